From an optimization exercise on the open Yosys and OpenROAD flow, aimed at small area and few clock cycles; shortcuts taken in it are not production practice. The RTL was checked by simulation tests, not by an equivalence proof against the original design. Order is by start time. A run may have started before the one above it ended, and the first run may already hold edits. Not every run is shown, and edits may drop behaviour that the tests do not exercise. No activity file was given, so power comes from the tool's default toggle rates.

==> design/flow/design.v <==
module ccbd (
    input  wire        clk,
    input  wire        rst,         
    input  wire        restart,
    input  wire        in_valid,
    input  wire [7:0]  in_data,
    output wire        in_ready,
    input  wire        in_close,
    output reg         frm_valid,
    input  wire        frm_ack,
    output wire [31:0] frm_seq,
    output wire [31:0] frm_len,
    output wire [31:0] frm_wid,
    output wire [31:0] frm_hgt,
    input  wire [7:0]  fb_raddr,
    output wire [7:0]  fb_rdata,
    output reg         rpt_valid,
    output reg  [2:0]  rpt_code,
    output reg  [7:0]  rpt_byte,
    output wire [2:0]  st,
    output wire [3:0]  status,
    output wire [2:0]  last_err,
    output wire [7:0]  err_byte
);
    localparam FB_DEPTH = 256;
    localparam [2:0] S_SEEK   = 3'd0,
                     S_HEADER = 3'd1,
                     S_BODY   = 3'd2,
                     S_CLOSED = 3'd4,
                     S_FAULT  = 3'd5;
    localparam [2:0] E_CCE = 3'd1,
                     E_TSE = 3'd2,
                     E_FSM = 3'd3,
                     E_MV  = 3'd5;
    reg  [2:0]  st_r;
    reg  [3:0]  hidx;
    reg  [31:0] len_r, wid_r, hgt_r;
    reg         ph;
    reg  [3:0]  hnib;
    reg  [8:0]  bcnt;
    reg  [31:0] seq;
    reg  [31:0] frm_seq_r;
    reg  [3:0]  status_r;
    reg  [2:0]  last_err_r;
    reg  [7:0]  err_byte_r;
    reg  [7:0]  fb [0:FB_DEPTH-1];
    assign in_ready = (st_r == S_SEEK || st_r == S_HEADER || st_r == S_BODY) && !frm_valid;
    wire take_byte  = in_valid && in_ready;
    wire take_close = in_close && !in_valid && in_ready;
    wire [31:0] hdr_len = len_r;
    wire [31:0] hdr_wid = wid_r;
    wire [31:0] hdr_hgt = {in_data, hgt_r[23:0]};
    wire [63:0] area_px   = hdr_wid * hdr_hgt;
    wire [63:0] len_px    = {29'd0, hdr_len, 3'b000};
    wire        hdr_match = (area_px == len_px);
    wire        hdr_fits  = (hdr_len <= FB_DEPTH);
    wire        hdr_ok    = hdr_match && hdr_fits;
    wire        tag_ok    = (in_data[3:0] == 4'hF);
    wire [8:0]  bcnt_next = bcnt + 9'd1;
    wire        body_last = (bcnt_next == len_r[8:0]);
    always @(posedge clk) begin
        rpt_valid <= 1'b0;
        if (rst) begin
            st_r       <= S_SEEK;
            hidx       <= 4'd0;
            ph         <= 1'b0;
            bcnt       <= 9'd0;
            seq        <= 32'd0;
            status_r   <= 4'd0;
            last_err_r <= 3'd0;
            err_byte_r <= 8'd0;
            frm_valid  <= 1'b0;
        end else if (restart) begin
            st_r       <= S_SEEK;
            hidx       <= 4'd0;
            ph         <= 1'b0;
            bcnt       <= 9'd0;
            status_r   <= 4'd0;
            last_err_r <= 3'd0;
            err_byte_r <= 8'd0;
            frm_valid  <= 1'b0;
        end else if (frm_valid) begin
            if (frm_ack)
                frm_valid <= 1'b0;
        end else if (take_byte) begin
            case (st_r)
                S_SEEK: begin
                    if (in_data == 8'h00) begin
                        st_r <= S_HEADER;
                        hidx <= 4'd0;
                    end else begin
                        status_r[0] <= 1'b1;
                        last_err_r  <= E_MV;
                        err_byte_r  <= in_data;
                        rpt_valid   <= 1'b1;
                        rpt_code    <= E_MV;
                        rpt_byte    <= in_data;
                    end
                end
                S_HEADER: begin
                    case (hidx)
                        4'd0:  len_r[7:0]   <= in_data;
                        4'd1:  len_r[15:8]  <= in_data;
                        4'd2:  len_r[23:16] <= in_data;
                        4'd3:  len_r[31:24] <= in_data;
                        4'd4:  wid_r[7:0]   <= in_data;
                        4'd5:  wid_r[15:8]  <= in_data;
                        4'd6:  wid_r[23:16] <= in_data;
                        4'd7:  wid_r[31:24] <= in_data;
                        4'd8:  hgt_r[7:0]   <= in_data;
                        4'd9:  hgt_r[15:8]  <= in_data;
                        4'd10: hgt_r[23:16] <= in_data;
                        default: hgt_r[31:24] <= in_data;
                    endcase
                    if (hidx == 4'd11) begin
                        hidx <= 4'd0;
                        if (hdr_ok) begin
                            bcnt <= 9'd0;
                            ph   <= 1'b0;
                            if (hdr_len == 32'd0) begin
                                frm_valid <= 1'b1;
                                frm_seq_r <= seq;
                                seq       <= seq + 32'd1;
                                st_r      <= S_SEEK;
                            end else begin
                                st_r <= S_BODY;
                            end
                        end else begin
                            status_r[1] <= 1'b1;
                            last_err_r  <= E_FSM;
                            err_byte_r  <= 8'd0;
                            rpt_valid   <= 1'b1;
                            rpt_code    <= E_FSM;
                            rpt_byte    <= 8'd0;
                            st_r        <= S_SEEK;
                        end
                    end else begin
                        hidx <= hidx + 4'd1;
                    end
                end
                S_BODY: begin
                    if (!tag_ok) begin
                        status_r[2] <= 1'b1;
                        last_err_r  <= E_CCE;
                        err_byte_r  <= in_data;
                        rpt_valid   <= 1'b1;
                        rpt_code    <= E_CCE;
                        rpt_byte    <= in_data;
                        st_r        <= S_FAULT;
                    end else if (!ph) begin
                        hnib <= in_data[7:4];
                        ph   <= 1'b1;
                    end else begin
                        fb[bcnt[7:0]] <= {hnib, in_data[7:4]};
                        bcnt <= bcnt_next;
                        ph   <= 1'b0;
                        if (body_last) begin
                            frm_valid <= 1'b1;
                            frm_seq_r <= seq;
                            seq       <= seq + 32'd1;
                            st_r      <= S_SEEK;
                        end
                    end
                end
                default: ;
            endcase
        end else if (take_close) begin
            if (st_r == S_SEEK) begin
                st_r <= S_CLOSED;
            end else begin
                status_r[3] <= 1'b1;
                last_err_r  <= E_TSE;
                err_byte_r  <= 8'd0;
                rpt_valid   <= 1'b1;
                rpt_code    <= E_TSE;
                rpt_byte    <= 8'd0;
                st_r        <= S_FAULT;
            end
        end
    end
    assign frm_seq  = frm_seq_r;
    assign frm_len  = len_r;
    assign frm_wid  = wid_r;
    assign frm_hgt  = hgt_r;
    assign fb_rdata = fb[fb_raddr];
    assign st       = st_r;
    assign status   = status_r;
    assign last_err = last_err_r;
    assign err_byte = err_byte_r;
endmodule
==> design/flow/run.sh <==
#!/bin/bash
# synth_recipe.tcl (not shown) runs the flow's synth.tcl, then flattens the netlist and writes it again
# the make line also repeats each setting of config.mk as NAME=value (left out here)
make -C /OpenROAD-flow-scripts/flow DESIGN_CONFIG=/design/flow/config.mk WORK_HOME=/design/flow/orfs CLKGATE_MAP_FILE= SYNTH_SCRIPT=/design/flow/synth_recipe.tcl finish
==> design/flow/config.mk <==
export PLATFORM = sky130hd
export DESIGN_NAME = ccbd
export DESIGN_NICKNAME = ccbd
export VERILOG_FILES = /design/flow/design.v
export SDC_FILE = /design/flow/constraint.sdc
export NUM_CORES = 4
export LEC_CHECK = 0
export CAP_MARGIN = 20
export CORE_MARGIN = 2
export CORE_UTILIZATION = 40
export SLEW_MARGIN = 20
==> design/flow/constraint.sdc <==
create_clock -name core_clock -period 12.0 [get_ports {clk}]
set_input_delay 2.4000 -clock core_clock [delete_from_list [all_inputs] [get_ports {clk}]]
set_output_delay 2.4000 -clock core_clock [all_outputs]
set_load 0.01 [all_outputs]
==> results of run 1 <==
[cells by family (layout without fill, tap and decap cells)]
group	count (synthesis)	after routing	synth area share [%]
simple gates	1928	1928	7.44
compound gates	360	360	1.96
fa+ha+maj	1168	1168	17.8
flops	2257	2257	55.9
xor+xnor	83	83	0.606
buf+inv	984	1307	3.10
mux	727	727	13.2
other cells	0	7	0
[layout by cell type (no fill, tap or decap), types with 12 or more instances in the layout]
cell type,count
clkbuf_1,50
nor2_1,397
nor2b_1,38
a21o_1,17
clkdlybuf4s50_1,174
o21ai_1,17
nor3_1,39
buf_4,157
nor4_1,28
clkinv_1,49
mux4_2,680
mux2i_1,16
o21ai_0,63
buf_12,21
inv_1,536
clkinv_2,27
o21a_1,16
a31oi_1,15
xor2_1,31
bufinv_16,21
ha_1,272
nand2_1,861
nand3_1,38
a211oi_1,12
and2_1,371
clkbuf_16,231
nand4_1,63
and3_1,17
mux2_1,27
and4_1,12
dfxtp_1,66
fa_1,896
a21oi_1,114
xnor2_1,52
edfxtp_1,2191
[registers in the layout, summed over array words and instances (netlist names), 9 cells and up]
register   cells
hgt_r         32
bcnt           9
frm_seq_r     32
len_r         32
wid_r         32
seq           32
fb          2048
[through the flow]
stage	instance area (µm²)	utilization (%)	power, mW	setup slack, ps	hold slack, ps
after global routing	134000	44.8	23.2	522	480
after floorplan	120000	-	13.0	551	423
after global placement	127000	42.4	15.3	-12.7	440
after CTS	134000	44.8	22.2	1190	463
after detailed placement	127000	42.4	15.3	285	451
final	134000	44.8	22.2	992	455
[how the worst max path moves through the flow]
stage	slack (ps)	start	cells after the start	endpoint
after global routing	520	in_data[0]	27	bcnt[1]
after detailed placement	280	in_data[0]	28	frm_seq_r[17]
after CTS	1190	in_data[0]	26	seq[12]
final	990	in_data[0]	28	frm_seq_r[6]
after floorplan	550	in_data[0]	25	frm_seq_r[0]
after global placement	-10	in_data[0]	28	frm_seq_r[16]
[layout make-up]
cell class,instances,area (µm²)
clock inverters,117,1150
flip-flops and latches,2257,67100
inverters,536,2010
diodes,7,17.5
multi-input cells,4266,49200
repair buffers,372,3590
fillers,26000,165000
well taps,3958,4950
clock buffers,282,5980
[worst max-delay path: cells and delay by family]
kind            cells  cell delay, ps
fa+ha+maj           9            4210
compound gates      4            1090
simple gates        7            2330
buf+inv             7            1290
xor+xnor            1             280
[power by group]
group	internal [mW]	switching [mW]
Sequential	8.58	0.00252
Combinational	2.34	4.33
Clock	3.97	2.98
Total	14.9	7.31
[per-layer routing]
layer / up-vias / wire length [µm]
met5: - / 27
met4: 4 / 8540
met3: 491 / 27200
met2: 2947 / 155000
met1: 36100 / 139000
li1: 27700 / -
==> flow_summary_export.csv, run 1 <==
group,metric,value,unit
synth,synth_area_leaders,"edfxtp_1 55%, fa_1 15%, mux4_2 13%, ha_1 2.8%, nand2_1 2.7%",
timing,fin_skew,97.4,ps
clock_network,cts_tree,"done",
synth,synth_ff_type,"edfxtp_1",
final_layout,drive_above_1_share,15.5,%
synth,netlist_area,120000,µm²
synth,yosysSeqAreaShare,55.9,%
final_layout,area_growth,11.7,%
grt,met3_usage,3.91,%
placed_design,dp.cells,11400,
grt,grt_pass1_vias,70600,
synth,syn_area_per_cell,16.0,µm²
drt,drt-initial-drc-count,6891,
synth,synth.largest_area_cell,"edfxtp_1",
timing,tightest_slew,1220,ps
grt,grt_max_degree,242,
drt,via_per_inst,5.70,
final_layout,finalNonFillerCells,11800,
synth,synth_top_area_share,54.8,%
synth,post-synth-top-count-cell,"edfxtp_1",
hold_path,holdPathEnd,"status_r[0]",
clock_network,path_clk_slew,60,ps
power,p_per_area,166,nW/µm²
timing,final_hold_viol_count,0,
clock_network,numCtsBuffers,229,
grt,grt_usage,21.9,%
grt,grt-busiest-layer,"met2",
clock_network,clock-root-buffer,"clkbuf_16",
setup_path,r2r-end,"frm_seq_r[6]",
setup_path,path_class,"in2reg",
setup_path,start_kind,"input port",
timing,finalMaxSlewViolations,0,
floorplanning,die_x,552,µm
synth,synth_cells,7507,
floorplanning,start_util,40.1,%
timing,setup_tns,0,ps
grt,grtUsageMet1,31.5,%
grt,grt_pass1_wl,490000,µm
final_layout,final_nets,8852,
clock_network,htreeDepth,4,
hold_path,hp-start,"status_r[0]",
synth,synth-edff-count,2191,
timing,fin_crit_sh,91.7,%
job,drv_cap,0,
power,p_leak,45.0,nW
setup_path,path_max_fanout,32,
clock_network,hold_buffers,0,
grt,antenna_found_initial,16,
timing,grt_setup_unrepaired,"no",
setup_path,rr_startpoint,"hgt_r[8]",
clock_network,cts_buffer_depth,4,
drt,dr.pass1.iters,6,
clock_network,cts.sinks,2257,
placed_design,gp_congestion,0.924,
placed_design,io_buffers,189,
floorplanning,rows,201,
hold_path,whs_path_depth,2,
clock_network,postCtsResizedCells,0,
drt,wl,331000,µm
drt,drc,0,
clock_network,clk-insertion-delay-late,930,ps
synth,synthArstFlopShare,0,%
setup_path,worstPathRequired,12630,ps
drt,post_drt_wl_per_cell,28.0,µm
outcome,status,"timing/DRC/antenna clean",
timing,relSlewSlack,18.8,%
drt,ant_nets,0,
setup_path,slowest_stage,"or4_1",
floorplanning,io_pins,190,
setup_path,ff2ff_setup_slack,1030,ps
timing,fmax,90.8,MHz
timing,setup_viol,0,
floorplanning,fp.dieH,552,µm
placed_design,hpwl,222000,µm
synth,yosysWarnings,1,
setup_path,cp.arrival,11640,ps
grt,gr-total-overflow,0,
drt,vias,67200,
timing,finalCriticalPeriod,11010,ps
synth,synthDistinctLibCells,87,
grt,met2_usage,34.5,%
floorplanning,core,299000,µm²
setup_path,max_stage_delay,650,ps
setup_path,crit_path_end_kind,"flop",
synth,synth-seq-cells,2257,
setup_path,ff2ff_path_depth,26,
synth,synth_common_cells,"2191 x edfxtp_1, 896 x fa_1, 861 x nand2_1",
setup_path,cpMostUsedCell,"fa_1",
power,vdd_drop_max,0.212,mV
clock_network,postCtsSetupBuffers,0,
hold_path,min-delay-path-class,"reg2reg",
floorplanning,dieArea,304000,µm²
Testbench counts, summed over its fixed seeds: cycles 38,806.
==> run 2, diff against run 1 <==
--- a/design/flow/design.v
+++ b/design/flow/design.v
@@ -16,6 +16,6 @@
     output wire [7:0]  fb_rdata,
     output reg         rpt_valid,
-    output reg  [2:0]  rpt_code,
-    output reg  [7:0]  rpt_byte,
+    output wire [2:0]  rpt_code,
+    output wire [7:0]  rpt_byte,
     output wire [2:0]  st,
     output wire [3:0]  status,
@@ -23,5 +23,4 @@
     output wire [7:0]  err_byte
 );
-    localparam FB_DEPTH = 256;
     localparam [2:0] S_SEEK   = 3'd0,
                      S_HEADER = 3'd1,
@@ -38,25 +37,49 @@
     reg         ph;
     reg  [3:0]  hnib;
-    reg  [8:0]  bcnt;
+    reg  [7:0]  bcnt;
+    reg  [7:0]  dcnt;
     reg  [31:0] seq;
-    reg  [31:0] frm_seq_r;
     reg  [3:0]  status_r;
     reg  [2:0]  last_err_r;
     reg  [7:0]  err_byte_r;
-    reg  [7:0]  fb [0:FB_DEPTH-1];
-    assign in_ready = (st_r == S_SEEK || st_r == S_HEADER || st_r == S_BODY) && !frm_valid;
+    reg  [2047:0] ring;
+    wire [7:0]  bcnt_rot = {bcnt[6:0], bcnt[7]};
+    wire [7:0]  wpos     = dcnt - bcnt_rot;
+    wire        wpos_ok  = (wpos[5:0] == 6'd0) || (wpos == 8'hFF);
+    wire in_body  = (st_r == S_BODY);
+    wire stall    = in_body && ph && !wpos_ok;
+    assign in_ready = !st_r[2] && !frm_valid && !stall;
     wire take_byte  = in_valid && in_ready;
     wire take_close = in_close && !in_valid && in_ready;
-    wire [31:0] hdr_len = len_r;
-    wire [31:0] hdr_wid = wid_r;
-    wire [31:0] hdr_hgt = {in_data, hgt_r[23:0]};
-    wire [63:0] area_px   = hdr_wid * hdr_hgt;
-    wire [63:0] len_px    = {29'd0, hdr_len, 3'b000};
-    wire        hdr_match = (area_px == len_px);
-    wire        hdr_fits  = (hdr_len <= FB_DEPTH);
-    wire        hdr_ok    = hdr_match && hdr_fits;
+    wire [31:0] hdr_hgt   = {in_data, hgt_r[23:0]};
+    wire        len_fits  = (len_r[31:9] == 23'd0) && (!len_r[8] || (len_r[7:0] == 8'd0));
+    wire        len_zero  = (len_r == 32'd0);
+    wire        wh_zero   = (wid_r == 32'd0) || (hdr_hgt == 32'd0);
+    wire        wh_small  = (wid_r[31:12] == 20'd0) && (hdr_hgt[31:12] == 20'd0);
+    wire [23:0] prod      = wid_r[11:0] * hgt_r[11:0];
+    wire        prod_eq   = (prod == {12'd0, len_r[8:0], 3'b000});
+    wire        hdr_ok    = len_fits && (wh_small ? prod_eq : (len_zero && wh_zero));
     wire        tag_ok    = (in_data[3:0] == 4'hF);
-    wire [8:0]  bcnt_next = bcnt + 9'd1;
-    wire        body_last = (bcnt_next == len_r[8:0]);
+    wire        body_last = ({1'b0, bcnt} + 9'd1 == len_r[8:0]);
+    wire        body_wr   = take_byte && in_body && tag_ok && ph;
+    wire        body_first = take_byte && in_body && tag_ok && !ph && (bcnt == 8'd0);
+    wire [7:0]  wbyte     = {hnib, in_data[7:4]};
+    integer i;
+    always @(posedge clk) begin
+        ring <= {ring[2039:0], ring[2047:2040]};
+        if (body_wr) begin
+            if (wpos == 8'd0)   ring[7:0]       <= wbyte;
+            if (wpos == 8'd64)  ring[519:512]   <= wbyte;
+            if (wpos == 8'd128) ring[1031:1024] <= wbyte;
+            if (wpos == 8'd192) ring[1543:1536] <= wbyte;
+            if (wpos == 8'd255) ring[2047:2040] <= wbyte;
+        end
+    end
+    always @(posedge clk) begin
+        if (rst || body_first)
+            dcnt <= 8'd0;
+        else
+            dcnt <= dcnt + 8'd1;
+    end
     always @(posedge clk) begin
         rpt_valid <= 1'b0;
@@ -65,5 +88,5 @@
             hidx       <= 4'd0;
             ph         <= 1'b0;
-            bcnt       <= 9'd0;
+            bcnt       <= 8'd0;
             seq        <= 32'd0;
             status_r   <= 4'd0;
@@ -75,12 +98,16 @@
             hidx       <= 4'd0;
             ph         <= 1'b0;
-            bcnt       <= 9'd0;
+            bcnt       <= 8'd0;
             status_r   <= 4'd0;
             last_err_r <= 3'd0;
             err_byte_r <= 8'd0;
             frm_valid  <= 1'b0;
+            if (frm_valid)
+                seq <= seq + 32'd1;
         end else if (frm_valid) begin
-            if (frm_ack)
+            if (frm_ack) begin
                 frm_valid <= 1'b0;
+                seq       <= seq + 32'd1;
+            end
         end else if (take_byte) begin
             case (st_r)
@@ -94,6 +121,4 @@
                         err_byte_r  <= in_data;
                         rpt_valid   <= 1'b1;
-                        rpt_code    <= E_MV;
-                        rpt_byte    <= in_data;
                     end
                 end
@@ -116,10 +141,8 @@
                         hidx <= 4'd0;
                         if (hdr_ok) begin
-                            bcnt <= 9'd0;
+                            bcnt <= 8'd0;
                             ph   <= 1'b0;
-                            if (hdr_len == 32'd0) begin
+                            if (len_zero) begin
                                 frm_valid <= 1'b1;
-                                frm_seq_r <= seq;
-                                seq       <= seq + 32'd1;
                                 st_r      <= S_SEEK;
                             end else begin
@@ -131,6 +154,4 @@
                             err_byte_r  <= 8'd0;
                             rpt_valid   <= 1'b1;
-                            rpt_code    <= E_FSM;
-                            rpt_byte    <= 8'd0;
                             st_r        <= S_SEEK;
                         end
@@ -145,6 +166,4 @@
                         err_byte_r  <= in_data;
                         rpt_valid   <= 1'b1;
-                        rpt_code    <= E_CCE;
-                        rpt_byte    <= in_data;
                         st_r        <= S_FAULT;
                     end else if (!ph) begin
@@ -152,11 +171,8 @@
                         ph   <= 1'b1;
                     end else begin
-                        fb[bcnt[7:0]] <= {hnib, in_data[7:4]};
-                        bcnt <= bcnt_next;
+                        bcnt <= bcnt + 8'd1;
                         ph   <= 1'b0;
                         if (body_last) begin
                             frm_valid <= 1'b1;
-                            frm_seq_r <= seq;
-                            seq       <= seq + 32'd1;
                             st_r      <= S_SEEK;
                         end
@@ -173,15 +189,16 @@
                 err_byte_r  <= 8'd0;
                 rpt_valid   <= 1'b1;
-                rpt_code    <= E_TSE;
-                rpt_byte    <= 8'd0;
                 st_r        <= S_FAULT;
             end
         end
     end
-    assign frm_seq  = frm_seq_r;
+    wire [7:0] rpos = dcnt + ~{fb_raddr[6:0], fb_raddr[7]};
+    assign fb_rdata = ring[rpos*8 +: 8];
+    assign frm_seq  = seq;
     assign frm_len  = len_r;
     assign frm_wid  = wid_r;
     assign frm_hgt  = hgt_r;
-    assign fb_rdata = fb[fb_raddr];
+    assign rpt_code = last_err_r;
+    assign rpt_byte = err_byte_r;
     assign st       = st_r;
     assign status   = status_r;
==> run 2 against run 1 <==
Effect of this change: still clean; die area fell by 41%; combinational power decreased by 88%; final cell count down 41%; clock power down 4.9%; critical path type is now in2out; largest cell class unchanged.
==> flow_summary_export.csv, run 2 <==
group,metric,value,unit
final_layout,finalNonFillerCells,6971,
setup_path,r2r-end,"err_byte_r[4]",
synth,yosysSeqAreaShare,64.9,%
synth,synth.largest_area_cell,"dfxtp_1",
synth,synth_area_leaders,"dfxtp_1 61%, mux4_2 22%, edfxtp_1 4.3%, fa_1 2.9%, ha_1 1.5%",
outcome,status,"timing/DRC/antenna clean",
placed_design,gp_congestion,0.803,
final_layout,final_common_cell,"dfxtp_1",
clock_network,postCtsSetupBuffers,0,
clock_network,clock-root-buffer,"clkbuf_16",
setup_path,start_kind,"input port",
clock_network,postCtsResizedCells,0,
hold_path,min-delay-path-class,"reg2reg",
grt,grt_max_degree,83,
clock_network,path_clk_slew,60,ps
grt,grt_pass1_wl,213000,µm
floorplanning,io_pins,190,
clock_network,cts_tree,"done",
drt,post_drt_wl_per_cell,19.2,µm
synth,synth_ff_type,"dfxtp_1",
final_layout,drive_above_1_share,24.5,%
floorplanning,die_x,423,µm
setup_path,ff2ff_path_depth,18,
drt,drc,0,
setup_path,rr_startpoint,"hgt_r[3]",
timing,hold_slack,302,ps
grt,antenna_found_initial,5,
drt,via_per_inst,4.99,
placed_design,hpwl,83100,µm
floorplanning,dieArea,179000,µm²
timing,finalMaxSlewViolations,0,
timing,fin_skew,50.5,ps
drt,wl,134000,µm
clock_network,cts_buffer_depth,3,
grt,grt_pass1_vias,36500,
clock_network,numCtsBuffers,204,
placed_design,dp.cells,6593,
synth,synth_cells,4227,
hold_path,whs_path_depth,0,
timing,relSlewSlack,27.3,%
final_layout,multi_input_area,23300,µm²
floorplanning,rows,153,
clock_network,htreeDepth,4,
synth,synthDistinctLibCells,72,
clock_network,cts.sinks,2221,
setup_path,max_stage_delay,1280,ps
power,p_per_area,181,nW/µm²
timing,fin_crit_sh,84.7,%
power,finalPower,14.8,mW
clock_network,hold_buffers,0,
synth,post-synth-top-count-cell,"dfxtp_1",
power,vdd_drop_max,0.142,mV
synth,synth-seq-cells,2221,
timing,setup_viol,0,
hold_path,hp-start,"ring[726]",
grt,grt_usage,15.2,%
clock_network,clk-insertion-delay-late,810,ps
synth,synth-edff-count,100,
hold_path,holdPathEnd,"ring[734]",
setup_path,cpMostUsedCell,"mux4_2",
synth,synth_top_area_share,60.6,%
setup_path,ff2ff_setup_slack,4580,ps
synth,synth_common_cells,"2121 x dfxtp_1, 672 x mux4_2, 139 x nand2_1",
drt,vias,34800,
grt,gr-total-overflow,0,
final_layout,final_nets,4682,
setup_path,path_class,"in2out",
setup_path,crit_path_end_kind,"output pin",
floorplanning,core,174000,µm²
setup_path,worstPathRequired,9600,ps
final_layout,seq_area,45500,µm²
final_layout,area_growth,16.7,%
power,p_leak,30.7,nW
synth,yosysWarnings,1,
setup_path,cp.arrival,7770,ps
timing,finalCriticalPeriod,10170,ps
setup_path,crit_chain,"clkdlybuf4s50_1 -> inv_1 -> ha_4 -> inv_1 -> fa_4 -> buf_4 -> mux4_2 -> mux4_2 -> mux4_2 -> a211oi_1 -> a21oi_1 -> clkdlybuf4s50_1",
synth,synthArstFlopShare,0,%
final_layout,layout_common_cells,"2121 x dfxtp_1, 672 x mux4_2, 208 x clkbuf_16, 189 x clkdlybuf4s50_1, 139 x nand2_1",
final_layout,largest_reg_flops,2048,
timing,tightest_slew,1090,ps
setup_path,slowest_stage,"fa_4",
drt,drt-initial-drc-count,1932,
final_layout,nFillCells,14800,
floorplanning,start_util,40.3,%
timing,grt_setup_unrepaired,"no",
synth,syn_area_per_cell,16.6,µm²
synth,netlist_area,70100,µm²
job,drv_cap,0,
drt,dr.pass1.iters,5,
floorplanning,fp.dieH,423,µm
timing,setup_tns,0,ps
timing,final_hold_viol_count,0,
placed_design,io_buffers,189,
timing,fmax,98.3,MHz
drt,ant_nets,0,
setup_path,path_max_fanout,30,
## run 2: changes by cell type after synthesis, moves of 37 or more
cell      previous run  this run
fa_1               896       102
nand4_1             63        18
ha_1               272        84
and2_1             371        93
nor2_1             398        79
mux2_2               4        41
nand2_1            861       139
clkbuf_1           373       128
dfxtp_1             66      2121
edfxtp_1          2191       100
a21oi_1            115        56
inv_1              536       138
## run 2: worst max-delay path: cells and delay by family
| family | cells | cell delay (ps) |
|---|---|---|
| adders and majority gates | 2 | 1450 |
| muxes | 3 | 1490 |
| buffers and inverters | 5 | 1720 |
| AOI/OAI and AO/OA | 2 | 670 |
## run 2: stage by stage
step	setup WS, ps	cell area [µm²]	utilization [%]
after floorplan	3610	70100	-
after global placement	1650	74800	43.0
after detailed placement	1690	74800	43.0
after CTS	1690	81800	47.0
after global routing	1640	81800	47.0
final	1830	81800	47.0
## run 2: worst max-delay path by stage
stage                        to  slack, ps   startpoint  depth (start not counted)
global placement    fb_rdata[5]       1650  fb_raddr[7]                         13
finish              fb_rdata[1]       1830  fb_raddr[7]                         12
floorplan           fb_rdata[0]       3610  fb_raddr[7]                         13
detailed placement  fb_rdata[1]       1690  fb_raddr[7]                         12
global route        fb_rdata[1]       1640  fb_raddr[7]                         12
CTS                 fb_rdata[1]       1690  fb_raddr[7]                         12
## run 2: kinds of logic (layout without fill, tap and decap cells)
kind of cell,after synthesis,in the layout,share of synthesized area [%]
fa+ha+maj,186,186,4.41
simple gates,480,480,3.51
xor+xnor,73,73,0.912
flops,2221,2221,64.9
compound gates,185,185,1.80
mux,732,732,22.5
buf+inv,350,768,1.96
other cells,0,1,0
## run 2: power by group
part | internal (mW) | switching [mW] | total [mW]
logic | 0.332 | 0.475 | 0.807
clock network | 3.86 | 2.75 | 6.61
registers | 7.43 | 0.00460 | 7.43
## run 2: per-layer routing
layer  GRT usage [%]  up-vias  wire [µm]
met2            23.1      765      60100
met5               0        -          0
met1            21.9    17900      64600
met3            2.97      203       6140
li1                -    15900          -
met4            4.52        0       3060
## run 2: cell type report
class	count	area share (%)
clock buffers	283	7.15
flip-flops and latches	2221	55.6
diodes	1	0.00306
repair buffers	253	3.11
multi-input cells	1656	28.5
clock inverters	94	1.45
well taps	2325	3.56
inverters	138	0.633
Testbench counts for the RTL of run 2, summed over its fixed seeds: cycles 38,806.
==> run 3, diff against run 2 <==
--- a/design/flow/design.v
+++ b/design/flow/design.v
@@ -57,6 +57,10 @@
     wire        wh_zero   = (wid_r == 32'd0) || (hdr_hgt == 32'd0);
     wire        wh_small  = (wid_r[31:12] == 20'd0) && (hdr_hgt[31:12] == 20'd0);
-    wire [23:0] prod      = wid_r[11:0] * hgt_r[11:0];
-    wire        prod_eq   = (prod == {12'd0, len_r[8:0], 3'b000});
+    wire        wid_lt64  = (wid_r[11:6] == 6'd0);
+    wire        hgt_lt64  = (hgt_r[11:6] == 6'd0);
+    wire [11:0] mul_a     = wid_lt64 ? hgt_r[11:0] : wid_r[11:0];
+    wire [5:0]  mul_b     = wid_lt64 ? wid_r[5:0]  : hgt_r[5:0];
+    wire [17:0] prod      = mul_a * mul_b;
+    wire        prod_eq   = (wid_lt64 || hgt_lt64) && (prod == {6'd0, len_r[8:0], 3'b000});
     wire        hdr_ok    = len_fits && (wh_small ? prod_eq : (len_zero && wh_zero));
     wire        tag_ok    = (in_data[3:0] == 4'hF);
@@ -194,5 +198,20 @@
     end
     wire [7:0] rpos = dcnt + ~{fb_raddr[6:0], fb_raddr[7]};
-    assign fb_rdata = ring[rpos*8 +: 8];
+    wire [15:0] rsel_lo = 16'd1 << rpos[3:0];
+    wire [15:0] rsel_hi = 16'd1 << rpos[7:4];
+    genvar gb, gg, gj;
+    generate
+        for (gb = 0; gb < 8; gb = gb + 1) begin : g_rbit
+            wire [15:0] row;
+            for (gg = 0; gg < 16; gg = gg + 1) begin : g_row
+                wire [15:0] d;
+                for (gj = 0; gj < 16; gj = gj + 1) begin : g_col
+                    assign d[gj] = ring[(gg*16+gj)*8 + gb];
+                end
+                ccbd_ao16 u_row (.d(d), .s(rsel_lo), .y(row[gg]));
+            end
+            ccbd_ao16 u_col (.d(row), .s(rsel_hi), .y(fb_rdata[gb]));
+        end
+    endgenerate
     assign frm_seq  = seq;
     assign frm_len  = len_r;
@@ -206,2 +225,36 @@
     assign err_byte = err_byte_r;
 endmodule
+module ccbd_ao16 (
+    input  wire [15:0] d,
+    input  wire [15:0] s,
+    output wire        y
+);
+    wire [5:0] n;
+    ccbd_aoi222 u0 (.a(d[2:0]),   .b(s[2:0]),   .y(n[0]));
+    ccbd_aoi222 u1 (.a(d[5:3]),   .b(s[5:3]),   .y(n[1]));
+    ccbd_aoi222 u2 (.a(d[8:6]),   .b(s[8:6]),   .y(n[2]));
+    ccbd_aoi222 u3 (.a(d[11:9]),  .b(s[11:9]),  .y(n[3]));
+    ccbd_aoi222 u4 (.a(d[14:12]), .b(s[14:12]), .y(n[4]));
+    ccbd_nand2  u5 (.a(d[15]),    .b(s[15]),    .y(n[5]));
+    ccbd_nand6  u6 (.a(n), .y(y));
+endmodule
+module ccbd_aoi222 (
+    input  wire [2:0] a,
+    input  wire [2:0] b,
+    output wire       y
+);
+    assign y = ~((a[0] & b[0]) | (a[1] & b[1]) | (a[2] & b[2]));
+endmodule
+module ccbd_nand2 (
+    input  wire a,
+    input  wire b,
+    output wire y
+);
+    assign y = ~(a & b);
+endmodule
+module ccbd_nand6 (
+    input  wire [5:0] a,
+    output wire       y
+);
+    assign y = ~(&a);
+endmodule
--- a/design/flow/config.mk
+++ b/design/flow/config.mk
@@ -8,4 +8,8 @@
 export CAP_MARGIN = 20
 export CORE_MARGIN = 2
-export CORE_UTILIZATION = 40
+export CORE_UTILIZATION = 30
+export CTS_BUF_LIST = sky130_fd_sc_hd__clkbuf_8
+export CTS_CLUSTER_DIAMETER = 50
+export CTS_CLUSTER_SIZE = 16
 export SLEW_MARGIN = 20
+export SYNTH_HIERARCHICAL = 1
==> run 3 against run 2 <==
Effect of this change: still clean; synthesized cell count rose by 0.99%; global-route usage is 0.34 points higher; combinational power decreased by 39%; sequential share of layout area grew 9.4 points; utilization is 12 points lower; final cell count rose by 5.9%; critical path type unchanged; largest cell class unchanged.
==> flow_summary_export.csv, run 3 <==
group,metric,value,unit
timing,relSlewSlack,23.1,%
clock_network,clk-insertion-delay-late,930,ps
timing,setup_slack,1870,ps
grt,antenna_found_initial,5,
grt,gr-total-overflow,0,
setup_path,cp.arrival,7730,ps
power,vdd_drop_max,0.126,mV
synth,synth-seq-cells,2221,
timing,setup_viol,0,
setup_path,crit_chain,"clkdlybuf4s50_1 -> inv_1 -> ha_1 -> inv_1 -> fa_1 -> nand2b_1 -> nor2_4 -> buf_4 -> a222oi_1 -> and4_1 -> nand3_1 -> a222oi_1 -> and4_1 -> nand3_1 -> clkdlybuf4s50_1",
synth,synthArstFlopShare,0,%
synth,synth.largest_area_cell,"dfxtp_1",
grt,grt_pass1_vias,39200,
drt,drc,0,
clock_network,path_clk_slew,100,ps
final_layout,multi_input_area,15500,µm²
timing,setup_tns,0,ps
drt,drt-initial-drc-count,6100,
floorplanning,die_x,456,µm
clock_network,hold_buffers,0,
drt,dr.pass1.iters,9,
timing,final_hold_viol_count,0,
synth,synthDistinctLibCells,73,
floorplanning,rows,165,
clock_network,clock-root-buffer,"clkbuf_8",
timing,tightest_slew,1150,ps
power,finalPower,11.7,mW
setup_path,ff2ff_path_depth,18,
setup_path,max_stage_delay,850,ps
hold_path,min-delay-path-class,"reg2reg",
clock_network,cts_tree,"done",
clock_network,htreeDepth,4,
drt,vias,39000,
setup_path,path_max_fanout,19,
synth,syn_area_per_cell,14.3,µm²
drt,via_per_inst,5.29,
placed_design,gp_congestion,0.850,
clock_network,postCtsSetupBuffers,0,
timing,finalCriticalPeriod,10130,ps
synth,post-synth-top-count-cell,"dfxtp_1",
synth,yosysWarnings,7,
timing,fmax,98.7,MHz
synth,synth_area_leaders,"dfxtp_1 69%, a222oi_1 11%, edfxtp_1 4.9%, and4_1 2.0%, nand2_1 1.6%",
final_layout,layout_common_cells,"2121 x dfxtp_1, 680 x a222oi_1, 262 x nand2_1, 189 x clkdlybuf4s50_1, 175 x clkbuf_8",
final_layout,nFillCells,19600,
clock_network,numCtsBuffers,167,
synth,synth_top_area_share,69.4,%
synth,netlist_area,61200,µm²
final_layout,final_common_cell,"dfxtp_1",
placed_design,place_ws,1920,ps
setup_path,path_class,"in2out",
synth,yosysSeqAreaShare,74.3,%
setup_path,crit_path_end_kind,"output pin",
grt,grt_usage,15.5,%
floorplanning,fp.dieH,456,µm
setup_path,start_kind,"input port",
drt,ant_nets,0,
synth,synth-edff-count,100,
synth,synth_ff_type,"dfxtp_1",
floorplanning,io_pins,190,
final_layout,seq_area,45500,µm²
grt,grt_max_degree,77,
drt,post_drt_wl_per_cell,22.5,µm
power,p_per_area,167,nW/µm²
timing,finalMaxSlewViolations,0,
final_layout,drive_above_1_share,8.25,%
grt,grt_pass1_wl,251000,µm
floorplanning,start_util,30.2,%
timing,grt_setup_unrepaired,"no",
clock_network,postCtsResizedCells,0,
hold_path,whs_path_depth,0,
setup_path,worstPathRequired,9600,ps
timing,fin_crit_sh,84.4,%
setup_path,ff2ff_setup_slack,4720,ps
drt,wl,166000,µm
timing,fin_skew,57.8,ps
synth,synth_common_cells,"2121 x dfxtp_1, 680 x a222oi_1, 262 x nand2_1",
synth,synth_cells,4269,
power,p_leak,24.7,nW
job,drv_cap,0,
final_layout,largest_reg_flops,2048,
outcome,status,"timing/DRC/antenna clean",
placed_design,io_buffers,189,
placed_design,dpl_cell_area,67200,µm²
final_layout,area_growth,14.4,%
floorplanning,dieArea,208000,µm²
floorplanning,core,203000,µm²
clock_network,cts_buffer_depth,3,
setup_path,slowest_stage,"a222oi_1",
clock_network,cts.sinks,2221,
final_layout,fin_area,70000,µm²
placed_design,hpwl,97600,µm
final_layout,final_nets,4774,
-- run 3: stage by stage --
step                      util [%]  hold WS [ps]  cells
after floorplan                  -           330   4269
after global placement        33.2           332   7162
after detailed placement      33.2           335   7164
after CTS                     34.6           307   7376
after global routing          34.6           294   7378
final                         34.6           307   7381
-- run 3: cell type report --
type | count | share of cell area, %
Sequential cell | 2221 | 64.9
Multi-Input combinational cell | 1941 | 22.1
Inverter | 72 | 0.386
Timing Repair Buffer | 258 | 3.78
Clock buffer | 175 | 3.44
Clock inverter | 37 | 0.597
Tap cell | 2672 | 4.77
Antenna cell | 5 | 0.0179
-- run 3: cell families after synthesis --
group | after synthesis | synth area share, %
multiplexers | 64 | 1.13
XOR/XNOR | 80 | 1.14
AND/OR/NAND/NOR | 883 | 7.67
AO/OA/AOI/OAI | 823 | 12.6
adder cells (fa/ha/maj) | 91 | 2.39
buffers and inverters | 107 | 0.738
flip-flops | 2221 | 74.3
-- run 3: where the power goes --
part / internal (mW) / leakage [nW] / switching, mW
registers: 7.42 / 18.0 / 0.00489
clock network: 1.43 / 1.47 / 2.33
logic: 0.0843 / 5.26 / 0.407
-- run 3: path summary, 6_finish.rpt --
path               startpoint       endpoint
setup / recovery  fb_raddr[7]    fb_rdata[3]
hold / removal      ring[732]      ring[740]
setup reg to reg     wid_r[6]  last_err_r[0]
hold reg to reg     ring[732]      ring[740]
-- run 3: layer usage --
metal | track usage, % | share of wire, %
met5 | 0 | 0
met2 | 24.4 | 45
met4 | 4.46 | 2.2
met3 | 2.91 | 8.1
met1 | 21.6 | 45
-- run 3: per-module statistics from Yosys, one instance, submodules excluded, excerpt --
module | area [µm²] | times used
ccbd | 52000 | 1
ccbd_aoi222 | 10.0 | 680
ccbd_nand2 | 3.75 | 136
ccbd_nand6 | 13.8 | 136
-- run 3: worst max-delay path, delay by kind of cell --
kind	cells	cell delay (ps)
simple gates	6	1690
compound gates	2	1150
buf+inv	5	1440
fa+ha+maj	2	1020
Testbench counts for the RTL of run 3, summed over its fixed seeds: cycles 38,806.
==> run 4, diff against run 3 <==
==> design/flow/flow/run.sh (new file) <==
#!/bin/bash
set -euo pipefail
export BUFFER_PORTS_ARGS="-buffer_cell sky130_fd_sc_hd__buf_1"
export CTS_ARGS="-sink_clustering_enable -repair_clock_nets -dont_use_dummy_load -buf_list sky130_fd_sc_hd__clkbuf_8 -sink_clustering_size 16 -sink_clustering_max_diameter 50"
bash standard.sh finish > standard_flow.log 2>&1
==> design/flow/standard.sh (new file) <==
#!/bin/bash
# synth_recipe.tcl (not shown) runs the flow's synth.tcl, then flattens the netlist and writes it again
# the make line also repeats each setting of config.mk as NAME=value (left out here)
make -C /OpenROAD-flow-scripts/flow DESIGN_CONFIG=/design/flow/config.mk WORK_HOME=/design/flow/orfs CLKGATE_MAP_FILE= SYNTH_SCRIPT=/design/flow/synth_recipe.tcl "${@:-finish}"
removed: design/flow/run.sh
==> run 4 against run 3 <==
Effect of this change: still clean on timing, DRC and antenna; die area stayed put; via count is 0.34% lower; sequential share of layout area is 1.7 points higher; clock power down 8.5%; non-clock buffer count is 2 higher; critical path depth stayed put; final area down 2.5%; combinational power down 5.1%; global-route usage decreased by 0.22 points; register-to-register slack worse by 80 ps; final cell count down 0.58%; first-iteration DRC count grew 0.74%.
==> flow_summary_export.csv, run 4 <==
group,metric,value,unit
outcome,status,"timing/DRC/antenna clean",
placed_design,hpwl,96400,µm
synth,yosysWarnings,7,
floorplanning,io_pins,190,
final_layout,final_common_cell,"dfxtp_1",
drt,maxUsedRoutingLayer,"met4",
setup_path,crit_path_end_kind,"output pin",
timing,setup_tns,0,ps
synth,synth_common_cells,"2121 x dfxtp_1, 680 x a222oi_1, 262 x nand2_1",
synth,netlist_area,61200,µm²
timing,fmax,106,MHz
synth,synth-edff-count,100,
timing,relSlewSlack,13.8,%
final_layout,nFillCells,19500,
final_layout,fin_area,68300,µm²
timing,tightest_slew,1290,ps
clock_network,clock-root-buffer,"clkbuf_8",
drt,dr.pass1.iters,8,
synth,yosysSeqAreaShare,74.3,%
final_layout,area_growth,11.5,%
setup_path,path_class,"in2out",
setup_path,ff2ff_setup_slack,4640,ps
power,p_leak,24.0,nW
power,vdd_drop_max,0.113,mV
synth,synth_area_leaders,"dfxtp_1 69%, a222oi_1 11%, edfxtp_1 4.9%, and4_1 2.0%, nand2_1 1.6%",
grt,grt_usage,15.3,%
synth,synth.largest_area_cell,"dfxtp_1",
final_layout,largest_reg_flops,2048,
timing,grt_setup_unrepaired,"no",
drt,wl_met2,72800,µm
setup_path,cp.arrival,7020,ps
hold_path,hp-start,"ring[1388]",
clock_network,cts_tree,"done",
timing,finalMaxSlewViolations,0,
clock_network,postCtsSetupBuffers,0,
power,p_per_area,166,nW/µm²
drt,met1_length,73600,µm
job,drv_cap,0,
floorplanning,core,203000,µm²
floorplanning,start_util,30.2,%
final_layout,final_nets,4778,
drt,vias,38900,
setup_path,worstPathRequired,9600,ps
grt,grt_max_degree,105,
drt,wl,165000,µm
clock_network,cts.sinks,2221,
grt,gr-total-overflow,0,
grt,grt_pass1_vias,39000,
synth,synth_top_area_share,69.4,%
clock_network,htreeDepth,4,
floorplanning,dieArea,208000,µm²
clock_network,clk-insertion-delay-late,900,ps
clock_network,numCtsBuffers,169,
timing,finalCriticalPeriod,9420,ps
clock_network,path_clk_slew,80,ps
grt,antenna_found_initial,7,
drt,route.met3.wl,13600,µm
synth,synth_cells,4269,
drt,ant_nets,0,
drt,drt-initial-drc-count,6145,
floorplanning,rows,165,
placed_design,io_buffers,189,
timing,fin_crit_sh,78.5,%
final_layout,drive_above_1_share,7.42,%
synth,synthDistinctLibCells,73,
setup_path,ff2ff_path_depth,18,
floorplanning,fp.dieH,456,µm
setup_path,start_kind,"input port",
drt,via_per_inst,5.30,
drt,post_drt_wl_per_cell,22.4,µm
synth,synthArstFlopShare,0,%
grt,grt_pass1_wl,248000,µm
clock_network,hold_buffers,0,
placed_design,dpl_cell_area,65900,µm²
timing,fin_skew,118,ps
setup_path,rr_startpoint,"wid_r[7]",
hold_path,min-delay-path-class,"reg2reg",
final_layout,layout_common_cells,"2121 x dfxtp_1, 680 x a222oi_1, 262 x nand2_1, 186 x buf_1, 169 x clkbuf_8",
setup_path,r2r-end,"err_byte_r[7]",
placed_design,gp_congestion,0.832,
clock_network,cts_buffer_depth,3,
drt,drc,0,
hold_path,whs_path_depth,0,
timing,setup_viol,0,
synth,post-synth-top-count-cell,"dfxtp_1",
hold_path,holdPathEnd,"ring[1396]",
synth,syn_area_per_cell,14.3,µm²
setup_path,path_max_fanout,104,
timing,final_hold_viol_count,0,
floorplanning,die_x,456,µm
clock_network,postCtsResizedCells,0,
synth,synth-seq-cells,2221,
synth,synth_ff_type,"dfxtp_1",
[run 4: cell counts after synthesis]
Identical to the previous run, type by type.
[run 4: kinds of logic after synthesis]
kind of cell / share of synthesized area (%)
compound gates: 12.6
xor+xnor: 1.14
fa+ha+maj: 2.39
buf+inv: 0.738
flops: 74.3
mux: 1.13
simple gates: 7.67
[run 4: worst max-delay path by stage]
stage	start	to	slack, ps	depth (start not counted)
floorplan	fb_raddr[7]	fb_rdata[0]	1140	12
global placement	fb_raddr[0]	fb_rdata[1]	2540	16
detailed placement	fb_raddr[7]	fb_rdata[3]	2610	15
CTS	fb_raddr[7]	fb_rdata[3]	2590	15
global route	fb_raddr[7]	fb_rdata[1]	2410	15
finish	fb_raddr[7]	fb_rdata[1]	2580	15
[run 4: Yosys stat by module (local to each module, per instance), excerpt]
| module | cells | times used |
|---|---|---|
| ccbd | 3181 | 1 |
| ccbd_nand6 | 2 | 136 |
| ccbd_aoi222 | 1 | 680 |
| ccbd_nand2 | 1 | 136 |
[run 4: power breakdown]
group          internal [mW]  switching [mW]
combinational         0.0718           0.394
sequential              7.42         0.00517
clock                   1.26            2.18
[run 4: per-stage QoR]
stage               power, mW  cells  utilization, %  hold slack (ps)  setup WS [ps]
floorplan                7.78   4269               -              330           1140
global placement         8.05   7165            32.5              331           2540
detailed placement       8.05   7165            32.5              334           2610
CTS                      11.4   7334            33.7              228           2590
global route             11.7   7337            33.7              214           2410
finish                   11.3   7338            33.7              221           2580
[run 4: per-layer routing]
metal / vias up / track usage (%)
met3: 278 / 2.92
met2: 1706 / 23.7
li1: 17400 / -
met4: 0 / 4.97
met1: 19500 / 21.4
met5: - / 0
[run 4: worst max-delay path: stages]
cell	delay, ps
buf_1	120
inv_1	80
ha_1	180
inv_1	60
fa_1	810
nand2b_1	430
nor2_4	90
buf_12	280
a222oi_1	370
and4_1	230
nand3_1	90
a222oi_1	860
and4_1	490
nand3_1	200
buf_1	190
[run 4: final cells by class]
cell class / count / area [µm²] / area share [%]
Sequential cell: 2221 / 45500 / 66.6
Clock buffer: 169 / 2330 / 3.41
Inverter: 72 / 270 / 0.396
Multi-Input combinational cell: 1941 / 15400 / 22.6
Tap cell: 2672 / 3340 / 4.90
Antenna cell: 3 / 7.51 / 0.0110
Timing Repair Buffer: 260 / 1410 / 2.06
==> run 5, diff against run 4 <==
--- a/design/flow/design.v
+++ b/design/flow/design.v
@@ -57,11 +57,26 @@
     wire        wh_zero   = (wid_r == 32'd0) || (hdr_hgt == 32'd0);
     wire        wh_small  = (wid_r[31:12] == 20'd0) && (hdr_hgt[31:12] == 20'd0);
-    wire        wid_lt64  = (wid_r[11:6] == 6'd0);
-    wire        hgt_lt64  = (hgt_r[11:6] == 6'd0);
-    wire [11:0] mul_a     = wid_lt64 ? hgt_r[11:0] : wid_r[11:0];
-    wire [5:0]  mul_b     = wid_lt64 ? wid_r[5:0]  : hgt_r[5:0];
-    wire [17:0] prod      = mul_a * mul_b;
-    wire        prod_eq   = (wid_lt64 || hgt_lt64) && (prod == {6'd0, len_r[8:0], 3'b000});
+    reg  [12:0] macc;
+    reg         mbad;
+    reg  [2:0]  mul_h, mul_t;
+    always @* begin
+        case (hidx[1:0])
+            2'd0:    begin mul_h = in_data[2:0];  mul_t = 3'd0;        end
+            2'd1:    begin mul_h = hgt_r[5:3];    mul_t = len_r[2:0];  end
+            2'd2:    begin mul_h = hgt_r[8:6];    mul_t = len_r[5:3];  end
+            default: begin mul_h = hgt_r[11:9];   mul_t = len_r[8:6];  end
+        endcase
+    end
+    wire [15:0] mul_s     = ((hidx[1:0] == 2'd0) ? 16'd0 : {3'd0, macc})
+                            + wid_r[11:0] * mul_h;
+    wire        mul_bad   = (mul_s[2:0] != mul_t) || ((hidx[1:0] != 2'd0) && mbad);
+    wire        prod_eq   = !mul_bad && (mul_s[15:3] == 13'd0);
     wire        hdr_ok    = len_fits && (wh_small ? prod_eq : (len_zero && wh_zero));
+    always @(posedge clk) begin
+        if (take_byte && (st_r == S_HEADER)) begin
+            macc <= mul_s[15:3];
+            mbad <= mul_bad;
+        end
+    end
     wire        tag_ok    = (in_data[3:0] == 4'hF);
     wire        body_last = ({1'b0, bcnt} + 9'd1 == len_r[8:0]);
@@ -198,18 +213,18 @@
     end
     wire [7:0] rpos = dcnt + ~{fb_raddr[6:0], fb_raddr[7]};
-    wire [15:0] rsel_lo = 16'd1 << rpos[3:0];
-    wire [15:0] rsel_hi = 16'd1 << rpos[7:4];
+    wire [31:0] rsel_lo = 32'd1 << rpos[4:0];
+    wire [7:0]  rsel_hi = 8'd1 << rpos[7:5];
     genvar gb, gg, gj;
     generate
         for (gb = 0; gb < 8; gb = gb + 1) begin : g_rbit
-            wire [15:0] row;
-            for (gg = 0; gg < 16; gg = gg + 1) begin : g_row
-                wire [15:0] d;
-                for (gj = 0; gj < 16; gj = gj + 1) begin : g_col
-                    assign d[gj] = ring[(gg*16+gj)*8 + gb];
-                end
-                ccbd_ao16 u_row (.d(d), .s(rsel_lo), .y(row[gg]));
+            wire [7:0] row;
+            for (gg = 0; gg < 8; gg = gg + 1) begin : g_row
+                wire [31:0] d;
+                for (gj = 0; gj < 32; gj = gj + 1) begin : g_col
+                    assign d[gj] = ring[(gg*32+gj)*8 + gb];
+                end
+                ccbd_ao32 u_row (.d(d), .s(rsel_lo), .y(row[gg]));
             end
-            ccbd_ao16 u_col (.d(row), .s(rsel_hi), .y(fb_rdata[gb]));
+            ccbd_ao8 u_col (.d(row), .s(rsel_hi), .y(fb_rdata[gb]));
         end
     endgenerate
@@ -225,17 +240,31 @@
     assign err_byte = err_byte_r;
 endmodule
-module ccbd_ao16 (
-    input  wire [15:0] d,
-    input  wire [15:0] s,
+module ccbd_ao32 (
+    input  wire [31:0] d,
+    input  wire [31:0] s,
     output wire        y
 );
-    wire [5:0] n;
-    ccbd_aoi222 u0 (.a(d[2:0]),   .b(s[2:0]),   .y(n[0]));
-    ccbd_aoi222 u1 (.a(d[5:3]),   .b(s[5:3]),   .y(n[1]));
-    ccbd_aoi222 u2 (.a(d[8:6]),   .b(s[8:6]),   .y(n[2]));
-    ccbd_aoi222 u3 (.a(d[11:9]),  .b(s[11:9]),  .y(n[3]));
-    ccbd_aoi222 u4 (.a(d[14:12]), .b(s[14:12]), .y(n[4]));
-    ccbd_nand2  u5 (.a(d[15]),    .b(s[15]),    .y(n[5]));
-    ccbd_nand6  u6 (.a(n), .y(y));
+    wire [11:0] n;
+    genvar k;
+    generate
+        for (k = 0; k < 10; k = k + 1) begin : g_aoi
+            ccbd_aoi222 u (.a(d[3*k+2:3*k]), .b(s[3*k+2:3*k]), .y(n[k]));
+        end
+    endgenerate
+    ccbd_nand2  u10 (.a(d[30]), .b(s[30]), .y(n[10]));
+    ccbd_nand2  u11 (.a(d[31]), .b(s[31]), .y(n[11]));
+    ccbd_nand12 u12 (.a(n), .y(y));
+endmodule
+module ccbd_ao8 (
+    input  wire [7:0] d,
+    input  wire [7:0] s,
+    output wire       y
+);
+    wire [3:0] n;
+    ccbd_aoi222 u0 (.a(d[2:0]), .b(s[2:0]), .y(n[0]));
+    ccbd_aoi222 u1 (.a(d[5:3]), .b(s[5:3]), .y(n[1]));
+    ccbd_nand2  u2 (.a(d[6]), .b(s[6]), .y(n[2]));
+    ccbd_nand2  u3 (.a(d[7]), .b(s[7]), .y(n[3]));
+    ccbd_nand4  u4 (.a(n), .y(y));
 endmodule
 module ccbd_aoi222 (
@@ -253,8 +282,14 @@
     assign y = ~(a & b);
 endmodule
-module ccbd_nand6 (
-    input  wire [5:0] a,
+module ccbd_nand4 (
+    input  wire [3:0] a,
     output wire       y
 );
     assign y = ~(&a);
 endmodule
+module ccbd_nand12 (
+    input  wire [11:0] a,
+    output wire        y
+);
+    assign y = ~(&a);
+endmodule
==> run 5 against run 4 <==
Effect of this change: still clean on timing, DRC and antenna; final cell count decreased by 1.3%; utilization increased by 0.15 points; final area decreased by 0.77%; clock skew decreased by 15 ps; maximum frequency decreased by 5.5%; die area decreased by 1.2%; via count increased by 0.32%; register-to-register slack improved by 390 ps; critical path type unchanged; critical endpoint is now fb_rdata[6]; largest cell class unchanged.
==> flow_summary_export.csv, run 5 <==
group,metric,value,unit
drt,dr.pass1.iters,11,
clock_network,clk-insertion-delay-late,950,ps
clock_network,numCtsBuffers,173,
synth,yosysWarnings,7,
synth,synth_top_area_share,70.2,%
power,p_leak,24.2,nW
floorplanning,rows,164,
synth,synth_common_cells,"2121 x dfxtp_1, 659 x a222oi_1, 235 x nand2_1",
drt,via_per_inst,5.39,
setup_path,worstPathRequired,9600,ps
timing,final_hold_viol_count,0,
timing,finalMaxSlewViolations,0,
synth,post-synth-top-count-cell,"dfxtp_1",
placed_design,hpwl,102000,µm
job,drv_cap,0,
final_layout,multi_input_area,14400,µm²
timing,tightest_slew,1130,ps
floorplanning,start_util,30.2,%
clock_network,htreeDepth,4,
floorplanning,io_pins,190,
final_layout,final_nets,4669,
setup_path,cp.arrival,7570,ps
final_layout,seq_area,45900,µm²
clock_network,clock-root-buffer,"clkbuf_8",
synth,netlist_area,60500,µm²
placed_design,place_ws,1970,ps
final_layout,final_common_cell,"dfxtp_1",
placed_design,io_buffers,189,
power,vdd_drop_max,0.128,mV
clock_network,cts_buffer_depth,3,
placed_design,gp_congestion,0.825,
drt,wl,175000,µm
timing,grt_setup_unrepaired,"no",
hold_path,min-delay-path-class,"reg2reg",
outcome,status,"timing/DRC/antenna clean",
clock_network,postCtsResizedCells,0,
clock_network,hold_buffers,0,
floorplanning,fp.dieH,453,µm
grt,gr-total-overflow,0,
synth,synth_cells,4176,
grt,antenna_found_initial,8,
timing,fin_crit_sh,83.1,%
clock_network,cts_tree,"done",
synth,synthArstFlopShare,0,%
synth,yosysSeqAreaShare,75.9,%
synth,synth-edff-count,114,
timing,fin_skew,104,ps
setup_path,path_class,"in2out",
floorplanning,core,200000,µm²
clock_network,cts.sinks,2235,
grt,grt_max_degree,62,
power,finalPower,11.4,mW
final_layout,finalNonFillerCells,7243,
timing,finalCriticalPeriod,9970,ps
timing,relSlewSlack,24.4,%
final_layout,final_util,33.9,%
clock_network,path_clk_slew,100,ps
timing,setup_slack,2030,ps
final_layout,largest_reg_flops,2048,
drt,post_drt_wl_per_cell,24.1,µm
final_layout,nFillCells,19400,
synth,syn_area_per_cell,14.5,µm²
final_layout,fin_area,67700,µm²
timing,hold_slack,271,ps
drt,ant_nets,0,
clock_network,postCtsSetupBuffers,0,
synth,synth_ff_type,"dfxtp_1",
synth,synth_area_leaders,"dfxtp_1 70%, a222oi_1 11%, edfxtp_1 5.7%, nand4_1 2.2%, nand2_1 1.5%",
placed_design,dpl_cell_area,65300,µm²
synth,synthDistinctLibCells,74,
setup_path,ff2ff_setup_slack,5030,ps
final_layout,layout_common_cells,"2121 x dfxtp_1, 659 x a222oi_1, 235 x nand2_1, 212 x nand4_1, 188 x buf_1",
setup_path,crit_path_end_kind,"output pin",
placed_design,dp.cells,7063,
timing,setup_viol,0,
grt,grt_pass1_vias,38000,
timing,setup_tns,0,ps
drt,drc,0,
power,p_per_area,169,nW/µm²
synth,synth.largest_area_cell,"dfxtp_1",
grt,grt_pass1_wl,255000,µm
floorplanning,die_x,453,µm
final_layout,drive_above_1_share,7.75,%
final_layout,area_growth,12.0,%
synth,synth-seq-cells,2235,
grt,grt_usage,16.4,%
setup_path,path_max_fanout,29,
timing,fmax,100,MHz
setup_path,start_kind,"input port",
floorplanning,dieArea,205000,µm²
drt,vias,39000,
drt,drt-initial-drc-count,6578,
[run 5: cell count changes after synthesis, moves of 14 or more]
cell and delta:
a222oi_1 -21, fa_1 -19, nor2_1 -19, and4_1 -134
nand3_1 -127, nand2_1 -27, xnor2_1 -15, mux2i_1 -18
or3_1 +75, or2_2 -24, nand4_1 +203, edfxtp_1 +14
[run 5: area by class of cell]
| cell class | instances | area share (%) |
|---|---|---|
| diodes | 6 | 0.0222 |
| inverters | 69 | 0.382 |
| clock buffers | 173 | 3.52 |
| flip-flops and latches | 2235 | 67.7 |
| multi-input cells | 1829 | 21.2 |
| repair buffers | 275 | 2.21 |
| well taps | 2656 | 4.91 |
[run 5: path summary, 6_finish.rpt]
kind,to,depth (start not counted),start
setup / recovery,fb_rdata[6],18,fb_raddr[7]
hold / removal,ring[1627],0,ring[1619]
setup reg to reg,status_r[1],18,hidx[0]
hold reg to reg,ring[1627],0,ring[1619]
[run 5: where the power goes]
group	switching (mW)	internal [mW]	total (mW)	leakage, nW
Sequential	0.00431	7.48	7.48	18.1
Clock	2.23	1.29	3.51	1.24
Combinational	0.348	0.0788	0.426	4.89
[run 5: logic make-up (layout without fill, tap and decap cells)]
| group | count (synthesis) | in the layout | synth area share, % |
|---|---|---|---|
| compound gates | 810 | 810 | 12.6 |
| xor+xnor | 72 | 72 | 1.04 |
| fa+ha+maj | 64 | 64 | 1.62 |
| buf+inv | 112 | 517 | 0.807 |
| flops | 2235 | 2235 | 75.9 |
| mux | 46 | 46 | 0.844 |
| other cells | 0 | 6 | 0 |
| simple gates | 837 | 837 | 7.16 |
[run 5: Yosys stat by module, one instance, submodules excluded, a selection]
module | cells | cell area, µm² | times used
ccbd_aoi222 | 1 | 10.0 | 656
ccbd_nand2 | 1 | 3.75 | 144
ccbd | 3112 | 51700 | 1
ccbd_nand4 | 1 | 6.26 | 8
ccbd_nand12 | 4 | 25.0 | 64
[run 5: layer usage]
layer	vias up	wire length, µm	GRT usage [%]	share of wire [%]
li1	17200	-	-	-
met1	19500	75400	22.5	43
met2	2020	77800	25.5	45
met3	317	16300	3.27	9.3
met4	0	5280	6.13	3.0
met5	-	0	0	0
[run 5: worst max-delay path, stage by stage]
cell and delay [ps]:
buf_1 80, inv_1 70, ha_1 180, inv_1 60, fa_1 420, inv_1 80
a21oi_1 70, o21bai_1 220, xnor2_1 300, or3_1 460, nor2_4 260, buf_4 450
a222oi_1 420, nand4_1 170, or3_1 390, a222oi_1 890, nand4_1 390, buf_1 230
Testbench counts for the RTL of run 5, summed over its fixed seeds: cycles 38,806.
==> run 6, diff against run 5 <==
==> design/flow/flow/run.sh (replaced) <==
#!/bin/bash
set -euo pipefail
export BUFFER_PORTS_ARGS="-buffer_cell sky130_fd_sc_hd__buf_1"
export CTS_ARGS="-sink_clustering_enable -repair_clock_nets -dont_use_dummy_load -buf_list sky130_fd_sc_hd__clkbuf_8 -sink_clustering_size 18 -sink_clustering_max_diameter 50"
bash standard.sh finish > standard_flow.log 2>&1
==> design/flow/config.mk (replaced) <==
export PLATFORM = sky130hd
export DESIGN_NAME = ccbd
export DESIGN_NICKNAME = ccbd
export VERILOG_FILES = /design/flow/design.v
export SDC_FILE = /design/flow/constraint.sdc
export NUM_CORES = 4
export LEC_CHECK = 0
export CAP_MARGIN = 5
export CORE_MARGIN = 2
export CORE_UTILIZATION = 30
export SLEW_MARGIN = 5
export SYNTH_HIERARCHICAL = 1
==> run 6 against run 5 <==
Effect of this change: count of clock-buffer cells in the layout fell by 16; sequential share of layout area is 0.26 points higher; maximum frequency fell by 0.83%; register-to-register slack got worse by 60 ps; first-iteration DRC count decreased by 4.5%; hold slack got worse by 1.2 ps; sequential power about the same; routed wire length is 0.17% lower; critical endpoint unchanged; largest cell class unchanged.
==> flow_summary_export.csv, run 6 <==
group,metric,value,unit
grt,grt_usage,16.4,%
power,vdd_drop_max,0.124,mV
synth,yosys.area_share.adder,1.62,%
timing,final_hold_viol_count,0,
placed_design,io_buffers,189,
synth,synth.mux.area_fraction,0.844,%
hold_path,min-delay-path-class,"reg2reg",
synth,synth-seq-cells,2235,
clock_network,clk-insertion-delay-late,920,ps
placed_design,place_ws,1940,ps
drt,ant_nets,0,
timing,relSlewSlack,22.0,%
floorplanning,die_x,453,µm
timing,fin_skew,100,ps
floorplanning,rows,164,
synth,yosysWarnings,7,
synth,synth_common_cells,"2121 x dfxtp_1, 659 x a222oi_1, 235 x nand2_1",
setup_path,cpMostUsedCell,"inv_1",
timing,finalMaxSlewViolations,0,
synth,netlist_area,60500,µm²
final_layout,finalNonFillerCells,7222,
final_layout,final_util,33.7,%
hold_path,whs_path_depth,0,
grt,antenna_found_initial,5,
drt,drc,0,
floorplanning,core,200000,µm²
synth,synth-edff-count,114,
final_layout,multi_input_area,14400,µm²
synth,syn_area_per_cell,14.5,µm²
job,drv_cap,0,
synth,synth_area_leaders,"dfxtp_1 70%, a222oi_1 11%, edfxtp_1 5.7%, nand4_1 2.2%, nand2_1 1.5%",
timing,finalCriticalPeriod,10050,ps
clock_network,path_clk_slew,100,ps
drt,vias,38800,
power,p_per_area,167,nW/µm²
placed_design,hpwl,102000,µm
timing,setup_viol,0,
setup_path,crit_chain,"buf_1 -> inv_1 -> ha_1 -> inv_1 -> fa_1 -> inv_1 -> a21oi_1 -> o21bai_1 -> xnor2_1 -> or3_1 -> nor2_4 -> buf_4 -> a222oi_1 -> nand4_1 -> or3_1 -> a222oi_1 -> nand4_1 -> buf_1",
clock_network,cts_buffer_depth,3,
timing,setup_slack,1950,ps
placed_design,dp.cells,7063,
synth,synth_ff_type,"dfxtp_1",
drt,post_drt_wl_per_cell,24.2,µm
drt,via_per_inst,5.37,
outcome,status,"timing/DRC/antenna clean",
setup_path,max_stage_delay,900,ps
setup_path,ff2ff_path_depth,18,
setup_path,path_class,"in2out",
synth,post-synth-top-count-cell,"dfxtp_1",
final_layout,layout_common_cells,"2121 x dfxtp_1, 659 x a222oi_1, 235 x nand2_1, 212 x nand4_1, 188 x buf_1",
clock_network,postCtsResizedCells,0,
synth,synth_top_area_share,70.2,%
final_layout,drive_above_1_share,7.41,%
synth,yosysSeqAreaShare,75.9,%
synth,synth-compound-area-share,12.6,%
final_layout,nFillCells,19400,
grt,grt_max_degree,62,
setup_path,crit_path_end_kind,"output pin",
setup_path,worstPathRequired,9600,ps
final_layout,largest_reg_flops,2048,
clock_network,postCtsSetupBuffers,0,
timing,fmax,99.5,MHz
timing,grt_setup_unrepaired,"no",
drt,dr.pass1.iters,10,
clock_network,clock-root-buffer,"clkbuf_8",
drt,drt-initial-drc-count,6283,
grt,grt_pass1_wl,255000,µm
final_layout,seq_area,45900,µm²
synth,yosys.area_share.simple,7.16,%
floorplanning,dieArea,205000,µm²
setup_path,slowest_stage,"a222oi_1",
setup_path,cp.arrival,7650,ps
clock_network,htreeDepth,4,
synth,synthDistinctLibCells,74,
setup_path,start_kind,"input port",
clock_network,numCtsBuffers,157,
clock_network,cts_tree,"done",
synth,synthXorXnorAreaFrac,1.04,%
synth,synth.largest_area_cell,"dfxtp_1",
grt,gr-total-overflow,0,
floorplanning,start_util,30.2,%
floorplanning,fp.dieH,453,µm
final_layout,final_common_cell,"dfxtp_1",
synth,synth_cells,4176,
drt,wl,174000,µm
power,p_leak,24.1,nW
synth,synth_comb_area_leader,"compound AO/OA/AOI/OAI gates",
final_layout,final_nets,4652,
timing,tightest_slew,1170,ps
clock_network,hold_buffers,0,
timing,setup_tns,0,ps
setup_path,path_max_fanout,29,
synth,synthArstFlopShare,0,%
placed_design,gp_congestion,0.825,
floorplanning,io_pins,190,
final_layout,area_growth,11.6,%
grt,grt_pass1_vias,37900,
timing,fin_crit_sh,83.8,%
clock_network,cts.sinks,2235,
## run 6: cell counts after synthesis
No cell type changed its count.
## run 6: worst max-delay path: cells and delay by family
kind                     cells  cell delay [ps]
buffers and inverters        6             1000
XOR/XNOR                     1              300
AND/OR/NAND/NOR              5             1740
adder cells (fa/ha/maj)      2              600
AO/OA/AOI/OAI                4             1610
## run 6: path summary, 6_finish.rpt
check,endpoint,slack [ps],startpoint
hold / removal,ring[1063],270,ring[1055]
setup / recovery,fb_rdata[6],1950,fb_raddr[7]
setup reg to reg,rpt_valid,4970,hidx[0]
hold reg to reg,ring[1063],270,ring[1055]
## run 6: logic make-up after synthesis
| logic type | count (synthesis) |
|---|---|
| buf+inv | 112 |
| flops | 2235 |
| mux | 46 |
| simple gates | 837 |
| compound gates | 810 |
| xor+xnor | 72 |
| fa+ha+maj | 64 |
## run 6: report_power, final
| part | switching [mW] | leakage (nW) | internal (mW) |
|---|---|---|---|
| logic | 0.347 | 4.89 | 0.0790 |
| clock network | 2.19 | 1.13 | 1.17 |
| registers | 0.00421 | 18.1 | 7.48 |
## run 6: layout make-up
class,instances,area share [%]
antenna,2,0.00742
clock buffer,157,3.20
inverter,69,0.384
multi-input combinational,1829,21.3
sequential,2235,68.0
tap,2656,4.92
timing repair buffer,274,2.20
## run 6: modules after synthesis, one instance, submodules excluded, a selection
module / flops+latches / cells inside
ccbd_nand12: 0 / 4
ccbd_nand4: 0 / 1
ccbd_aoi222: 0 / 1
ccbd: 2235 / 3112
ccbd_nand2: 0 / 1
## run 6: layer usage
metal / track usage, % / part of all wire, % / vias up
met1: 22.7 / 43 / 19400
met3: 2.90 / 9.0 / 298
li1: - / - / 17100
met5: 0 / 0 / -
met4: 5.05 / 2.9 / 0
met2: 25.9 / 45 / 1931
## run 6: stage by stage
step                power, mW  cell area [µm²]  hold WS (ps)
floorplan                7.82            60500           330
global placement         8.07            65300           332
detailed placement       8.07            65300           334
CTS                      11.3            67500           241
global route             11.6            67500           255
finish                   11.3            67500           270
==> run 7, diff against run 6 <==
--- a/design/flow/design.v
+++ b/design/flow/design.v
@@ -34,5 +34,7 @@
     reg  [2:0]  st_r;
     reg  [3:0]  hidx;
-    reg  [31:0] len_r, wid_r, hgt_r;
+    reg  [31:0] wid_r, hgt_r;
+    reg  [8:0]  len_r;
+    reg         len_big;
     reg         ph;
     reg  [3:0]  hnib;
@@ -53,6 +55,6 @@
     wire take_close = in_close && !in_valid && in_ready;
     wire [31:0] hdr_hgt   = {in_data, hgt_r[23:0]};
-    wire        len_fits  = (len_r[31:9] == 23'd0) && (!len_r[8] || (len_r[7:0] == 8'd0));
-    wire        len_zero  = (len_r == 32'd0);
+    wire        len_fits  = !len_big && (!len_r[8] || (len_r[7:0] == 8'd0));
+    wire        len_zero  = !len_big && (len_r == 9'd0);
     wire        wh_zero   = (wid_r == 32'd0) || (hdr_hgt == 32'd0);
     wire        wh_small  = (wid_r[31:12] == 20'd0) && (hdr_hgt[31:12] == 20'd0);
@@ -145,7 +147,10 @@
                     case (hidx)
                         4'd0:  len_r[7:0]   <= in_data;
-                        4'd1:  len_r[15:8]  <= in_data;
-                        4'd2:  len_r[23:16] <= in_data;
-                        4'd3:  len_r[31:24] <= in_data;
+                        4'd1:  begin
+                                   len_r[8] <= in_data[0];
+                                   len_big  <= (in_data[7:1] != 7'd0);
+                               end
+                        4'd2,
+                        4'd3:  len_big <= len_big || (in_data != 8'd0);
                         4'd4:  wid_r[7:0]   <= in_data;
                         4'd5:  wid_r[15:8]  <= in_data;
@@ -230,5 +235,5 @@
     endgenerate
     assign frm_seq  = seq;
-    assign frm_len  = len_r;
+    assign frm_len  = {23'd0, len_r};
     assign frm_wid  = wid_r;
     assign frm_hgt  = hgt_r;
==> design/flow/flow/run.sh (replaced) <==
#!/bin/bash
set -euo pipefail
export BUFFER_PORTS_ARGS="-buffer_cell sky130_fd_sc_hd__buf_1"
export CTS_ARGS="-sink_clustering_enable -repair_clock_nets -dont_use_dummy_load -buf_list sky130_fd_sc_hd__clkbuf_8 -sink_clustering_size 16 -sink_clustering_max_diameter 50"
bash standard.sh finish > standard_flow.log 2>&1
--- a/design/flow/config.mk
+++ b/design/flow/config.mk
@@ -6,7 +6,10 @@
 export NUM_CORES = 4
 export LEC_CHECK = 0
-export CAP_MARGIN = 5
+export CAP_MARGIN = 20
 export CORE_MARGIN = 2
 export CORE_UTILIZATION = 30
-export SLEW_MARGIN = 5
+export CTS_BUF_LIST = sky130_fd_sc_hd__clkbuf_8
+export CTS_CLUSTER_DIAMETER = 50
+export CTS_CLUSTER_SIZE = 16
+export SLEW_MARGIN = 20
 export SYNTH_HIERARCHICAL = 1
==> run 7 against run 6 <==
Effect of this change: critical endpoint is now fb_rdata[2]; sequential power down 1%; still clean on timing, DRC and antenna; critical path type unchanged; final area is 0.74% lower; critical path depth unchanged; utilization is 0.076 points lower.
==> flow_summary_export.csv, run 7 <==
group,metric,value,unit
power,p_sw,2.54,mW
synth,yosysWarnings,7,
synth,synth-edff-count,92,
final_layout,final_common_cell,"dfxtp_1",
clock_network,postCtsSetupBuffers,0,
hold_path,min-delay-path-class,"reg2reg",
grt,gr-total-overflow,0,
synth,synthArstFlopShare,0,%
synth,yosys.area_share.adder,1.64,%
timing,setup_tns,0,ps
timing,fmax,101,MHz
floorplanning,dieArea,203000,µm²
synth,synth_top_area_share,70.9,%
drt,dr.pass1.iters,12,
timing,tightest_slew,1140,ps
final_layout,final_nets,4635,
setup_path,slowest_stage,"buf_4",
clock_network,cts_tree,"done",
timing,setup_viol,0,
setup_path,start_kind,"input port",
timing,final_hold_viol_count,0,
setup_path,crit_family,"simple AND/OR/NAND/NOR gates",
timing,finalMaxSlewViolations,0,
grt,grt_pass1_wl,251000,µm
power,combPwrFrac,3.7,%
synth,synth-seq-cells,2213,
synth,synth.mux.area_fraction,0.854,%
final_layout,layout_common_cells,"2121 x dfxtp_1, 659 x a222oi_1, 236 x nand2_1, 218 x nand4_1, 168 x clkbuf_8",
floorplanning,fp.dieH,451,µm
grt,grt_max_degree,56,
drt,vias,38500,
clock_network,hold_buffers,0,
floorplanning,die_x,451,µm
timing,hold_slack,257,ps
timing,fin_crit_sh,82.2,%
timing,relSlewSlack,24.0,%
synth,yosysSeqAreaShare,75.5,%
clock_network,path_clk_slew,100,ps
synth,synthDistinctLibCells,78,
hold_path,hp-start,"ring[1289]",
setup_path,crit_path_start,"fb_raddr[7]",
clock_network,numCtsBuffers,168,
final_layout,largest_reg_flops,2048,
clock_network,cts.sinks,2213,
synth,synth_cells,4167,
outcome,status,"timing/DRC/antenna clean",
power,swShare,22.5,%
floorplanning,start_util,30.1,%
synth,synth_common_cells,"2121 x dfxtp_1, 659 x a222oi_1, 237 x nand2_1",
setup_path,path_max_fanout,48,
synth,post-synth-top-count-cell,"dfxtp_1",
drt,post_drt_wl_per_cell,23.9,µm
setup_path,max_stage_delay,910,ps
setup_path,worstPathRequired,9600,ps
timing,finalCriticalPeriod,9860,ps
synth,yosys.area_share.simple,7.18,%
power,p_per_area,168,nW/µm²
clock_network,htreeDepth,4,
final_layout,area_growth,11.8,%
synth,synth.largest_area_cell,"dfxtp_1",
setup_path,crit_buf_inv,6,
placed_design,hpwl,103000,µm
placed_design,io_buffers,166,
grt,grt_usage,16.3,%
power,internal-power,8.72,mW
floorplanning,io_pins,190,
power,vdd_drop_max,0.127,mV
setup_path,rr_startpoint,"hidx[0]",
synth,synth_area_leaders,"dfxtp_1 71%, a222oi_1 11%, edfxtp_1 4.6%, nand4_1 2.3%, nand2_1 1.5%",
clock_network,postCtsResizedCells,0,
setup_path,cp.arrival,7460,ps
clock_network,clk-insertion-delay-late,940,ps
setup_path,path_class,"in2out",
drt,wl,172000,µm
synth,synth_comb_area_leader,"compound AO/OA/AOI/OAI gates",
synth,synthXorXnorAreaFrac,0.994,%
timing,fin_skew,157,ps
timing,grt_setup_unrepaired,"no",
power,p_leak,24.1,nW
floorplanning,core,199000,µm²
clock_network,clock-root-buffer,"clkbuf_8",
synth,synth-compound-area-share,12.9,%
final_layout,drive_above_1_share,7.79,%
placed_design,gp_congestion,0.823,
power,seqPwrFrac,65.7,%
drt,ant_nets,0,
setup_path,cpMostUsedCell,"inv_1",
grt,antenna_found_initial,5,
drt,via_per_inst,5.34,
power,clockPowerShare,30.6,%
synth,synth_ff_type,"dfxtp_1",
drt,drt-initial-drc-count,6677,
setup_path,crit_path_end_kind,"output pin",
job,drv_cap,0,
floorplanning,rows,164,
synth,netlist_area,59900,µm²
power,finalPower,11.3,mW
clock_network,cts_buffer_depth,3,
synth,syn_area_per_cell,14.4,µm²
grt,grt_pass1_vias,37800,
drt,drc,0,
setup_path,crit_chain,"buf_1 -> inv_1 -> ha_1 -> inv_1 -> fa_1 -> inv_1 -> a21oi_1 -> o21bai_1 -> xor2_1 -> nand3b_1 -> nor2_4 -> buf_4 -> nand2_1 -> nand4_1 -> or3_1 -> nand2_1 -> nand4_1 -> buf_1",
-- run 7: through the flow --
| step | util (%) | setup WS, ps | instances | instance area, µm² |
|---|---|---|---|---|
| detailed placement | 32.5 | 2140 | 7035 | 64700 |
| global placement | 32.5 | 2050 | 7035 | 64600 |
| floorplan | - | 3000 | 4189 | 60000 |
| CTS | 33.6 | 2110 | 7203 | 67000 |
| finish | 33.7 | 2140 | 7208 | 67000 |
| global route | 33.6 | 1940 | 7204 | 67000 |
-- run 7: final cells by class --
cell class	count	area, µm²
fillers	19400	132000
flip-flops and latches	2213	45200
multi-input cells	1851	14500
well taps	2656	3320
clock buffers	168	2310
repair buffers	251	1410
inverters	64	240
diodes	5	12.5
-- run 7: layer usage --
| metal | GRT usage (%) | vias up | wire, µm |
|---|---|---|---|
| li1 | - | 17000 | - |
| met1 | 22.5 | 19200 | 74800 |
| met2 | 25.3 | 1987 | 76300 |
| met3 | 3.54 | 255 | 16800 |
| met4 | 5.12 | 0 | 4130 |
| met5 | 0 | - | 0 |
-- run 7: path summary, 6_finish.rpt --
path,end,slack (ps),cells after the start
setup / recovery,fb_rdata[2],2140,18
hold / removal,ring[1297],260,0
setup reg to reg,err_byte_r[1],4950,19
hold reg to reg,ring[1297],260,0
-- run 7: logic make-up after synthesis --
family	Yosys count
fa+ha+maj	64
xor+xnor	68
flops	2213
other cells	1
mux	46
simple gates	826
compound gates	824
buf+inv	125
-- run 7: worst reg2reg max path: stages (launching register included) --
cell       delay, ps
dfxtp_1          360
inv_1            100
ha_1             730
a222oi_1         260
mux2i_1          840
nand2_1          180
fa_1             540
inv_1             50
fa_1             560
inv_1             60
fa_1             470
xnor2_1          170
a2111oi_0        430
o211ai_1         200
a2111oi_0        530
nand4_1          270
nor2_1           390
a31oi_1          240
a21oi_2          410
a22o_1           190
-- run 7: power groups by stage --
stage / Clock, mW / Sequential, mW / Combinational [mW]
after global routing: 3.78 / 7.40 / 0.431
after global placement: 0 / 7.57 / 0.404
after detailed placement: 0 / 7.57 / 0.407
after floorplan: 0 / 7.57 / 0.180
after CTS: 3.52 / 7.39 / 0.408
final: 3.45 / 7.39 / 0.419
-- run 7: modules after synthesis (local to each module, per instance), excerpt --
module | copies in the design | flops+latches
ccbd_nand4 | 8 | 0
ccbd_nand2 | 144 | 0
ccbd_aoi222 | 656 | 0
ccbd | 1 | 2213
ccbd_nand12 | 64 | 0
Testbench counts for the RTL of run 7, summed over its fixed seeds: cycles 38,806.
==> run 8, diff against run 7 <==
--- a/design/flow/design.v
+++ b/design/flow/design.v
@@ -34,5 +34,8 @@
     reg  [2:0]  st_r;
     reg  [3:0]  hidx;
-    reg  [31:0] wid_r, hgt_r;
+    reg  [11:0] wid_r, hgt_r;
+    reg  [19:0] hi_r;
+    reg         hi_wid;
+    reg         hgt_big;
     reg  [8:0]  len_r;
     reg         len_big;
@@ -54,9 +57,9 @@
     wire take_byte  = in_valid && in_ready;
     wire take_close = in_close && !in_valid && in_ready;
-    wire [31:0] hdr_hgt   = {in_data, hgt_r[23:0]};
     wire        len_fits  = !len_big && (!len_r[8] || (len_r[7:0] == 8'd0));
     wire        len_zero  = !len_big && (len_r == 9'd0);
-    wire        wh_zero   = (wid_r == 32'd0) || (hdr_hgt == 32'd0);
-    wire        wh_small  = (wid_r[31:12] == 20'd0) && (hdr_hgt[31:12] == 20'd0);
+    wire        hgt_hi_nz = hgt_big || (in_data != 8'd0);
+    wire        wh_zero   = (!hi_wid && (wid_r == 12'd0)) || (!hgt_hi_nz && (hgt_r == 12'd0));
+    wire        wh_small  = !hi_wid && !hgt_hi_nz;
     reg  [12:0] macc;
     reg         mbad;
@@ -71,5 +74,5 @@
     end
     wire [15:0] mul_s     = ((hidx[1:0] == 2'd0) ? 16'd0 : {3'd0, macc})
-                            + wid_r[11:0] * mul_h;
+                            + wid_r * mul_h;
     wire        mul_bad   = (mul_s[2:0] != mul_t) || ((hidx[1:0] != 2'd0) && mbad);
     wire        prod_eq   = !mul_bad && (mul_s[15:3] == 13'd0);
@@ -154,11 +157,24 @@
                         4'd3:  len_big <= len_big || (in_data != 8'd0);
                         4'd4:  wid_r[7:0]   <= in_data;
-                        4'd5:  wid_r[15:8]  <= in_data;
-                        4'd6:  wid_r[23:16] <= in_data;
-                        4'd7:  wid_r[31:24] <= in_data;
+                        4'd5:  begin
+                                   wid_r[11:8] <= in_data[3:0];
+                                   hi_r[3:0]   <= in_data[7:4];
+                               end
+                        4'd6:  hi_r[11:4]   <= in_data;
+                        4'd7:  begin
+                                   hi_r[19:12] <= in_data;
+                                   hi_wid      <= (hi_r[11:0] != 12'd0) || (in_data != 8'd0);
+                               end
                         4'd8:  hgt_r[7:0]   <= in_data;
-                        4'd9:  hgt_r[15:8]  <= in_data;
-                        4'd10: hgt_r[23:16] <= in_data;
-                        default: hgt_r[31:24] <= in_data;
+                        4'd9:  begin
+                                   hgt_r[11:8] <= in_data[3:0];
+                                   hgt_big     <= (in_data[7:4] != 4'd0);
+                                   if (!hi_wid) hi_r[3:0] <= in_data[7:4];
+                               end
+                        4'd10: begin
+                                   hgt_big     <= hgt_big || (in_data != 8'd0);
+                                   if (!hi_wid) hi_r[11:4] <= in_data;
+                               end
+                        default: if (!hi_wid) hi_r[19:12] <= in_data;
                     endcase
                     if (hidx == 4'd11) begin
@@ -236,6 +252,6 @@
     assign frm_seq  = seq;
     assign frm_len  = {23'd0, len_r};
-    assign frm_wid  = wid_r;
-    assign frm_hgt  = hgt_r;
+    assign frm_wid  = {hi_wid ? hi_r : 20'd0, wid_r};
+    assign frm_hgt  = {hi_wid ? 20'd0 : hi_r, hgt_r};
     assign rpt_code = last_err_r;
     assign rpt_byte = err_byte_r;
==> design/flow/flow/run.sh (replaced) <==
#!/bin/bash
set -euo pipefail
export BUFFER_PORTS_ARGS="-buffer_cell sky130_fd_sc_hd__buf_1"
export CTS_ARGS="-sink_clustering_enable -repair_clock_nets -dont_use_dummy_load -buf_list sky130_fd_sc_hd__clkbuf_8 -sink_clustering_size 18 -sink_clustering_max_diameter 50"
bash standard.sh finish > standard_flow.log 2>&1
==> design/flow/config.mk (replaced) <==
export PLATFORM = sky130hd
export DESIGN_NAME = ccbd
export DESIGN_NICKNAME = ccbd
export VERILOG_FILES = /design/flow/design.v
export SDC_FILE = /design/flow/constraint.sdc
export NUM_CORES = 4
export LEC_CHECK = 0
export CAP_MARGIN = 5
export CORE_MARGIN = 2
export CORE_UTILIZATION = 30
export SLEW_MARGIN = 5
export SYNTH_HIERARCHICAL = 1
==> run 8 against run 7 <==
Effect of this change: routed wire length fell by 1.4%; setup slack improved by 4.4 ps; global-route usage fell by 0.12 points; critical path depth rose by 1; synthesized area fell by 0.57%; critical path type unchanged; critical endpoint is now fb_rdata[3].
==> flow_summary_export.csv, run 8 <==
group,metric,value,unit
clock_network,cts.sinks,2195,
timing,finalCriticalPeriod,9860,ps
hold_path,hp-start,"ring[1572]",
setup_path,r2r-end,"bcnt[6]",
synth,synth_area_leaders,"dfxtp_1 71%, a222oi_1 11%, edfxtp_1 3.7%, nand4_1 2.2%, nand2_1 1.4%",
timing,setup_tns,0,ps
final_layout,nFillCells,19300,
setup_path,start_kind,"input port",
outcome,status,"timing/DRC/antenna clean",
floorplanning,fp.dieH,450,µm
placed_design,gp_congestion,0.831,
synth,yosysWarnings,7,
setup_path,ff2ff_path_depth,18,
grt,grt_pass1_wl,249000,µm
clock_network,path_clk_slew,100,ps
floorplanning,dieArea,202000,µm²
clock_network,cts_buffer_depth,3,
hold_path,holdPathEnd,"ring[1580]",
grt,antenna_found_initial,15,
synth,yosysSeqAreaShare,75.0,%
floorplanning,die_x,450,µm
timing,setup_slack,2140,ps
setup_path,path_max_fanout,28,
drt,post_drt_wl_per_cell,23.6,µm
drt,via_per_inst,5.34,
synth,synthArstFlopShare,0,%
grt,gr-total-overflow,0,
timing,fmax,101,MHz
synth,syn_area_per_cell,14.3,µm²
drt,drt-initial-drc-count,6782,
setup_path,worstPathRequired,9600,ps
synth,post-synth-top-count-cell,"dfxtp_1",
clock_network,clk-insertion-delay-late,930,ps
timing,fin_crit_sh,82.1,%
drt,drc,0,
clock_network,cts_tree,"done",
synth,synth_common_cells,"2121 x dfxtp_1, 659 x a222oi_1, 215 x nand2_1",
clock_network,hold_buffers,0,
clock_network,htreeDepth,4,
setup_path,slowest_stage,"a222oi_1",
clock_network,numCtsBuffers,151,
drt,vias,38300,
setup_path,crit_buf_inv,7,
final_layout,drive_above_1_share,7.36,%
timing,tightest_slew,1410,ps
setup_path,rr_startpoint,"hidx[0]",
clock_network,postCtsSetupBuffers,0,
setup_path,max_stage_delay,720,ps
timing,finalMaxSlewViolations,0,
setup_path,path_class,"in2out",
final_layout,final_common_cell,"dfxtp_1",
placed_design,hpwl,102000,µm
placed_design,io_buffers,166,
synth,synth-edff-count,74,
final_layout,area_growth,11.3,%
setup_path,cp.arrival,7460,ps
setup_path,crit_family,"compound AO/OA/AOI/OAI gates",
timing,fin_skew,130,ps
synth,synth_cells,4176,
placed_design,place_ws,2100,ps
floorplanning,rows,163,
power,p_per_area,166,nW/µm²
power,vdd_drop_max,0.136,mV
final_layout,reg.largest.list,"ring (2048), seq (32), hi_r (20)",
final_layout,largest_reg_flops,2048,
final_layout,final_nets,4625,
timing,relSlewSlack,5.92,%
drt,ant_nets,0,
drt,dr.pass1.iters,10,
hold_path,whs_path_depth,0,
synth,synthDistinctLibCells,74,
synth,synth-seq-cells,2195,
floorplanning,start_util,30.2,%
setup_path,crit_path_end_kind,"output pin",
grt,grt_max_degree,65,
job,drv_cap,0,
synth,netlist_area,59600,µm²
timing,final_hold_viol_count,0,
clock_network,clock-root-buffer,"clkbuf_8",
floorplanning,core,197000,µm²
hold_path,min-delay-path-class,"reg2reg",
synth,synth_ff_type,"dfxtp_1",
setup_path,ff2ff_setup_slack,4850,ps
synth,synth_top_area_share,71.3,%
synth,synth.largest_area_cell,"dfxtp_1",
power,p_leak,24.0,nW
grt,grt_usage,16.2,%
floorplanning,io_pins,190,
grt,grt_pass1_vias,37200,
timing,grt_setup_unrepaired,"no",
setup_path,cpMostUsedCell,"inv_1",
timing,setup_viol,0,
clock_network,postCtsResizedCells,0,
setup_path,crit_chain,"buf_1 -> inv_1 -> ha_1 -> inv_1 -> fa_1 -> inv_1 -> a21oi_1 -> o21bai_1 -> xor2_1 -> nand3_1 -> nor2_4 -> buf_4 -> buf_4 -> a222oi_1 -> nand4_1 -> or3_1 -> a222oi_1 -> nand4_1 -> buf_1",
final_layout,layout_common_cells,"2121 x dfxtp_1, 659 x a222oi_1, 215 x nand2_1, 211 x nand4_1, 166 x buf_1",
drt,wl,170000,µm
## run 8: how the worst max path moves through the flow
stage / startpoint / to / cells after the start
2_1_floorplan: fb_raddr[7] / fb_rdata[0] / 15
3_3_place_gp: fb_raddr[7] / fb_rdata[3] / 19
3_5_place_dp: fb_raddr[7] / fb_rdata[3] / 19
4_1_cts: fb_raddr[7] / fb_rdata[3] / 19
5_1_grt: fb_raddr[7] / fb_rdata[3] / 19
6_report: fb_raddr[7] / fb_rdata[3] / 19
## run 8: layout make-up
cell class	count	area [µm²]	area share (%)
Clock buffer	151	2080	3.13
Multi-Input combinational cell	1860	14600	22.0
Inverter	69	259	0.391
Antenna cell	3	7.51	0.0113
Sequential cell	2195	44700	67.4
Tap cell	2640	3300	4.98
Timing Repair Buffer	262	1410	2.12
## run 8: stage by stage
| stage | power, mW | instances | instance area, µm² | util, % | hold slack (ps) |
|---|---|---|---|---|---|
| after floorplan | 7.67 | 4198 | 59700 | - | 330 |
| after global placement | 7.89 | 7026 | 64200 | 32.5 | 332 |
| after CTS | 11.1 | 7177 | 66300 | 33.6 | 234 |
| after detailed placement | 7.90 | 7026 | 64200 | 32.5 | 334 |
| after global routing | 11.3 | 7180 | 66300 | 33.6 | 240 |
| final | 11.0 | 7180 | 66300 | 33.6 | 241 |
## run 8: modules after synthesis (local to each module, per instance), excerpt
| module | copies in the design | cells inside |
|---|---|---|
| ccbd | 1 | 3112 |
| ccbd_nand12 | 64 | 4 |
| ccbd_aoi222 | 656 | 1 |
| ccbd_nand4 | 8 | 1 |
| ccbd_nand2 | 144 | 1 |
## run 8: cells by family after synthesis
| group | count (synthesis) | share of synthesized area [%] |
|---|---|---|
| multiplexers | 46 | 0.859 |
| AO/OA/AOI/OAI | 822 | 13.0 |
| XOR/XNOR | 67 | 0.985 |
| other | 1 | 0.00629 |
| buffers and inverters | 143 | 1.12 |
| adder cells (fa/ha/maj) | 64 | 1.65 |
| AND/OR/NAND/NOR | 838 | 7.41 |
| flip-flops | 2195 | 75.0 |
## run 8: report_power, final
group | leakage, nW | internal, mW | switching, mW
sequential | 17.7 | 7.32 | 0.00463
clock | 1.09 | 1.13 | 2.13
combinational | 5.18 | 0.0766 | 0.332
## run 8: layer usage
layer	up-vias	track usage (%)	part of all wire (%)
met5	-	0	0
met2	1880	25.1	44
met4	0	5.03	2.9
li1	17000	-	-
met1	19200	22.7	44
met3	312	2.91	8.8
Testbench counts for the RTL of run 8, summed over its fixed seeds: cycles 38,806.
==> run 9, diff against run 8 <==
==> design/flow/flow/run.sh (replaced) <==
#!/bin/bash
set -euo pipefail
export BUFFER_PORTS_ARGS="-buffer_cell sky130_fd_sc_hd__buf_1"
export CTS_ARGS="-sink_clustering_enable -repair_clock_nets -dont_use_dummy_load -buf_list sky130_fd_sc_hd__clkbuf_8 -sink_clustering_size 20 -sink_clustering_max_diameter 40"
bash standard.sh finish > standard_flow.log 2>&1
--- a/design/flow/config.mk
+++ b/design/flow/config.mk
@@ -8,5 +8,5 @@
 export CAP_MARGIN = 5
 export CORE_MARGIN = 2
-export CORE_UTILIZATION = 30
+export CORE_UTILIZATION = 40
 export SLEW_MARGIN = 5
 export SYNTH_HIERARCHICAL = 1
==> run 9 against run 8 <==
Effect of this change: synthesized area unchanged; global-route usage increased by 5.7 points; routed wire length grew 0.55%; largest power group unchanged; final cell count fell by 9.5%; critical path type unchanged; highest routed layer unchanged; utilization increased by 11 points; maximum frequency decreased by 0.28%.
==> flow_summary_export.csv, run 9 <==
group,metric,value,unit
timing,setup_viol,0,
floorplanning,core,148000,µm²
timing,finalMaxSlewViolations,0,
setup_path,worstPathRequired,9600,ps
power,p_leak,24.3,nW
synth,synth-compound-area-share,13.0,%
final_layout,nFillCells,13300,
timing,final_hold_viol_count,0,
clock_network,cts_tree,"done",
synth,synthXorXnorAreaFrac,0.985,%
synth,synth.mux.area_fraction,0.859,%
floorplanning,die_x,390,µm
timing,fin_skew,91.2,ps
drt,via_per_inst,5.91,
timing,fmax,101,MHz
synth,netlist_area,59600,µm²
timing,tightest_slew,1430,ps
hold_path,whs_path_depth,0,
synth,synth-seq-cells,2195,
final_layout,largest_reg_flops,2048,
timing,finalCriticalPeriod,9880,ps
grt,grt_pass1_wl,249000,µm
clock_network,numCtsBuffers,194,
synth,yosysSeqAreaShare,75.0,%
clock_network,hold_buffers,0,
clock_network,cts.sinks,2195,
final_layout,area_growth,10.7,%
final_layout,final_nets,4655,
grt,gr-total-overflow,0,
synth,synthArstFlopShare,0,%
final_layout,reg.largest.list,"ring (2048), seq (32), hi_r (20)",
setup_path,path_max_fanout,28,
power,vdd_drop_max,0.128,mV
synth,synth_ff_type,"dfxtp_1",
placed_design,io_buffers,166,
setup_path,crit_path_end_kind,"output pin",
synth,yosys.area_share.simple,7.41,%
power,finalPower,11.4,mW
hold_path,min-delay-path-class,"reg2reg",
drt,drt-initial-drc-count,6631,
grt,grt_pass1_vias,37700,
grt,grt_usage,21.8,%
grt,antenna_found_initial,7,
floorplanning,fp.dieH,390,µm
synth,synth-edff-count,74,
synth,post-synth-top-count-cell,"dfxtp_1",
timing,hold_slack,255,ps
drt,dr.pass1.iters,11,
setup_path,start_kind,"input port",
clock_network,postCtsSetupBuffers,0,
grt,grt_max_degree,65,
placed_design,gp_congestion,0.819,
final_layout,final_common_cell,"dfxtp_1",
placed_design,place_ws,2240,ps
clock_network,clk-insertion-delay-late,920,ps
synth,synth_top_area_share,71.3,%
drt,drc,0,
setup_path,cp.arrival,7480,ps
clock_network,postCtsResizedCells,0,
final_layout,drive_above_1_share,7.99,%
timing,setup_tns,0,ps
floorplanning,dieArea,152000,µm²
synth,syn_area_per_cell,14.3,µm²
clock_network,clock-root-buffer,"clkbuf_8",
synth,synth_cells,4176,
drt,wl,171000,µm
clock_network,path_clk_slew,90,ps
floorplanning,rows,141,
floorplanning,io_pins,190,
synth,yosys.area_share.adder,1.65,%
final_layout,layout_common_cells,"2121 x dfxtp_1, 659 x a222oi_1, 215 x nand2_1, 211 x nand4_1, 194 x clkbuf_8",
timing,fin_crit_sh,82.4,%
timing,setup_slack,2120,ps
synth,synth_area_leaders,"dfxtp_1 71%, a222oi_1 11%, edfxtp_1 3.7%, nand4_1 2.2%, nand2_1 1.4%",
synth,synth.largest_area_cell,"dfxtp_1",
drt,post_drt_wl_per_cell,26.3,µm
drt,ant_nets,0,
synth,synth_comb_area_leader,"compound AO/OA/AOI/OAI gates",
placed_design,hpwl,99300,µm
drt,vias,38400,
setup_path,path_class,"in2out",
power,p_per_area,173,nW/µm²
job,drv_cap,0,
synth,synthDistinctLibCells,74,
outcome,status,"timing/DRC/antenna clean",
floorplanning,start_util,40.3,%
clock_network,cts_buffer_depth,3,
synth,yosysWarnings,7,
timing,grt_setup_unrepaired,"no",
setup_path,ff2ff_path_depth,19,
synth,synth_common_cells,"2121 x dfxtp_1, 659 x a222oi_1, 215 x nand2_1",
timing,relSlewSlack,4.24,%
clock_network,htreeDepth,4,
run 9: where the power goes:
| part | leakage (nW) | switching [mW] | internal, mW |
|---|---|---|---|
| logic | 5.12 | 0.341 | 0.0757 |
| registers | 17.7 | 0.00488 | 7.32 |
| clock network | 1.39 | 2.20 | 1.43 |
| total | 24.3 | 2.55 | 8.83 |
run 9: through the flow:
| stage | area (µm²) | instances | util [%] |
|---|---|---|---|
| 3_5_place_dp | 63300 | 6303 | 42.8 |
| 6_report | 66000 | 6499 | 44.6 |
| 3_3_place_gp | 63300 | 6303 | 42.8 |
| 4_1_cts | 66000 | 6497 | 44.6 |
| 2_1_floorplan | 59700 | 4198 | - |
| 5_1_grt | 66000 | 6499 | 44.6 |
run 9: critical path, cell delays in order:
cell and delay, ps:
buf_1 70, inv_1 120, ha_1 190, inv_1 60, fa_1 430, inv_1 90
a21oi_1 70, o21bai_1 300, xnor2_1 240, nand3_1 360, nor2_4 1030, buf_4 500
buf_4 490, a222oi_1 170, nand4_1 100, or3_1 150, a222oi_1 140, nand4_1 330
buf_1 220
run 9: area by class of cell:
type / instances / area (µm²) / area share, %
inverter: 69 / 259 / 0.393
clock buffer: 194 / 2670 / 4.05
antenna: 2 / 5.00 / 0.00759
sequential: 2195 / 44700 / 67.7
timing repair buffer: 249 / 1360 / 2.06
multi-input combinational: 1860 / 14600 / 22.1
tap: 1930 / 2410 / 3.66
run 9: Yosys stat by module, one instance, submodules excluded, a selection:
| module | flops+latches | copies in the design |
|---|---|---|
| ccbd | 2195 | 1 |
| ccbd_aoi222 | 0 | 656 |
| ccbd_nand12 | 0 | 64 |
| ccbd_nand2 | 0 | 144 |
| ccbd_nand4 | 0 | 8 |
run 9: final timing paths:
kind | end | from | slack, ps
setup / recovery | fb_rdata[1] | fb_raddr[7] | 2120
hold / removal | ring[23] | ring[15] | 260
setup reg to reg | rpt_valid | hidx[0] | 5140
hold reg to reg | ring[23] | ring[15] | 260
run 9: cell families (layout without fill, tap and decap cells):
| kind of cell | Yosys count | after routing |
|---|---|---|
| muxes | 46 | 46 |
| AOI/OAI and AO/OA | 822 | 822 |
| other | 1 | 25 |
| adders and majority gates | 64 | 64 |
| xor gates and xnor gates | 67 | 67 |
| DFF | 2195 | 2195 |
| and+or+nand+nor | 838 | 838 |
| buffers and inverters | 143 | 512 |
run 9: routing by layer:
layer	part of all wire (%)	track usage, %
met4	2.9	7.07
met2	45	34.6
met1	42	30.1
met5	0	0
met3	9.6	4.01

static timing again, ports no longer ideal:
Ports are ideal in the flow. The routed layouts listed here were re-timed in OpenROAD.
Step 1 sets driving cells, clkbuf_16 on the clock port and buf_2 on the other inputs (assumed; they add their load-dependent delay and slew).
Step 2, shift: input delay + t, output delay - t, t = (earliest + latest rising clock arrival at the registers) / 2. This alone moves slack from input paths to output paths.
a / b / c = no drivers / after step 1 / after step 2; a / b = the first two.
| run | shift t [ns] | slack for setup (ns) | clock arrival spread, ns | pins driven straight from the clock port |
|---|---|---|---|---|
| run 1 | 0.972 | 0.992 / 1.027 / 0.079 | 0.108 / 0.108 | 1 |
| run 2 | 0.867 | 1.831 / 1.811 / 1.811 | 0.057 / 0.058 | 1 |
| run 3 | 0.983 | 1.870 / 1.844 / 1.844 | 0.071 / 0.071 | 1 |
| run 4 | 0.927 | 2.580 / 2.557 / 2.557 | 0.148 / 0.147 | 1 |
| run 5 | 0.972 | 2.030 / 2.007 / 2.007 | 0.121 / 0.120 | 1 |
| run 6 | 0.951 | 1.946 / 1.924 / 1.924 | 0.128 / 0.128 | 1 |
| run 7 | 0.942 | 2.138 / 2.108 / 2.108 | 0.158 / 0.158 | 1 |
| run 8 | 0.931 | 2.143 / 2.112 / 2.112 | 0.164 / 0.163 | 1 |
| run 9 | 0.970 | 2.115 / 2.092 / 2.092 | 0.138 / 0.138 | 1 |
After both steps every run listed still meets setup and hold. The setup slack of run 1, which loses most, moves by +0.035 ns with the drivers and by -0.913 ns with both steps.
